From an optimization exercise on the open Yosys and OpenROAD flow, aimed at small area and few clock cycles; shortcuts taken in it are not production practice. RTL that was checked went through simulation tests only; none was proved equivalent to the original. Order is by start time. A run may have started before the one above it ended, and the first run may already hold edits. Some runs may be left out. An edit can pass the tests and still lose a function that they never use. No functional check of the RTL was part of run 1. No activity file was given, so power comes from the tool's default toggle rates.

`design.v`:
```
module spf_rx #(
    parameter [31:0] WINDOW_LEN = 32'd3_000_000,    
    parameter [31:0] COOLDOWN   = 32'd300_000_000   
) (
    input             clk,
    input             rst,
    input             in_valid,
    input      [7:0]  in_data,
    output            in_ready,
    output            idle,
    output reg        frame_valid,
    output reg [5:0]  frame_len,
    output reg        reading_valid,
    output reg        sh_valid,
    output reg [1:0]  sh_status,
    output reg [15:0] sh_move_dist,
    output reg [7:0]  sh_move_energy,
    output reg [15:0] sh_static_dist,
    output reg [7:0]  sh_static_energy,
    output reg [15:0] sh_det_dist,
    input             tick,
    input      [31:0] now,
    output reg        pf_dyn,
    output reg        pf_stat,
    output reg        pf_robust
);
    localparam DEPTH = 64;
    localparam LMAX  = 54;            
    localparam [31:0] HDR = 32'hF4F3F2F1;
    localparam [31:0] FTR = 32'hF8F7F6F5;
    localparam [7:0]  MARKER = 8'hAA;
    localparam        TELEM_MIN_LEN = 11;
    reg [7:0] mem [0:DEPTH-1];
    reg [5:0] head;
    reg [5:0] tail;
    reg [6:0] count;
    assign in_ready = (count != DEPTH);
    wire in_fire = in_valid && in_ready;
    always @(posedge clk) begin
        if (in_fire)
            mem[tail] <= in_data;
    end
    function [7:0] at;
        input [5:0] k;
        begin
            at = mem[head + k];
        end
    endfunction
    wire [31:0] hdr_bytes = {at(6'd0), at(6'd1), at(6'd2), at(6'd3)};
    wire        hdr_ok    = (count >= 7'd4) && (hdr_bytes == HDR);
    wire [15:0] len_field = {at(6'd5), at(6'd4)};
    wire        too_long  = (len_field > LMAX);
    wire [5:0]  plen      = len_field[5:0];
    wire [6:0]  total     = {1'b0, plen} + 7'd10;
    wire [5:0]  ftr_pos   = plen + 6'd6;
    wire [31:0] ftr_bytes = {at(ftr_pos), at(ftr_pos + 6'd1),
                             at(ftr_pos + 6'd2), at(ftr_pos + 6'd3)};
    wire        ftr_ok    = (ftr_bytes == FTR);
    wire have_len  = hdr_ok && (count >= 7'd6);
    wire complete  = have_len && !too_long && (count >= total);
    wire do_drop1  = (count >= 7'd4) && !hdr_ok;
    wire do_drop4  = (have_len && too_long) || (complete && !ftr_ok);
    wire do_emit   = complete && ftr_ok;
    assign idle = !(do_drop1 || do_drop4 || do_emit);
    reg [6:0] drop_n;
    always @(*) begin
        if (do_emit)       drop_n = total;
        else if (do_drop4) drop_n = 7'd4;
        else if (do_drop1) drop_n = 7'd1;
        else               drop_n = 7'd0;
    end
    always @(posedge clk) begin
        if (rst) begin
            head  <= 6'd0;
            tail  <= 6'd0;
            count <= 7'd0;
        end else begin
            head  <= head + drop_n[5:0];
            if (in_fire)
                tail <= tail + 6'd1;
            count <= count + {6'd0, in_fire} - drop_n;
        end
    end
    wire [7:0] p1  = at(6'd7);
    wire [7:0] p2  = at(6'd8);
    wire       dec_ok = (plen >= TELEM_MIN_LEN) && (p1 == MARKER) && (p2 <= 8'd3);
    always @(posedge clk) begin
        if (rst) begin
            frame_valid      <= 1'b0;
            frame_len        <= 6'd0;
            reading_valid    <= 1'b0;
            sh_valid         <= 1'b0;
            sh_status        <= 2'd0;
            sh_move_dist     <= 16'd0;
            sh_move_energy   <= 8'd0;
            sh_static_dist   <= 16'd0;
            sh_static_energy <= 8'd0;
            sh_det_dist      <= 16'd0;
        end else begin
            frame_valid   <= do_emit;
            reading_valid <= do_emit && dec_ok;
            if (do_emit)
                frame_len <= plen;
            if (do_emit && dec_ok) begin
                sh_valid         <= 1'b1;
                sh_status        <= p2[1:0];
                sh_move_dist     <= {at(6'd10), at(6'd9)};
                sh_move_energy   <= at(6'd11);
                sh_static_dist   <= {at(6'd13), at(6'd12)};
                sh_static_energy <= at(6'd14);
                sh_det_dist      <= {at(6'd16), at(6'd15)};
            end
        end
    end
    reg [31:0] win0, win1, win2;
    reg        win0_v, win1_v, win2_v;
    reg [31:0] active_until;
    reg        active_v;
    wire motion     = sh_valid && sh_status[0];    
    wire stationary = sh_valid && sh_status[1];    
    wire [31:0] third   = motion ? win1   : win2;
    wire        third_v = motion ? win1_v : win2_v;
    wire        burst   = third_v && ((now - third) <= WINDOW_LEN);
    wire        cooling = active_v && (now <= active_until);
    always @(posedge clk) begin
        if (rst) begin
            win0_v       <= 1'b0;
            win1_v       <= 1'b0;
            win2_v       <= 1'b0;
            active_v     <= 1'b0;
            pf_dyn       <= 1'b0;
            pf_stat      <= 1'b0;
            pf_robust    <= 1'b0;
        end else if (tick) begin
            if (motion) begin
                win0   <= now;
                win1   <= win0;
                win2   <= win1;
                win0_v <= 1'b1;
                win1_v <= win0_v;
                win2_v <= win1_v;
            end
            if (burst) begin
                active_until <= now + COOLDOWN;
                active_v     <= 1'b1;
            end
            pf_dyn    <= burst || cooling;
            pf_stat   <= stationary;
            pf_robust <= (burst || cooling) && stationary;
        end
    end
endmodule
```
`run.sh`:
```
#!/bin/bash
# synth_recipe.tcl (not shown) runs the flow's synth.tcl, then flattens the netlist and writes it again
# the make line also repeats each setting of config.mk as NAME=value (left out here)
make -C /OpenROAD-flow-scripts/flow DESIGN_CONFIG=/design/flow/config.mk WORK_HOME=/design/flow/orfs CLKGATE_MAP_FILE= SYNTH_SCRIPT=/design/flow/synth_recipe.tcl finish
```
`config.mk`:
```
export PLATFORM = sky130hd
export DESIGN_NAME = spf_rx
export DESIGN_NICKNAME = spf_rx
export VERILOG_FILES = /design/flow/design.v
export SDC_FILE = /design/flow/constraint.sdc
export NUM_CORES = 4
export LEC_CHECK = 0
export CAP_MARGIN = 20
export CORE_MARGIN = 2
export CORE_UTILIZATION = 30
export SLEW_MARGIN = 20
```
`constraint.sdc`:
```
create_clock -name core_clock -period 12.0 [get_ports {clk}]
set_input_delay 2.4000 -clock core_clock [delete_from_list [all_inputs] [get_ports {clk}]]
set_output_delay 2.4000 -clock core_clock [all_outputs]
set_load 0.01 [all_outputs]
```
==> impl_metrics.json, run 1 <==
{
  "min_path_type": "reg -> reg",
  "finalWeightedCongestion": 1.18,
  "peakVddDrop_v": 0.000401,
  "critPathLaunchType": "register",
  "worstPathMaxFanout": 53,
  "rsz0062_at_grt": "no",
  "area_delta_synth_final_pct": 12.0,
  "hold_viol": 0,
  "relSlewSlack_pct": 14.8,
  "drive_gt1_share_pct": 25.3,
  "r2r-end": "count[6]",
  "power.density_mw_per_mm2": 309,
  "critPathKind": "reg -> reg",
  "slowest_stage": "a211oi_2",
  "synthFlopType": "edfxtp_1",
  "final_cell_mix": "873 x mux4_2, 640 x edfxtp_1, 420 x nand2_1",
  "cts_resized": 0,
  "cp-endpoint": "count[6]",
  "crit_required_ns": 12.57,
  "tns_ns": 0,
  "io_buffers": 123,
  "cts-hold-fix-buffers": 0,
  "fmax_ghz": 0.0908,
  "ioPinCount": 124,
  "vias": 60014,
  "drc": 0,
  "yosysSeqAreaShare_pct": 33.0,
  "gr-total-overflow": 0,
  "cts_buffer_depth": 3,
  "setup_violations": 0,
  "syn_area_mm2": 0.0643,
  "cts_buffers": 81,
  "cts.sinks": 741,
  "floorplan.initialDensity_pct": 30.3,
  "drt-total-wl_um": 358000,
  "critPathCaptureType": "register",
  "cpPeakStageDelay_ns": 0.82,
  "wl_per_cell_um": 43.8,
  "crit_top_cell": "a21oi_1",
  "synth_nets": 5459,
  "core_area_mm2": 0.213,
  "ys_ff_latch": 741,
  "antenna_found_initial": 35,
  "cap_viol_max_count": 0,
  "grt_pass1_wl_um": 481000,
  "finalCritPeriodShare_pct": 91.8,
  "post_cts_buffers": 0,
  "clkTransAtPathRegs_ns": 0.06,
  "tightest_slew_ns": 1.24,
  "status": "timing/DRC/antenna clean",
  "die_height_um": 467,
  "design.die.area_mm2": 0.218,
  "vias_per_cell": 7.34,
  "fin_skew_ns": 0.0509,
  "hold_slack_ns": 0.410,
  "dp_slack_ns": 1.51,
  "synthCells": 5289,
  "slew_violations": 0,
  "num-nets-final": 5414,
  "min_period_ns": 11.02,
  "tritoncts": "built",
  "cp.arrival_ns": 11.59,
  "insertion_delay_ns": 0.78,
  "first_iter_violations": 11932,
  "crit_start": "head[2]",
  "postRouteAntennaNets": 0,
  "dp_hpwl_um": 269000,
  "ff2ff_setup_slack_ns": 0.98,
  "final_core_util_pct": 33.9,
  "grt.total_usage_pct": 31.9,
  "cts_root_buffer": "clkbuf_16",
  "ys_types": 97,
  "rows": 169,
  "rr_startpoint": "head[2]",
  "setup_slack_ns": 0.984,
  "dr.pass1.iters": 10,
  "h-tree-depth": 3,
  "ys_warn_count": 1,
  "dieWidth_um": 467,
  "grt_max_degree": 129,
  "r2r.worst_path.cells": 34,
  "leakage_nw": 23.1,
  "grt_pass1_vias": 54440,
  "syn-mean-instance-area_um2": 12.2,
  "async_reset_ff_share_pct": 0,
  "layout_commonest_cell": "mux4_2",
  "synth_edf_count": 640
}
per-layer routing:
layer | vias up | global-route usage (%) | routed length [µm] | part of all wire [%]
met4 | 29 | 22.8 | 34800 | 9.7
li1 | 21819 | - | - | -
met2 | 6501 | 43.4 | 140000 | 39
met5 | - | 2.53 | 976 | 0.27
met1 | 29883 | 37.6 | 121000 | 34
met3 | 1782 | 17.2 | 61300 | 17
state kept, by name, summed over array words and instances (netlist names), 2 cells and up:
signal and flops:
sh_move_dist 16, sh_static_dist 16, sh_det_dist 16, mem 512, win2 32, count 7
sh_static_energy 8, head 6, win0 32, active_until 32, sh_status 2, sh_move_energy 8
win1 32, frame_len 6, tail 6
critical path: cells and delay by family, from the launching register on:
kind / cells / cell delay (ns)
AO/OA/AOI/OAI: 12 / 3.03
adder cells (fa/ha/maj): 6 / 2.25
multiplexers: 5 / 1.87
buffers and inverters: 6 / 1.32
flip-flops: 1 / 0.51
AND/OR/NAND/NOR: 3 / 0.72
XOR/XNOR: 2 / 0.93
layout make-up:
| cell class | count | area, µm² |
|---|---|---|
| diodes | 47 | 118 |
| clock buffers | 97 | 2150 |
| clock inverters | 53 | 713 |
| fillers | 20711 | 141000 |
| inverters | 158 | 594 |
| multi-input cells | 3935 | 40700 |
| flip-flops and latches | 741 | 21300 |
| well taps | 2821 | 3530 |
| repair buffers | 327 | 2940 |
kinds of logic (layout without fill, tap and decap cells):
family                     after synthesis  after routing  synth area share, %
DFF                                    741            741                 33.0
and+or+nand+nor                       1721           1721                 14.4
xor gates and xnor gates               130            130                 1.90
muxes                                 1151           1151                 35.0
buffers and inverters                  613            635                 4.43
adders and majority gates              126            126                 2.54
AOI/OAI and AO/OA                      807            807                 8.66
other                                    0             47                    0
cell usage after synthesis (all sizes together) (128+ instances only):
library cell | count | area (µm²)
mux4 | 873 | 19700
a21oi | 148 | 741
buf | 242 | 1460
edfxtp | 640 | 19200
inv | 157 | 589
clkbuf | 213 | 800
nor2 | 330 | 1250
nand3 | 149 | 746
mux2i | 231 | 2320
nor3 | 128 | 646
nand4 | 141 | 888
nand2 | 424 | 1590
stage by stage:
stage	area (µm²)	power, W	instances
floorplan	64300	0.0111	5289
global placement	68900	0.0181	7978
detailed placement	68900	0.0180	7979
CTS	71800	0.0208	8129
global route	71900	0.0219	8135
finish	72000	0.0223	8179
worst min-delay path by stage:
stage / from / endpoint / slack [ns] / cells after the start
6_report: win0[13] / win1[13] / 0.41 / 0
3_5_place_dp: win0[11] / win1[11] / 0.40 / 0
4_1_cts: win0[13] / win1[13] / 0.40 / 0
5_1_grt: win0[13] / win1[13] / 0.41 / 0
3_3_place_gp: win0[3] / win1[3] / 0.40 / 0
2_1_floorplan: win0[0] / win1[0] / 0.40 / 0
where the power goes:
group          switching (W)  internal (W)
sequential         0.0000642       0.00283
clock                0.00114       0.00156
combinational         0.0115       0.00521
total                 0.0127       0.00960
==> run 2: changes to the inputs <==
==> design.v (replaced) <==
module spf_rx #(
    parameter [31:0] WINDOW_LEN = 32'd3_000_000,    
    parameter [31:0] COOLDOWN   = 32'd300_000_000   
) (
    input             clk,
    input             rst,
    input             in_valid,
    input      [7:0]  in_data,
    output            in_ready,
    output            idle,
    output reg        frame_valid,
    output     [5:0]  frame_len,
    output            reading_valid,
    output reg        sh_valid,
    output reg [1:0]  sh_status,
    output reg [15:0] sh_move_dist,
    output reg [7:0]  sh_move_energy,
    output reg [15:0] sh_static_dist,
    output reg [7:0]  sh_static_energy,
    output reg [15:0] sh_det_dist,
    input             tick,
    input      [31:0] now,
    output reg        pf_dyn,
    output reg        pf_stat,
    output reg        pf_robust
);
    localparam LMAX  = 54;
    localparam DEPTH = LMAX - 2;
    localparam [7:0] MARKER = 8'hAA;
    localparam       TELEM_MIN_LEN = 11;
    localparam [1:0] P_MATCH = 2'd0, P_LEN0 = 2'd1, P_LEN1 = 2'd2, P_BODY = 2'd3;
    reg [7:0] sr [0:DEPTH-1];
    reg [5:0] ucnt;                   
    reg [1:0] state;                  
    reg [1:0] iph;                    
    reg [5:0] iafter;                 
    assign in_ready = (ucnt == 6'd0);
    wire in_fire = in_valid && in_ready;
    integer i;
    always @(posedge clk) begin
        if (in_fire) begin
            sr[0] <= in_data;
            for (i = 1; i < DEPTH; i = i + 1)
                sr[i] <= sr[i-1];
        end
    end
    wire [7:0] dlo = 8'd1 << ucnt[2:0];
    wire [7:0] dhi = 8'd1 << ucnt[5:3];
    reg  [7:0] b;
    always @(*) begin
        b = dlo[0] & dhi[0] ? in_data : 8'd0;
        for (i = 1; i <= DEPTH; i = i + 1)
            b = b | ((dlo[i % 8] & dhi[i / 8]) ? sr[i-1] : 8'd0);
    end
    wire sv = (ucnt != 6'd0) || in_fire;
    assign idle = (ucnt == 6'd0);
    function [1:0] hstep;             
        input [1:0] h;
        input [7:0] x;
        begin
            if ((h == 2'd0 && x == 8'hF4) || (h == 2'd1 && x == 8'hF3) ||
                (h == 2'd2 && x == 8'hF2))
                hstep = h + 2'd1;
            else if (x == 8'hF4)
                hstep = 2'd1;
            else
                hstep = 2'd0;
        end
    endfunction
    function [1:0] fstep;
        input [1:0] ph;
        input [1:0] h;
        input       lok;
        input [7:0] x;
        begin
            case (ph)
            P_MATCH: fstep = (h == 2'd3 && x == 8'hF1) ? P_LEN0 : P_MATCH;
            P_LEN0:  fstep = P_LEN1;
            P_LEN1:  fstep = (x == 8'd0 && lok) ? P_BODY : P_MATCH;
            default: fstep = P_BODY;
            endcase
        end
    endfunction
    reg  [1:0] hm;                    
    reg        lo_ok;
    reg  [5:0] len;
    reg  [1:0] im;                    
    reg        ilo_ok;
    reg  [5:0] ilen;
    wire        b_lo  = (b <= LMAX);
    wire [1:0]  m_ph  = fstep(state, hm, lo_ok, b);
    wire [1:0]  m_h   = (state == P_MATCH && m_ph == P_LEN0) ? 2'd0 : hstep(hm, b);
    wire [1:0]  i_ph  = fstep(iph, im, ilo_ok, b);
    wire [1:0]  i_h   = (iph == P_MATCH && i_ph == P_LEN0) ? 2'd0 : hstep(im, b);
    reg  [5:0] pos;                   
    reg        fok;                   
    reg        aa_ok, st_ok;
    reg  [1:0] st;
    reg  [63:0] stg;                  
    wire [5:0] fidx   = pos - len;
    wire       in_ftr = (pos >= len);
    reg  [7:0] fexp;
    always @(*) begin
        case (fidx[1:0])
            2'd0: fexp = 8'hF8;
            2'd1: fexp = 8'hF7;
            2'd2: fexp = 8'hF6;
            default: fexp = 8'hF5;
        endcase
    end
    wire fbyte_ok = (b == fexp);
    wire last     = in_ftr && (fidx[1:0] == 2'd3);
    wire match    = fok && fbyte_ok;
    wire body     = sv && (state == P_BODY);
    wire do_emit  = body && last && match;
    wire do_fail  = body && last && !match;
    wire rewind   = do_fail && (iph == P_BODY);
    reg  [1:0] n_state;
    reg  [1:0] n_hm;
    always @(*) begin
        n_state = state;
        n_hm    = hm;
        if (sv) begin
            if (state != P_BODY) begin
                n_state = m_ph;
                n_hm    = m_h;
            end else if (last) begin
                if (match) begin
                    n_state = P_MATCH;
                    n_hm    = 2'd0;
                end else begin
                    n_state = i_ph;
                    n_hm    = i_h;
                end
            end
        end
    end
    wire enter_body = sv && (n_state == P_BODY) && !(state == P_BODY && !last);
    wire dec_ok = (len >= TELEM_MIN_LEN) && aa_ok && st_ok;
    assign frame_len     = len;
    assign reading_valid = dec_ok;
    always @(posedge clk) begin
        if (rst) begin
            ucnt  <= 6'd0;
            state <= P_MATCH;
            hm    <= 2'd0;
        end else begin
            ucnt  <= ucnt + {5'd0, in_fire} - {5'd0, sv}
                   + (rewind ? iafter + 6'd1 : 6'd0);
            state <= n_state;
            hm    <= n_hm;
        end
    end
    always @(posedge clk) begin
        if (sv) begin
            if (state == P_LEN0) begin
                len   <= b[5:0];
                lo_ok <= b_lo;
            end
            if (state == P_BODY) begin
                pos <= pos + 6'd1;
                if (last && !match) begin
                    len   <= (iph == P_LEN0) ? b[5:0] : ilen;
                    lo_ok <= (iph == P_LEN0) ? b_lo : ilo_ok;
                end
                if (iph != P_BODY) begin
                    iph <= i_ph;
                    im  <= i_h;
                    if (iph == P_LEN0) begin
                        ilen   <= b[5:0];
                        ilo_ok <= b_lo;
                    end
                    iafter <= 6'd0;
                end else
                    iafter <= iafter + 6'd1;
                if (in_ftr && !fbyte_ok)
                    fok <= 1'b0;
                if (pos == 6'd1)
                    aa_ok <= (b == MARKER);
                if (pos == 6'd2) begin
                    st    <= b[1:0];
                    st_ok <= (b[7:2] == 6'd0);
                end
                if (pos >= 6'd3 && pos <= 6'd10)
                    stg <= {stg[55:0], b};
            end
            if (enter_body) begin
                pos <= 6'd0;
                iph <= P_MATCH;
                im  <= 2'd0;
                fok <= 1'b1;
            end
        end
    end
    always @(posedge clk) begin
        if (rst) begin
            frame_valid <= 1'b0;
            sh_valid    <= 1'b0;
        end else begin
            frame_valid <= do_emit;
            if (do_emit && dec_ok)
                sh_valid <= 1'b1;
        end
    end
    always @(posedge clk) begin
        if (do_emit && dec_ok) begin
            sh_status        <= st;
            sh_move_dist     <= {stg[55:48], stg[63:56]};
            sh_move_energy   <= stg[47:40];
            sh_static_dist   <= {stg[31:24], stg[39:32]};
            sh_static_energy <= stg[23:16];
            sh_det_dist      <= {stg[7:0], stg[15:8]};
        end
    end
    function [31:0] addk;
        input [31:0] x;
        input [31:0] k;
        integer j;
        reg c;
        begin
            c = 1'b0;
            for (j = 0; j < 32; j = j + 1) begin
                addk[j] = x[j] ^ k[j] ^ c;
                c = k[j] ? (x[j] | c) : (x[j] & c);
            end
        end
    endfunction
    function le;
        input [31:0] x;
        input [31:0] y;
        integer j;
        reg gt;
        begin
            gt = 1'b0;
            for (j = 0; j < 32; j = j + 1)
                gt = (x[j] & ~y[j]) | ((x[j] | ~y[j]) & gt);
            le = ~gt;
        end
    endfunction
    reg [31:0] last0, last1, last2;   
    reg        win0_v, win1_v, win2_v;
    reg [31:0] active_until;
    reg        active_v;
    wire motion     = sh_valid && sh_status[0];    
    wire stationary = sh_valid && sh_status[1];    
    wire [31:0] third   = motion ? last1  : last2;
    wire        third_v = motion ? win1_v : win2_v;
    wire        burst   = third_v && le(now, third);
    wire        cooling = active_v && le(now, active_until);
    always @(posedge clk) begin
        if (rst) begin
            win0_v       <= 1'b0;
            win1_v       <= 1'b0;
            win2_v       <= 1'b0;
            active_v     <= 1'b0;
            pf_dyn       <= 1'b0;
            pf_stat      <= 1'b0;
            pf_robust    <= 1'b0;
        end else if (tick) begin
            if (motion) begin
                win0_v <= 1'b1;
                win1_v <= win0_v;
                win2_v <= win1_v;
            end
            if (burst)
                active_v <= 1'b1;
            pf_dyn    <= burst || cooling;
            pf_stat   <= stationary;
            pf_robust <= (burst || cooling) && stationary;
        end
    end
    always @(posedge clk) begin
        if (tick) begin
            if (motion) begin
                last0 <= addk(now, WINDOW_LEN);
                last1 <= last0;
                last2 <= last1;
            end
            if (burst)
                active_until <= addk(now, COOLDOWN);
        end
    end
endmodule
--- a/config.mk
+++ b/config.mk
@@ -5,6 +5,7 @@
 export SDC_FILE = /design/flow/constraint.sdc
 export NUM_CORES = 4
 export LEC_CHECK = 0
+export ABC_AREA = 1
 export CAP_MARGIN = 20
 export CORE_MARGIN = 2
 export CORE_UTILIZATION = 30
==> run 2 against run 1 <==
- routed wire length is 79% lower
- via count down 71%
- critical path depth increased by 2
- worst hold slack worse by 0.020 ns
- largest power group is now registers
==> impl_metrics.json, run 2 <==
{
  "gr-total-overflow": 0,
  "worstPathMaxFanout": 5,
  "min_period_ns": 7.16,
  "post_cts_buffers": 0,
  "tightest_slew_ns": 1.10,
  "largest_register_ffs": 416,
  "synth_top_area_share_pct": 74.5,
  "syn_area_mm2": 0.0286,
  "first_iter_violations": 2300,
  "critPathKind": "in -> reg",
  "slew_violations": 0,
  "async_reset_ff_share_pct": 0,
  "ys_ff_latch": 728,
  "leakage_nw": 12.3,
  "dieWidth_um": 313,
  "core_area_mm2": 0.0947,
  "power.density_mw_per_mm2": 200,
  "vias": 17531,
  "grt_pass1_wl_um": 109000,
  "synth_top_cell_by_area": "edfxtp_1",
  "peakVddDrop_v": 0.000129,
  "critPathLaunchType": "input port",
  "min_path_type": "reg -> reg",
  "ioPinCount": 124,
  "grt.total_usage_pct": 14.8,
  "synthTopCellsByArea": "edfxtp_1 75%, nand2_1 5.1%, ha_1 3.2%, a22o_1 2.7%, inv_1 2.5%",
  "antenna_found_initial": 1,
  "final_cell_mix": "709 x edfxtp_1, 385 x nand2_1, 192 x inv_1",
  "largest-register": "sr",
  "crit_required_ns": 12.35,
  "status": "timing/DRC/antenna clean",
  "wl_per_cell_um": 20.7,
  "num-nets-final": 2370,
  "syn-mean-instance-area_um2": 14.3,
  "area_delta_synth_final_pct": 20.5,
  "cts.sinks": 728,
  "synth_edf_count": 709,
  "floorplan.initialDensity_pct": 30.2,
  "vias_per_cell": 4.91,
  "h-tree-depth": 3,
  "finalCritPeriodShare_pct": 59.7,
  "setup_violations": 0,
  "drc": 0,
  "relSlewSlack_pct": 26.1,
  "reg_top3": "sr: 416 flops, stg: 64 flops",
  "die_height_um": 313,
  "yosys.cell_count.top_type": "edfxtp_1",
  "cts-hold-fix-buffers": 0,
  "n_fill_cell": 8980,
  "critPathTopFamily": "adder cells",
  "synthCells": 2003,
  "grt_max_degree": 220,
  "rows": 113,
  "insertion_delay_ns": 0.66,
  "postRouteAntennaNets": 0,
  "yosysSeqAreaShare_pct": 75.9,
  "dp_hpwl_um": 46500,
  "power_w": 0.00689,
  "ys_types": 52,
  "synthTopCellsByCount": "709 x edfxtp_1, 385 x nand2_1, 193 x inv_1, 125 x nor2_1, 87 x a22o_1",
  "rsz0062_at_grt": "no",
  "fin_skew_ns": 0.0737,
  "fmax_ghz": 0.140,
  "drt-total-wl_um": 73900,
  "cpPeakStageDelay_ns": 0.46,
  "cts_resized": 0,
  "tritoncts": "built",
  "cts_buffers": 76,
  "synthFlopType": "edfxtp_1",
  "dr.pass1.iters": 8,
  "finalWeightedCongestion": 0.868,
  "cp.arrival_ns": 7.51,
  "critPathBufInv": 11,
  "grt_pass1_vias": 17054,
  "synth_nets": 2124,
  "cap_viol_max_count": 0,
  "crit_top_cell": "ha_1",
  "cts_root_buffer": "clkbuf_16",
  "layout_commonest_cell": "edfxtp_1",
  "cts_buffer_depth": 3,
  "ys_warn_count": 2,
  "clkTransAtPathRegs_ns": 0.06,
  "hold_viol": 0,
  "tns_ns": 0,
  "drive_gt1_share_pct": 11.0,
  "design.die.area_mm2": 0.0977,
  "critPathCaptureType": "register",
  "io_buffers": 123,
  "slowest_stage": "clkdlybuf4s50_1"
}
==> run 2: cell count changes in the layout (fill, tap and decap cells not counted), moves of 88 or more <==
cell	change
buf_4	-133
nor2_1	-213
nand3_1	-94
a21oi_1	-127
mux2i_1	-230
nor3_1	-111
mux4_2	-873
nand4_1	-88
==> run 2: logic make-up after synthesis <==
group | count (synthesis) | synth area share, %
XOR/XNOR | 10 | 0.307
AO/OA/AOI/OAI | 252 | 6.38
flip-flops | 728 | 75.9
AND/OR/NAND/NOR | 702 | 10.9
adder cells (fa/ha/maj) | 77 | 3.45
buffers and inverters | 234 | 3.12
==> run 2: final timing paths <==
kind | from | to | slack (ns) | depth (start not counted)
setup / recovery | now[6] | last0[31] | 4.84 | 36
hold / removal | last0[0] | last1[0] | 0.39 | 0
setup reg to reg | ucnt[0] | ucnt[5] | 6.06 | 27
hold reg to reg | last0[0] | last1[0] | 0.39 | 0
==> run 2: power by group <==
part	leakage [nW]	internal, W	switching, W
Sequential	6.61	0.00315	0.000151
Clock	1.24	0.00142	0.00102
Combinational	4.42	0.000323	0.000819
==> run 2: routing by layer <==
metal	global-route usage, %	share of wire (%)
met1	19.7	41
met2	22.9	45
met3	4.25	10
met4	5.63	3.7
met5	0	0.015
==> run 2: final cells by class <==
class	count	area [µm²]	area share, %
inverter	222	835	2.42
sequential	728	21700	62.9
clock inverter	39	552	1.60
clock buffer	96	2020	5.86
antenna	1	2.50	0.00727
timing repair buffer	180	1710	4.97
tap	1265	1580	4.60
multi-input combinational	1041	6070	17.6
==> run 2: worst reg2reg max path, stage by stage, from the launching register on <==
cell	delay (ns)
dfxtp_1	0.40
inv_2	0.09
nor3_1	0.35
inv_2	0.15
nor2_1	0.64
buf_4	0.32
a221oi_1	0.11
nand2_1	0.09
nor2_1	0.04
and3_1	0.31
nor4_2	0.73
nand4_1	0.24
nor2_1	0.23
inv_1	0.12
nand2_1	0.08
inv_1	0.10
nand2_1	0.10
ha_1	0.22
inv_1	0.06
ha_1	0.26
nand2_1	0.08
nor2_1	0.04
a211oi_1	0.30
o21ai_0	0.14
a21oi_1	0.19
xor2_1	0.21
o21ai_0	0.12
a21oi_1	0.12
==> run 2: through the flow <==
step / utilization (%) / setup WS, ns / cells / hold WS, ns / cell area (µm²)
floorplan: - / 2.99 / 2003 / 0.400 / 28600
global placement: 33.6 / 4.21 / 3434 / 0.401 / 31800
detailed placement: 33.6 / 4.20 / 3434 / 0.405 / 31800
CTS: 36.3 / 4.82 / 3569 / 0.399 / 34400
global route: 36.4 / 4.50 / 3571 / 0.398 / 34400
finish: 36.4 / 4.84 / 3572 / 0.390 / 34400
Testbench counts for the RTL of run 2, summed over its fixed seeds: cycles 72,809.
==> run 3: changes to the inputs <==
--- a/design.v
+++ b/design.v
@@ -22,10 +22,10 @@
     input      [31:0] now,
     output reg        pf_dyn,
     output reg        pf_stat,
-    output reg        pf_robust
+    output            pf_robust
 );
     localparam LMAX  = 54;
-    localparam DEPTH = LMAX - 2;
+    localparam DEPTH = LMAX - 3;
     localparam [7:0] MARKER = 8'hAA;
     localparam       TELEM_MIN_LEN = 11;
     localparam [1:0] P_MATCH = 2'd0, P_LEN0 = 2'd1, P_LEN1 = 2'd2, P_BODY = 2'd3;
@@ -33,6 +33,8 @@
     reg [5:0] ucnt;                   
     reg [1:0] state;                  
     reg [1:0] iph;                    
+    reg       p0seen;                 
+    reg       p0f4, p0f8;             
     reg [5:0] iafter;                 
     assign in_ready = (ucnt == 6'd0);
     wire in_fire = in_valid && in_ready;
@@ -94,7 +96,7 @@
     wire [1:0]  i_h   = (iph == P_MATCH && i_ph == P_LEN0) ? 2'd0 : hstep(im, b);
     reg  [5:0] pos;                   
     reg        fok;                   
-    reg        aa_ok, st_ok;
+    reg        mk_ok;                 
     reg  [1:0] st;
     reg  [63:0] stg;                  
     wire [5:0] fidx   = pos - len;
@@ -114,7 +116,10 @@
     wire body     = sv && (state == P_BODY);
     wire do_emit  = body && last && match;
     wire do_fail  = body && last && !match;
-    wire rewind   = do_fail && (iph == P_BODY);
+    wire rewind   = do_fail && (iph == P_BODY) && p0seen;
+    wire skip0    = (iph == P_BODY);                  
+    wire s0_f4    = p0seen ? p0f4 : (b == 8'hF4);
+    wire s0_f8    = p0seen ? p0f8 : (b == 8'hF8);
     reg  [1:0] n_state;
     reg  [1:0] n_hm;
     always @(*) begin
@@ -136,7 +141,7 @@
         end
     end
     wire enter_body = sv && (n_state == P_BODY) && !(state == P_BODY && !last);
-    wire dec_ok = (len >= TELEM_MIN_LEN) && aa_ok && st_ok;
+    wire dec_ok = (len >= TELEM_MIN_LEN) && mk_ok;
     assign frame_len     = len;
     assign reading_valid = dec_ok;
     always @(posedge clk) begin
@@ -171,24 +176,35 @@
                         ilo_ok <= b_lo;
                     end
                     iafter <= 6'd0;
+                    p0seen <= 1'b0;
+                end else if (!p0seen) begin
+                    p0seen <= 1'b1;
+                    p0f4   <= (b == 8'hF4);
+                    p0f8   <= (b == 8'hF8);
                 end else
                     iafter <= iafter + 6'd1;
                 if (in_ftr && !fbyte_ok)
                     fok <= 1'b0;
                 if (pos == 6'd1)
-                    aa_ok <= (b == MARKER);
+                    mk_ok <= (b == MARKER);
                 if (pos == 6'd2) begin
                     st    <= b[1:0];
-                    st_ok <= (b[7:2] == 6'd0);
+                    mk_ok <= mk_ok && (b[7:2] == 6'd0);
                 end
                 if (pos >= 6'd3 && pos <= 6'd10)
                     stg <= {stg[55:0], b};
             end
             if (enter_body) begin
-                pos <= 6'd0;
                 iph <= P_MATCH;
-                im  <= 2'd0;
-                fok <= 1'b1;
+                if (state == P_BODY && skip0) begin
+                    pos <= 6'd1;
+                    im  <= s0_f4 ? 2'd1 : 2'd0;
+                    fok <= (ilen != 6'd0) || s0_f8;
+                end else begin
+                    pos <= 6'd0;
+                    im  <= 2'd0;
+                    fok <= 1'b1;
+                end
             end
         end
     end
@@ -238,37 +254,31 @@
         end
     endfunction
     reg [31:0] last0, last1, last2;   
-    reg        win0_v, win1_v, win2_v;
+    reg  [1:0] wcnt;                  
     reg [31:0] active_until;
     reg        active_v;
     wire motion     = sh_valid && sh_status[0];    
     wire stationary = sh_valid && sh_status[1];    
     wire [31:0] third   = motion ? last1  : last2;
-    wire        third_v = motion ? win1_v : win2_v;
+    wire        third_v = motion ? (wcnt >= 2'd2) : (wcnt == 2'd3);
     wire        burst   = third_v && le(now, third);
     wire        cooling = active_v && le(now, active_until);
     always @(posedge clk) begin
         if (rst) begin
-            win0_v       <= 1'b0;
-            win1_v       <= 1'b0;
-            win2_v       <= 1'b0;
+            wcnt         <= 2'd0;
             active_v     <= 1'b0;
             pf_dyn       <= 1'b0;
             pf_stat      <= 1'b0;
-            pf_robust    <= 1'b0;
         end else if (tick) begin
-            if (motion) begin
-                win0_v <= 1'b1;
-                win1_v <= win0_v;
-                win2_v <= win1_v;
-            end
+            if (motion && wcnt != 2'd3)
+                wcnt <= wcnt + 2'd1;
             if (burst)
                 active_v <= 1'b1;
             pf_dyn    <= burst || cooling;
             pf_stat   <= stationary;
-            pf_robust <= (burst || cooling) && stationary;
-        end
-    end
+        end
+    end
+    assign pf_robust = pf_dyn && pf_stat;
     always @(posedge clk) begin
         if (tick) begin
             if (motion) begin
--- a/config.mk
+++ b/config.mk
@@ -9,4 +9,6 @@
 export CAP_MARGIN = 20
 export CORE_MARGIN = 2
 export CORE_UTILIZATION = 30
+export CTS_CLUSTER_DIAMETER = 80
+export CTS_CLUSTER_SIZE = 20
 export SLEW_MARGIN = 20
==> run 3 against run 2 <==
- clock power fell by 37%
- sequential share of layout area is 2.5 points higher
- final area down 4.8%
- power decreased by 15%
- clock skew shrank 0.038 ns
- first-iteration DRC count decreased by 11%
- clock-buffer cell count decreased by 42
- highest routed layer is now met4
- combinational power is 5% lower
- largest power group unchanged
- global-route usage fell by 1.2 points
- synthesized cell count about the same
- die area is 0.73% lower
- still clean on timing, DRC and antenna
- utilization is 1.3 points lower
==> impl_metrics.json, run 3 <==
{
  "status": "timing/DRC/antenna clean",
  "synth_compound_area_share_pct": 6.34,
  "power.density_mw_per_mm2": 179,
  "drc": 0,
  "die_height_um": 311,
  "setup_slack_ns": 4.46,
  "fin_skew_ns": 0.0362,
  "grt_max_degree": 193,
  "vias_per_cell": 4.85,
  "io_buffers": 123,
  "synth_xor_area_share_pct": 0.340,
  "ys_types": 54,
  "cts_root_buffer": "clkbuf_16",
  "setup_violations": 0,
  "crit_start": "in_data[5]",
  "min_path_type": "reg -> reg",
  "first_iter_violations": 2037,
  "cpPeakStageDelay_ns": 0.67,
  "design.die.area_mm2": 0.0970,
  "grt_pass1_vias": 16471,
  "crit_top_cell": "a21oi_1",
  "crit_required_ns": 12.54,
  "wl_per_cell_um": 19.5,
  "synthMuxAreaShare_pct": 0.0353,
  "synth_top_area_share_pct": 74.4,
  "cts_buffers": 44,
  "rr_startpoint": "ucnt[0]",
  "dr.pass1.iters": 7,
  "syn-mean-instance-area_um2": 14.1,
  "cts_buffer_depth": 3,
  "r2r.worst_path.cells": 34,
  "min_period_ns": 7.54,
  "drive_gt1_share_pct": 8.11,
  "synthFlopType": "edfxtp_1",
  "tightest_slew_ns": 1.14,
  "grt.total_usage_pct": 13.6,
  "critPathCaptureType": "register",
  "dp_hpwl_um": 46200,
  "finalCritPeriodShare_pct": 62.9,
  "ys_ff_latch": 720,
  "vias": 16888,
  "hold_viol": 0,
  "fin_area_mm2": 0.0328,
  "gr-total-overflow": 0,
  "syn_area_mm2": 0.0284,
  "placed_cell_area_mm2": 0.0315,
  "cts-hold-fix-buffers": 0,
  "cp.arrival_ns": 8.09,
  "area_delta_synth_final_pct": 15.7,
  "fmax_ghz": 0.133,
  "largest-register": "sr",
  "tns_ns": 0,
  "synth_top_cell_by_area": "edfxtp_1",
  "postRouteAntennaNets": 0,
  "synthSimpleGateAreaFrac_pct": 10.9,
  "final_core_util_pct": 35.1,
  "synth_comb_area_leader": "simple AND/OR/NAND/NOR gates",
  "floorplan.initialDensity_pct": 30.3,
  "largest_register_ffs": 408,
  "critPathLaunchType": "input port",
  "reg_top3": "sr: 408 flops, stg: 64 flops",
  "r2r-end": "ucnt[5]",
  "critPathKind": "in -> reg",
  "synthCells": 2005,
  "synth_nets": 2128,
  "layout_commonest_cell": "edfxtp_1",
  "clkTransAtPathRegs_ns": 0.09,
  "async_reset_ff_share_pct": 0,
  "cts.sinks": 720,
  "insertion_delay_ns": 0.62,
  "rsz0062_at_grt": "no",
  "finalWeightedCongestion": 0.880,
  "power_w": 0.00588,
  "synth_edf_count": 703,
  "final_cell_mix": "703 x edfxtp_1, 385 x nand2_1, 205 x inv_1",
  "h-tree-depth": 2,
  "synthTopCellsByArea": "edfxtp_1 74%, nand2_1 5.1%, ha_1 3.4%, inv_1 2.7%, a22o_1 2.2%",
  "ioPinCount": 124,
  "yosysSeqAreaShare_pct": 75.6,
  "worstPathMaxFanout": 6,
  "n_fill_cell": 8983,
  "cts_resized": 0,
  "cp-endpoint": "ucnt[5]",
  "ys_warn_count": 2,
  "drt-total-wl_um": 68100,
  "ff2ff_setup_slack_ns": 5.17,
  "yosys.cell_count.top_type": "edfxtp_1",
  "rows": 112,
  "dp_slack_ns": 4.02,
  "n_antenna_cell": 0,
  "post_cts_buffers": 0,
  "dieWidth_um": 311,
  "synthAdderAreaFrac_pct": 3.57,
  "synthTopCellsByCount": "703 x edfxtp_1, 385 x nand2_1, 206 x inv_1, 113 x nor2_1, 76 x ha_1",
  "slew_violations": 0,
  "tritoncts": "built",
  "slowest_stage": "nor4_1",
  "cap_viol_max_count": 0,
  "num-nets-final": 2335,
  "peakVddDrop_v": 0.000114,
  "antenna_found_initial": 0,
  "grt_pass1_wl_um": 102000,
  "relSlewSlack_pct": 23.4,
  "leakage_nw": 11.5,
  "core_area_mm2": 0.0935
}
[run 3: cell count changes in the layout (fill, tap and decap cells not counted), sizes merged, moves of 4 or more]
cell and change:
nand3 +9, nor3 +4, edfxtp -6, nand4 -10
a21oi +18, bufinv -10, clkinv -17, xor2 +5
a22o -16, clkbuf -42, inv +6, xnor2 -4
buf -7, nor2 -8
[run 3: cells by family (layout without fill, tap and decap cells)]
logic type                 count (synthesis)  in the layout
adders and majority gates                 79             79
and+or+nand+nor                          698            698
buffers and inverters                    239            465
DFF                                      720            720
xor gates and xnor gates                  11             11
muxes                                      1              1
AOI/OAI and AO/OA                        257            257
[run 3: routing by layer]
metal / GRT usage [%] / vias up / part of all wire, %
met3: 2.36 / 88 / 7.1
met4: 4.02 / 0 / 2.5
met5: 0 / - / 0
li1: - / 7697 / -
met1: 18.9 / 8446 / 44
met2: 21.8 / 657 / 46
[run 3: per-stage QoR]
step / hold WS (ns) / std cells
floorplan: 0.400 / 2005
global placement: 0.401 / 3420
detailed placement: 0.405 / 3420
CTS: 0.414 / 3485
global route: 0.416 / 3485
finish: 0.414 / 3485
[run 3: area by class of cell]
class | count | area, µm² | area share, %
clock inverter | 11 | 119 | 0.362
multi-input combinational | 1046 | 6030 | 18.4
timing repair buffer | 173 | 1610 | 4.92
clock buffer | 54 | 1160 | 3.54
sequential | 720 | 21500 | 65.4
inverter | 227 | 856 | 2.61
tap | 1254 | 1570 | 4.78
[run 3: how the worst min path moves through the flow]
stage                    from               to  slack [ns]  depth (start not counted)
floorplan            last0[0]         last1[0]        0.40                          0
global placement    last0[26]        last1[26]        0.40                          0
detailed placement  last0[27]        last1[27]        0.40                          0
CTS                   stg[57]  sh_move_dist[1]        0.41                          0
global route          stg[57]  sh_move_dist[1]        0.42                          0
finish              last0[29]        last1[29]        0.41                          0
[run 3: power by group]
part           internal [W]  total, W  switching (W)
combinational      0.000303   0.00108       0.000779
sequential          0.00311   0.00326       0.000144
clock              0.000699   0.00154       0.000836
total               0.00412   0.00588        0.00176
[run 3: critical path, delay by kind of cell]
kind                     cells  cell delay, ns
AO/OA/AOI/OAI                9            1.46
XOR/XNOR                     1            0.21
adder cells (fa/ha/maj)      2            0.58
buffers and inverters        4            0.60
AND/OR/NAND/NOR             13            2.80
Testbench counts for the RTL of run 3, summed over its fixed seeds: cycles 72,728.
==> run 4: changes to the inputs <==
==> flow/run.sh (new file) <==
#!/bin/bash
set -euo pipefail
export BUFFER_PORTS_ARGS="-buffer_cell sky130_fd_sc_hd__buf_1"
export CTS_ARGS="-sink_clustering_enable -repair_clock_nets -sink_clustering_size 20 -sink_clustering_max_diameter 80 -dont_use_dummy_load"
bash standard.sh > standard.log 2>&1
==> standard.sh (new file) <==
#!/bin/bash
# synth_recipe.tcl (not shown) runs the flow's synth.tcl, then flattens the netlist and writes it again
# the make line also repeats each setting of config.mk as NAME=value (left out here)
make -C /OpenROAD-flow-scripts/flow DESIGN_CONFIG=/design/flow/config.mk WORK_HOME=/design/flow/orfs CLKGATE_MAP_FILE= SYNTH_SCRIPT=/design/flow/synth_recipe.tcl "${@:-finish}"
--- a/config.mk
+++ b/config.mk
@@ -8,7 +8,5 @@
 export ABC_AREA = 1
 export CAP_MARGIN = 20
 export CORE_MARGIN = 2
-export CORE_UTILIZATION = 30
-export CTS_CLUSTER_DIAMETER = 80
-export CTS_CLUSTER_SIZE = 20
+export CORE_UTILIZATION = 50
 export SLEW_MARGIN = 20
removed: run.sh
==> run 4 against run 3 <==
- still clean on timing, DRC and antenna
- routed wire length down 4.5%
- worst hold slack better by 0.0089 ns
- power down 3.7%
- clock skew down 0.0073 ns
- die area down 40%
- largest cell class unchanged
- largest power group unchanged
- highest routed layer unchanged
==> impl_metrics.json, run 4 <==
{
  "rows": 87,
  "syn-mean-instance-area_um2": 14.1,
  "synthTopCellsByCount": "703 x edfxtp_1, 385 x nand2_1, 206 x inv_1, 113 x nor2_1, 76 x ha_1",
  "tritoncts": "built",
  "slowest_stage": "nor4_1",
  "drive_gt1_share_pct": 7.52,
  "worstHoldEndpoint": "sh_move_dist[6]",
  "relSlewSlack_pct": 24.4,
  "peakVddDrop_v": 0.0000995,
  "worstPathMaxFanout": 6,
  "drt-total-wl_um": 65000,
  "insertion_delay_ns": 0.59,
  "power.density_mw_per_mm2": 181,
  "dp_hpwl_um": 43200,
  "rsz0062_at_grt": "no",
  "floorplan.initialDensity_pct": 50.4,
  "cts-hold-fix-buffers": 0,
  "synth_top_cell_by_area": "edfxtp_1",
  "fin_skew_ns": 0.0289,
  "design.die.area_mm2": 0.0586,
  "fmax_ghz": 0.142,
  "synth_nets": 2128,
  "wl_per_cell_um": 21.9,
  "crit_top_cell": "a21oi_1",
  "tns_ns": 0,
  "critPathKind": "in -> reg",
  "die_height_um": 242,
  "layout_commonest_cell": "edfxtp_1",
  "first_iter_violations": 1625,
  "core_area_mm2": 0.0563,
  "critPathLaunchType": "input port",
  "tightest_slew_ns": 1.13,
  "antenna_found_initial": 3,
  "synthFlopType": "edfxtp_1",
  "hold_path_startpoint": "stg[62]",
  "hold_slack_ns": 0.423,
  "slew_violations": 0,
  "r2r-end": "ucnt[5]",
  "r2r.worst_path.cells": 34,
  "ff2ff_setup_slack_ns": 4.96,
  "synth_edf_count": 703,
  "hold_viol": 0,
  "dr.pass1.iters": 5,
  "postRouteAntennaNets": 0,
  "clkTransAtPathRegs_ns": 0.08,
  "final_core_util_pct": 55.4,
  "min_path_cells": 0,
  "num-nets-final": 2332,
  "rr_startpoint": "ucnt[0]",
  "grt_max_degree": 86,
  "async_reset_ff_share_pct": 0,
  "cts.sinks": 720,
  "n_fill_cell": 4644,
  "gr-total-overflow": 0,
  "final_cell_mix": "703 x edfxtp_1, 385 x nand2_1, 205 x inv_1",
  "status": "timing/DRC/antenna clean",
  "synthTopCellsByArea": "edfxtp_1 74%, nand2_1 5.1%, ha_1 3.4%, inv_1 2.7%, a22o_1 2.2%",
  "crit_required_ns": 12.52,
  "syn_area_mm2": 0.0284,
  "cap_viol_max_count": 0,
  "drc": 0,
  "reg_top3": "sr: 408 flops, stg: 64 flops",
  "vias_per_cell": 5.63,
  "dieWidth_um": 242,
  "cts_buffer_depth": 3,
  "ys_types": 54,
  "cp.arrival_ns": 7.57,
  "cts_buffers": 42,
  "finalWeightedCongestion": 0.879,
  "cts_root_buffer": "clkbuf_16",
  "ys_warn_count": 2,
  "post_cts_buffers": 0,
  "min_period_ns": 7.05,
  "yosysSeqAreaShare_pct": 75.6,
  "io_buffers": 123,
  "ys_ff_latch": 720,
  "vias": 16713,
  "setup_violations": 0,
  "largest_register_ffs": 408,
  "cts_resized": 0,
  "cpPeakStageDelay_ns": 0.60,
  "min_path_type": "reg -> reg",
  "synthCells": 2005,
  "area_delta_synth_final_pct": 9.96,
  "yosys.cell_count.top_type": "edfxtp_1",
  "grt.total_usage_pct": 21.9,
  "largest-register": "sr",
  "grt_pass1_wl_um": 97000,
  "synth_top_area_share_pct": 74.4,
  "h-tree-depth": 2,
  "leakage_nw": 11.1,
  "finalCritPeriodShare_pct": 58.7,
  "critPathCaptureType": "register",
  "ioPinCount": 124,
  "grt_pass1_vias": 16259
}
==> run 4: cell type report <==
class / instances / area, µm² / area share [%]
antenna: 3 / 7.51 / 0.0241
clock buffer: 42 / 1050 / 3.37
inverter: 227 / 856 / 2.74
multi-input combinational: 1046 / 6020 / 19.3
sequential: 720 / 21500 / 68.8
tap: 756 / 946 / 3.03
timing repair buffer: 172 / 847 / 2.72
==> run 4: critical path, delay by kind of cell <==
kind                       cells  cell delay (ns)
and+or+nand+nor               13             2.61
xor gates and xnor gates       1             0.20
AOI/OAI and AO/OA              9             1.48
buffers and inverters          4             0.28
adders and majority gates      2             0.60
==> run 4: cells by family after synthesis <==
group / count (synthesis) / synth area share, %
adder cells (fa/ha/maj): 79 / 3.57
multiplexers: 1 / 0.0353
buffers and inverters: 239 / 3.22
AND/OR/NAND/NOR: 698 / 10.9
flip-flops: 720 / 75.6
AO/OA/AOI/OAI: 257 / 6.34
XOR/XNOR: 11 / 0.340
==> run 4: through the flow <==
step / std cells / instance area [µm²] / total power, W / setup slack [ns]
2_1_floorplan: 2005 / 28400 / 0.00394 / 3.11
3_5_place_dp: 2920 / 30100 / 0.00432 / 4.54
4_1_cts: 2962 / 31200 / 0.00568 / 4.97
6_report: 2966 / 31200 / 0.00566 / 4.95
3_3_place_gp: 2919 / 30100 / 0.00428 / 4.55
5_1_grt: 2966 / 31200 / 0.00590 / 4.37
==> run 4: report_power, final <==
group          total (W)  leakage [nW]  internal [W]  switching, W
clock network    0.00137         0.518      0.000624      0.000750
registers        0.00325          6.54       0.00311      0.000142
logic            0.00103          4.04      0.000277      0.000752
total            0.00566          11.1       0.00401       0.00164
==> run 4: worst max-delay path by stage <==
stage | slack [ns] | to | startpoint
detailed placement | 4.54 | ucnt[5] | in_data[5]
CTS | 4.97 | ucnt[5] | ucnt[0]
global placement | 4.55 | last0[31] | now[6]
global route | 4.37 | ucnt[5] | ucnt[0]
floorplan | 3.11 | sr[0][0] | in_valid
finish | 4.95 | ucnt[5] | in_data[5]
==> run 4: layer usage <==
| layer | up-vias | global-route usage (%) | wire length, µm |
|---|---|---|---|
| li1 | 7667 | - | - |
| met1 | 8263 | 30.6 | 28000 |
| met2 | 655 | 33.5 | 29300 |
| met3 | 128 | 5.00 | 4990 |
| met4 | 0 | 8.97 | 2690 |
| met5 | - | 0 | 0 |
==> run 5: changes to the inputs <==
--- a/design.v
+++ b/design.v
@@ -25,7 +25,7 @@
     output            pf_robust
 );
     localparam LMAX  = 54;
-    localparam DEPTH = LMAX - 3;
+    localparam DEPTH = LMAX - 5;
     localparam [7:0] MARKER = 8'hAA;
     localparam       TELEM_MIN_LEN = 11;
     localparam [1:0] P_MATCH = 2'd0, P_LEN0 = 2'd1, P_LEN1 = 2'd2, P_BODY = 2'd3;
@@ -33,8 +33,7 @@
     reg [5:0] ucnt;                   
     reg [1:0] state;                  
     reg [1:0] iph;                    
-    reg       p0seen;                 
-    reg       p0f4, p0f8;             
+    reg [1:0] bcnt;                   
     reg [5:0] iafter;                 
     assign in_ready = (ucnt == 6'd0);
     wire in_fire = in_valid && in_ready;
@@ -116,10 +115,34 @@
     wire body     = sv && (state == P_BODY);
     wire do_emit  = body && last && match;
     wire do_fail  = body && last && !match;
-    wire rewind   = do_fail && (iph == P_BODY) && p0seen;
+    reg  [1:0] sim;                   
+    reg        sfok;                  
+    reg        smk;                   
+    reg  [1:0] sst;                   
+    function fbyte;                   
+        input [1:0] k;                
+        input [5:0] l;
+        input [7:0] x;
+        begin
+            if (l > k)
+                fbyte = 1'b1;
+            else
+                case (k - l[1:0])
+                    2'd0:    fbyte = (x == 8'hF8);
+                    2'd1:    fbyte = (x == 8'hF7);
+                    default: fbyte = (x == 8'hF6);
+                endcase
+        end
+    endfunction
+    wire       s_more = (bcnt != 2'd3);
+    wire [1:0] n_bcnt = s_more ? bcnt + 2'd1 : bcnt;
+    wire [1:0] n_sim  = s_more ? hstep((bcnt == 2'd0) ? 2'd0 : sim, b) : sim;
+    wire       n_sfok = s_more ? (((bcnt == 2'd0) || sfok) && fbyte(bcnt, ilen, b)) : sfok;
+    wire       n_smk  = (bcnt == 2'd1) ? (b == MARKER) :
+                        (bcnt == 2'd2) ? (smk && (b[7:2] == 6'd0)) : smk;
+    wire [1:0] n_sst  = (bcnt == 2'd2) ? b[1:0] : sst;
+    wire rewind   = do_fail && (iph == P_BODY) && !s_more;
     wire skip0    = (iph == P_BODY);                  
-    wire s0_f4    = p0seen ? p0f4 : (b == 8'hF4);
-    wire s0_f8    = p0seen ? p0f8 : (b == 8'hF8);
     reg  [1:0] n_state;
     reg  [1:0] n_hm;
     always @(*) begin
@@ -176,11 +199,13 @@
                         ilo_ok <= b_lo;
                     end
                     iafter <= 6'd0;
-                    p0seen <= 1'b0;
-                end else if (!p0seen) begin
-                    p0seen <= 1'b1;
-                    p0f4   <= (b == 8'hF4);
-                    p0f8   <= (b == 8'hF8);
+                    bcnt   <= 2'd0;
+                end else if (s_more) begin
+                    bcnt <= n_bcnt;
+                    sim  <= n_sim;
+                    sfok <= n_sfok;
+                    smk  <= n_smk;
+                    sst  <= n_sst;
                 end else
                     iafter <= iafter + 6'd1;
                 if (in_ftr && !fbyte_ok)
@@ -197,9 +222,11 @@
             if (enter_body) begin
                 iph <= P_MATCH;
                 if (state == P_BODY && skip0) begin
-                    pos <= 6'd1;
-                    im  <= s0_f4 ? 2'd1 : 2'd0;
-                    fok <= (ilen != 6'd0) || s0_f8;
+                    pos   <= {4'd0, n_bcnt};
+                    im    <= n_sim;
+                    fok   <= n_sfok;
+                    mk_ok <= n_smk;
+                    st    <= n_sst;
                 end else begin
                     pos <= 6'd0;
                     im  <= 2'd0;
==> run 5 against run 4 <==
- sequential power is 1% lower
- die area decreased by 0.42%
- area after synthesis shrank 0.43%
- register-to-register slack improved by 0.28 ns
- clock-buffer cell count is the same
- critical path depth shrank 1
- synthesized cell count is 0.30% lower
- still clean on timing, DRC and antenna
- routed wire length grew 3.9%
==> impl_metrics.json, run 5 <==
{
  "layout_commonest_cell": "edfxtp_1",
  "tns_ns": 0,
  "io_buffers": 123,
  "clkTransAtPathRegs_ns": 0.08,
  "tightest_slew_ns": 1.15,
  "ys_ff_latch": 709,
  "cpPeakStageDelay_ns": 0.42,
  "insertion_delay_ns": 0.60,
  "leakage_nw": 11.1,
  "critPathLaunchType": "input port",
  "postRouteAntennaNets": 0,
  "crit_top_cell": "nand2_1",
  "cts_resized": 0,
  "synthTopCellsByArea": "edfxtp_1 74%, nand2_1 4.4%, ha_1 3.6%, inv_1 2.8%, a22o_1 2.8%",
  "n_fill_cell": 4539,
  "critPathBufInv": 4,
  "crit_start": "in_data[5]",
  "crit_required_ns": 12.53,
  "rr_startpoint": "ucnt[0]",
  "grt_pass1_wl_um": 101000,
  "cts.sinks": 709,
  "placed_cell_area_mm2": 0.0300,
  "drc": 0,
  "slowest_stage": "nand4_1",
  "syn_area_mm2": 0.0282,
  "cts-hold-fix-buffers": 0,
  "grt_max_degree": 184,
  "largest_register_ffs": 392,
  "synthTopCellsByCount": "692 x edfxtp_1, 331 x nand2_1, 214 x inv_1, 126 x nor2_1, 90 x a22o_1",
  "worstPathMaxFanout": 12,
  "hold_path_startpoint": "last0[24]",
  "cp.arrival_ns": 7.38,
  "floorplan.initialDensity_pct": 50.4,
  "setup_slack_ns": 5.15,
  "cts_buffers": 42,
  "min_period_ns": 6.85,
  "vias_per_cell": 5.67,
  "core_area_mm2": 0.0561,
  "antenna_found_initial": 1,
  "critPathCaptureType": "register",
  "grt_pass1_vias": 16351,
  "drive_gt1_share_pct": 7.86,
  "finalCritPeriodShare_pct": 57.1,
  "area_delta_synth_final_pct": 10.1,
  "ys_warn_count": 2,
  "synth_top_area_share_pct": 73.6,
  "synthCells": 1999,
  "status": "timing/DRC/antenna clean",
  "final_cell_mix": "692 x edfxtp_1, 331 x nand2_1, 213 x inv_1",
  "largest-register": "sr",
  "ioPinCount": 124,
  "power.density_mw_per_mm2": 182,
  "critPathTopFamily": "simple AND/OR/NAND/NOR gates",
  "dieWidth_um": 242,
  "relSlewSlack_pct": 22.8,
  "fmax_ghz": 0.146,
  "synth_edf_count": 692,
  "cap_viol_max_count": 0,
  "reg_top3": "sr: 392 flops, stg: 64 flops",
  "rows": 87,
  "final_core_util_pct": 55.4,
  "design.die.area_mm2": 0.0584,
  "dr.pass1.iters": 5,
  "yosysSeqAreaShare_pct": 74.8,
  "first_iter_violations": 1568,
  "peakVddDrop_v": 0.000110,
  "synth_nets": 2128,
  "rsz0062_at_grt": "no",
  "min_path_type": "reg -> reg",
  "gr-total-overflow": 0,
  "finalWeightedCongestion": 0.908,
  "wl_per_cell_um": 22.8,
  "slew_violations": 0,
  "critPathKind": "in -> reg",
  "dp_hpwl_um": 45000,
  "yosys.cell_count.top_type": "edfxtp_1",
  "synthFlopType": "edfxtp_1",
  "dp_slack_ns": 4.53,
  "cts_root_buffer": "clkbuf_16",
  "post_cts_buffers": 0,
  "syn-mean-instance-area_um2": 14.1,
  "fin_area_mm2": 0.0311,
  "vias": 16753,
  "fin_skew_ns": 0.0474,
  "ys_types": 59,
  "h-tree-depth": 2,
  "synth_top_cell_by_area": "edfxtp_1",
  "setup_violations": 0,
  "drt-total-wl_um": 67500,
  "num-nets-final": 2331,
  "grt.total_usage_pct": 23.0,
  "async_reset_ff_share_pct": 0,
  "cts_buffer_depth": 3,
  "die_height_um": 242,
  "tritoncts": "built",
  "hold_viol": 0
}
## run 5: cell types whose count changed after synthesis, sizes merged, moves of 4 or more
cell    change
nor4        -4
a21oi       -6
o21ai      +11
inv        +15
ha          +6
a22o       +19
nand2      -53
nor2       +11
a221oi     +10
edfxtp     -11
## run 5: cell type report
cell class | count | area [µm²] | share of cell area (%)
tap | 756 | 946 | 3.04
sequential | 709 | 21100 | 67.9
multi-input combinational | 1034 | 6170 | 19.9
clock buffer | 42 | 1050 | 3.38
inverter | 241 | 907 | 2.92
timing repair buffer | 174 | 882 | 2.84
antenna | 1 | 2.50 | 0.00805
## run 5: metrics by stage
stage / hold slack, ns / power, W / cells
final: 0.421 / 0.00566 / 2957
after global routing: 0.429 / 0.00590 / 2957
after global placement: 0.401 / 0.00429 / 2913
after floorplan: 0.400 / 0.00391 / 1999
after CTS: 0.421 / 0.00568 / 2955
after detailed placement: 0.405 / 0.00432 / 2913
## run 5: final timing paths
path / slack [ns] / cells after the start / end
worst max-delay path: 5.15 / 28 / ucnt[5]
worst min-delay path: 0.42 / 0 / last1[24]
worst max register to register: 5.24 / 35 / ucnt[5]
worst min register to register: 0.42 / 0 / last1[24]
## run 5: cells by family after synthesis
logic type,count (synthesis),synth area share [%]
simple gates,645,10.1
flops,709,74.8
mux,2,0.0709
xor+xnor,12,0.372
compound gates,290,7.36
fa+ha+maj,85,3.85
buf+inv,256,3.43
## run 5: worst register-to-register path: cells and delay by family (launching register included)
kind                       cells  cell delay (ns)
AOI/OAI and AO/OA              8             1.13
buffers and inverters          8             0.95
and+or+nand+nor               16             3.40
xor gates and xnor gates       1             0.21
DFF                            1             0.44
adders and majority gates      2             0.60
## run 5: where the power goes
group | switching (W) | internal, W | leakage [nW]
combinational | 0.000788 | 0.000289 | 4.14
clock | 0.000752 | 0.000623 | 0.518
sequential | 0.000150 | 0.00306 | 6.44
## run 5: routing by layer
metal  wire [µm]  up-vias  global-route usage, %
met1       28200     8299                   31.7
met3        5070      112                   3.98
met2       32000      653                   37.2
li1            -     7689                      -
met4        2190        0                   8.24
met5           0        -                      0
Testbench counts for the RTL of run 5, summed over its fixed seeds: cycles 72,588.
==> run 6: changes to the inputs <==
--- a/design.v
+++ b/design.v
@@ -59,9 +59,10 @@
         input [1:0] h;
         input [7:0] x;
         begin
-            if ((h == 2'd0 && x == 8'hF4) || (h == 2'd1 && x == 8'hF3) ||
-                (h == 2'd2 && x == 8'hF2))
-                hstep = h + 2'd1;
+            if (h == 2'd1 && x == 8'hF3)
+                hstep = 2'd2;
+            else if (h == 2'd2 && x == 8'hF2)
+                hstep = 2'd3;
             else if (x == 8'hF4)
                 hstep = 2'd1;
             else
@@ -297,8 +298,8 @@
             pf_dyn       <= 1'b0;
             pf_stat      <= 1'b0;
         end else if (tick) begin
-            if (motion && wcnt != 2'd3)
-                wcnt <= wcnt + 2'd1;
+            if (motion)
+                wcnt <= {wcnt[1] | wcnt[0], wcnt[1] | ~wcnt[0]};   
             if (burst)
                 active_v <= 1'b1;
             pf_dyn    <= burst || cooling;
==> run 6 against run 5 <==
- cell count fell by 1.3%
- sequential cell count did not move
- setup slack got worse by 0.19 ns
- clock power barely moved
- clock skew rose by 0.0024 ns
- still clean
- register-to-register slack got worse by 0.11 ns
- sequential share of layout area rose by 0.93 points
- area after synthesis fell by 0.92%
- die area fell by 0.90%
- clock-buffer cell count did not move
- utilization rose by 0.11 points
- final area fell by 1.3%
==> impl_metrics.json, run 6 <==
{
  "finalCritPeriodShare_pct": 58.6,
  "vias": 16558,
  "synthTopCellsByCount": "692 x edfxtp_1, 358 x nand2_1, 208 x inv_1, 121 x nor2_1, 74 x o21ai_0",
  "hold_viol": 0,
  "synth_nets": 2101,
  "post_cts_buffers": 0,
  "status": "timing/DRC/antenna clean",
  "crit_required_ns": 12.49,
  "critPathLaunchType": "input port",
  "largest_register_ffs": 392,
  "wl_per_cell_um": 22.5,
  "slowest_stage": "and2_1",
  "grt_pass1_vias": 15582,
  "ys_types": 56,
  "cts_buffers": 42,
  "synthCells": 1985,
  "layout_commonest_cell": "edfxtp_1",
  "synth_edf_count": 692,
  "cap_viol_max_count": 0,
  "rsz0062_at_grt": "no",
  "cts.sinks": 709,
  "worstPathMaxFanout": 8,
  "cpPeakStageDelay_ns": 0.39,
  "grt_max_degree": 91,
  "cts_resized": 0,
  "power_w": 0.00561,
  "gr-total-overflow": 0,
  "cts_buffer_depth": 3,
  "clkTransAtPathRegs_ns": 0.08,
  "rr_startpoint": "ucnt[0]",
  "syn-mean-instance-area_um2": 14.1,
  "tritoncts": "built",
  "dr.pass1.iters": 5,
  "area_delta_synth_final_pct": 9.62,
  "first_iter_violations": 1982,
  "peakVddDrop_v": 0.000122,
  "synth_top_area_share_pct": 74.3,
  "min_path_type": "reg -> reg",
  "crit_top_cell": "nand2_1",
  "grt_pass1_wl_um": 97000,
  "relSlewSlack_pct": 26.9,
  "ioPinCount": 124,
  "hold_path_startpoint": "last0[1]",
  "drt-total-wl_um": 65600,
  "dp_slack_ns": 4.48,
  "leakage_nw": 10.9,
  "synthTopCellsByArea": "edfxtp_1 74%, nand2_1 4.8%, ha_1 3.1%, inv_1 2.8%, a22o_1 2.2%",
  "synthFlopType": "edfxtp_1",
  "cts-hold-fix-buffers": 0,
  "die_height_um": 241,
  "yosys.cell_count.top_type": "edfxtp_1",
  "dp_hpwl_um": 44300,
  "worstHoldEndpoint": "last1[1]",
  "critPathKind": "in -> reg",
  "design.die.area_mm2": 0.0579,
  "drc": 0,
  "antenna_found_initial": 2,
  "floorplan.initialDensity_pct": 50.7,
  "ys_warn_count": 2,
  "slew_violations": 0,
  "finalWeightedCongestion": 0.932,
  "cp.arrival_ns": 7.53,
  "r2r.worst_path.cells": 32,
  "ff2ff_setup_slack_ns": 5.13,
  "tightest_slew_ns": 1.09,
  "rows": 86,
  "power.density_mw_per_mm2": 183,
  "final_cell_mix": "692 x edfxtp_1, 358 x nand2_1, 207 x inv_1",
  "io_buffers": 123,
  "fin_area_mm2": 0.0307,
  "postRouteAntennaNets": 0,
  "setup_violations": 0,
  "placed_cell_area_mm2": 0.0296,
  "n_antenna_cell": 0,
  "r2r-end": "ucnt[5]",
  "min_path_cells": 0,
  "grt.total_usage_pct": 22.6,
  "hold_slack_ns": 0.417,
  "synth_top_cell_by_area": "edfxtp_1",
  "vias_per_cell": 5.67,
  "syn_area_mm2": 0.0280,
  "num-nets-final": 2290,
  "ys_ff_latch": 709,
  "cts_root_buffer": "clkbuf_16",
  "setup_slack_ns": 4.96,
  "h-tree-depth": 2,
  "critPathCaptureType": "register",
  "core_area_mm2": 0.0552,
  "fmax_ghz": 0.142,
  "largest-register": "sr",
  "insertion_delay_ns": 0.60,
  "min_period_ns": 7.04,
  "n_fill_cell": 4504,
  "fin_skew_ns": 0.0498,
  "yosysSeqAreaShare_pct": 75.5,
  "reg_top3": "sr: 392 flops, stg: 64 flops",
  "tns_ns": 0,
  "async_reset_ff_share_pct": 0,
  "dieWidth_um": 241,
  "drive_gt1_share_pct": 6.81
}
-- run 6: cell count changes in the layout (fill, tap and decap cells not counted), sizes merged, moves of 3 or more --
cell and change:
nand3b +3, o21ai -3, buf -15, inv -11
a22o -21, ha -13, nand2 +25, a221oi +4
nor2 -3, or2 +4, a31oi +3
-- run 6: per-layer routing --
metal  global-route usage, %  part of all wire, %  up-vias  routed length, µm
met2                    34.2                   45      672              29500
li1                        -                    -     7602                  -
met1                    34.0                   45     8182              29400
met3                    3.77                  8.0      100               5250
met4                    6.06                  2.3        2               1520
met5                       0                0.020        -                 13
-- run 6: worst max-delay path by stage --
stage / startpoint / end / slack (ns) / cells after the start
after floorplan: in_valid / sr[0][0] / 3.35 / 2
after global placement: in_data[5] / ucnt[5] / 4.64 / 30
after detailed placement: in_data[5] / ucnt[5] / 4.48 / 30
after CTS: in_data[5] / ucnt[5] / 5.06 / 30
after global routing: in_data[3] / ucnt[5] / 4.37 / 32
final: in_data[3] / ucnt[5] / 4.96 / 32
-- run 6: area by class of cell --
cell class / instances / area [µm²] / area share [%]
multi-input combinational: 1033 / 5950 / 19.4
tap: 748 / 936 / 3.05
inverter: 229 / 865 / 2.82
sequential: 709 / 21100 / 68.9
clock buffer: 42 / 1050 / 3.43
timing repair buffer: 159 / 741 / 2.42
-- run 6: logic make-up (layout without fill, tap and decap cells) --
kind of cell	Yosys count	after routing	synth area share [%]
DFF	709	709	75.5
and+or+nand+nor	672	672	10.5
AOI/OAI and AO/OA	274	274	6.93
buffers and inverters	243	430	3.31
adders and majority gates	72	72	3.30
xor gates and xnor gates	12	12	0.376
muxes	3	3	0.107
-- run 6: worst max-delay path, delay by kind of cell --
family                     cells  cell delay [ns]
and+or+nand+nor               14             2.35
AOI/OAI and AO/OA              8             1.40
adders and majority gates      2             0.58
buffers and inverters          7             0.56
xor gates and xnor gates       1             0.21
-- run 6: report_power, final --
group	total [W]	leakage (nW)	internal (W)	switching [W]
registers	0.00321	6.44	0.00306	0.000148
logic	0.00102	3.98	0.000279	0.000738
clock network	0.00138	0.518	0.000624	0.000754
total	0.00561	10.9	0.00397	0.00164
-- run 6: metrics by stage --
stage               cells  utilization [%]
floorplan            1985                -
global placement     2877             53.6
detailed placement   2878             53.6
CTS                  2920             55.5
global route         2920             55.6
finish               2920             55.6
Testbench counts for the RTL of run 6, summed over its fixed seeds: cycles 72,588.
==> run 7: changes to the inputs <==
==> flow/run.sh (replaced) <==
#!/bin/bash
set -euo pipefail
export BUFFER_PORTS_ARGS="-buffer_cell sky130_fd_sc_hd__buf_1"
export CTS_ARGS="-sink_clustering_enable -repair_clock_nets -sink_clustering_size 25 -sink_clustering_max_diameter 80 -dont_use_dummy_load"
bash standard.sh > standard.log 2>&1
==> run 7 against run 6 <==
- area after synthesis stayed put
- power is 1.8% lower
- clock skew grew 0.014 ns
- cell count is 0.17% lower
- setup slack better by 0.033 ns
- first-iteration DRC count shrank 5.1%
- critical endpoint unchanged
==> impl_metrics.json, run 7 <==
{
  "cts_buffers": 36,
  "yosysSeqAreaShare_pct": 75.5,
  "largest_register_ffs": 392,
  "core_area_mm2": 0.0552,
  "cts_resized": 0,
  "clkTransAtPathRegs_ns": 0.09,
  "worstHoldEndpoint": "last1[9]",
  "cts.sinks": 709,
  "cts_root_buffer": "clkbuf_16",
  "vias_per_cell": 5.70,
  "power.density_mw_per_mm2": 180,
  "crit_top_cell": "nand2_1",
  "grt_pass1_wl_um": 96300,
  "hold_slack_ns": 0.411,
  "status": "timing/DRC/antenna clean",
  "floorplan.initialDensity_pct": 50.7,
  "io_buffers": 123,
  "r2r.worst_path.cells": 32,
  "critPathCaptureType": "register",
  "cap_viol_max_count": 0,
  "synthFlopType": "edfxtp_1",
  "ys_ff_latch": 709,
  "slew_violations": 0,
  "synthCells": 1985,
  "dp_slack_ns": 4.48,
  "layout_commonest_cell": "edfxtp_1",
  "synthTopCellsByArea": "edfxtp_1 74%, nand2_1 4.8%, ha_1 3.1%, inv_1 2.8%, a22o_1 2.2%",
  "die_height_um": 241,
  "rsz0062_at_grt": "no",
  "tns_ns": 0,
  "cpPeakStageDelay_ns": 0.38,
  "postRouteAntennaNets": 0,
  "insertion_delay_ns": 0.59,
  "async_reset_ff_share_pct": 0,
  "rows": 86,
  "h-tree-depth": 2,
  "crit_required_ns": 12.49,
  "rr_startpoint": "ucnt[0]",
  "first_iter_violations": 1881,
  "slowest_stage": "and2_1",
  "leakage_nw": 10.9,
  "area_delta_synth_final_pct": 9.16,
  "ys_types": 56,
  "min_period_ns": 7.01,
  "dp_hpwl_um": 44300,
  "tightest_slew_ns": 1.14,
  "synth_top_cell_by_area": "edfxtp_1",
  "ff2ff_setup_slack_ns": 5.18,
  "r2r-end": "ucnt[5]",
  "reg_top3": "sr: 392 flops, stg: 64 flops",
  "fin_skew_ns": 0.0638,
  "grt_pass1_vias": 15473,
  "num-nets-final": 2285,
  "drive_gt1_share_pct": 6.60,
  "cp.arrival_ns": 7.49,
  "setup_slack_ns": 4.99,
  "n_antenna_cell": 0,
  "ioPinCount": 124,
  "cts-hold-fix-buffers": 0,
  "syn_area_mm2": 0.0280,
  "synth_top_area_share_pct": 74.3,
  "ys_warn_count": 2,
  "drc": 0,
  "fmax_ghz": 0.143,
  "final_cell_mix": "692 x edfxtp_1, 358 x nand2_1, 207 x inv_1",
  "dr.pass1.iters": 5,
  "design.die.area_mm2": 0.0579,
  "synthTopCellsByCount": "692 x edfxtp_1, 358 x nand2_1, 208 x inv_1, 121 x nor2_1, 74 x o21ai_0",
  "wl_per_cell_um": 22.4,
  "setup_violations": 0,
  "hold_path_startpoint": "last0[9]",
  "cts_buffer_depth": 3,
  "synth_nets": 2101,
  "peakVddDrop_v": 0.000111,
  "antenna_found_initial": 3,
  "dieWidth_um": 241,
  "critPathKind": "in -> reg",
  "finalCritPeriodShare_pct": 58.4,
  "gr-total-overflow": 0,
  "relSlewSlack_pct": 23.5,
  "hold_viol": 0,
  "drt-total-wl_um": 65200,
  "min_path_cells": 0,
  "tritoncts": "built",
  "yosys.cell_count.top_type": "edfxtp_1",
  "worstPathMaxFanout": 8,
  "critPathLaunchType": "input port",
  "grt.total_usage_pct": 22.4,
  "vias": 16605,
  "min_path_type": "reg -> reg",
  "post_cts_buffers": 0,
  "grt_max_degree": 91,
  "final_core_util_pct": 55.3,
  "largest-register": "sr",
  "finalWeightedCongestion": 0.932,
  "synth_edf_count": 692,
  "syn-mean-instance-area_um2": 14.1
}
-- run 7: logic make-up (layout without fill, tap and decap cells) --
logic type                 Yosys count  after routing  synth area share (%)
muxes                                3              3                 0.107
xor gates and xnor gates            12             12                 0.376
buffers and inverters              243            425                  3.31
DFF                                709            709                  75.5
and+or+nand+nor                    672            672                  10.5
AOI/OAI and AO/OA                  274            274                  6.93
adders and majority gates           72             72                  3.30
-- run 7: cell type report --
class,count,area [µm²]
fill,4517,24700
sequential,709,21100
multi-input combinational,1033,5950
tap,748,936
clock buffer,36,901
inverter,229,865
timing repair buffer,160,764
-- run 7: metal layers --
layer | global-route usage (%) | up-vias | share of wire (%)
met1 | 34.1 | 8239 | 44
met5 | 0 | - | 0.020
met2 | 33.9 | 686 | 45
met3 | 4.05 | 87 | 8.5
met4 | 5.04 | 2 | 1.9
li1 | - | 7591 | -
-- run 7: power breakdown --
group | switching, W | internal, W | leakage, nW
registers | 0.000148 | 0.00306 | 6.44
clock network | 0.000736 | 0.000540 | 0.444
logic | 0.000737 | 0.000283 | 3.99
-- run 7: worst max-delay path: cells and delay by family --
kind	cells	cell delay, ns
xor+xnor	1	0.21
compound gates	8	1.40
buf+inv	7	0.56
fa+ha+maj	2	0.58
simple gates	14	2.32
-- run 7: worst max path at each step --
stage,start,endpoint,depth (start not counted)
2_1_floorplan,in_valid,sr[0][0],2
3_3_place_gp,in_data[5],ucnt[5],30
3_5_place_dp,in_data[5],ucnt[5],30
4_1_cts,in_data[5],ucnt[5],30
5_1_grt,in_data[3],ucnt[5],32
6_report,in_data[3],ucnt[5],32
-- run 7: per-stage QoR --
step | instance area, µm² | power (W) | std cells
floorplan | 28000 | 0.00390 | 1985
global placement | 29600 | 0.00424 | 2877
detailed placement | 29600 | 0.00426 | 2878
CTS | 30500 | 0.00554 | 2914
global route | 30500 | 0.00575 | 2915
finish | 30500 | 0.00550 | 2915
==> run 8: changes to the inputs <==
==> flow/run.sh (replaced) <==
#!/bin/bash
set -euo pipefail
export BUFFER_PORTS_ARGS="-buffer_cell sky130_fd_sc_hd__buf_1"
export CTS_ARGS="-sink_clustering_enable -repair_clock_nets -sink_clustering_size 15 -sink_clustering_max_diameter 60 -dont_use_dummy_load -buf_list sky130_fd_sc_hd__clkbuf_8"
bash standard.sh > standard.log 2>&1
==> run 8 against run 7 <==
- first-iteration DRC count shrank 7.5%
- area after synthesis stayed put
- clock-buffer cell count up 20
- power fell by 2.2%
- cell count grew 0.72%
- sequential cell count stayed put
- register-to-register slack better by 0.02 ns
- setup slack better by 0.059 ns
- critical endpoint unchanged
- critical path depth did not move
- sequential share of layout area grew 0.29 points
- still clean on timing, DRC and antenna
- utilization down 0.23 points
==> impl_metrics.json, run 8 <==
{
  "fmax_ghz": 0.144,
  "cts-hold-fix-buffers": 0,
  "synth_edf_count": 692,
  "area_delta_synth_final_pct": 8.71,
  "multi_input_area_mm2": 0.00595,
  "cts_resized": 0,
  "slowest_stage": "and2_1",
  "critPathLaunchType": "input port",
  "async_reset_ff_share_pct": 0,
  "power.density_mw_per_mm2": 177,
  "drt-total-wl_um": 65600,
  "dp_hpwl_um": 44300,
  "synth_compound_area_share_pct": 6.93,
  "grt_pass1_wl_um": 96800,
  "cts_root_buffer": "clkbuf_8",
  "drc": 0,
  "final_core_util_pct": 55.1,
  "finalCritPeriodShare_pct": 57.9,
  "gr-total-overflow": 0,
  "rows": 86,
  "drive_gt1_share_pct": 7.45,
  "cts.sinks": 709,
  "yosys.cell_count.top_type": "edfxtp_1",
  "status": "timing/DRC/antenna clean",
  "syn_area_mm2": 0.0280,
  "hold_viol": 0,
  "design.die.area_mm2": 0.0579,
  "ys_warn_count": 2,
  "min_period_ns": 6.95,
  "synth_top_area_share_pct": 74.3,
  "largest_register_ffs": 392,
  "synthSimpleGateAreaFrac_pct": 10.5,
  "ff2ff_setup_slack_ns": 5.20,
  "first_iter_violations": 1740,
  "regArea_mm2": 0.0211,
  "dieWidth_um": 241,
  "tritoncts": "built",
  "use_met2_pct": 34.0,
  "cts_buffer_depth": 3,
  "yosysSeqAreaShare_pct": 75.5,
  "synth_nets": 2101,
  "grt.busiest_layer": "met1",
  "grt_max_degree": 91,
  "clkTransAtPathRegs_ns": 0.11,
  "place_inst": 2878,
  "grt.total_usage_pct": 22.5,
  "critPathKind": "in -> reg",
  "synthAdderAreaFrac_pct": 3.30,
  "insertion_delay_ns": 0.71,
  "critPathCaptureType": "register",
  "synthFlopType": "edfxtp_1",
  "ys_ff_latch": 709,
  "ys_types": 56,
  "reg_top3": "sr: 392 flops, stg: 64 flops",
  "synth_comb_area_leader": "simple AND/OR/NAND/NOR gates",
  "antenna_found_initial": 3,
  "crit_required_ns": 12.59,
  "synthTopCellsByCount": "692 x edfxtp_1, 358 x nand2_1, 208 x inv_1, 121 x nor2_1, 74 x o21ai_0",
  "n_fill_cell": 4547,
  "wl_per_cell_um": 22.3,
  "cpPeakStageDelay_ns": 0.38,
  "synthMuxAreaShare_pct": 0.107,
  "grt_pass1_vias": 15660,
  "layout_commonest_cell": "edfxtp_1",
  "layoutNonFillerInstCount": 2936,
  "hold_slack_ns": 0.373,
  "met3_usage_pct": 3.77,
  "io_buffers": 123,
  "ioPinCount": 124,
  "crit_top_cell": "nand2_1",
  "rsz0062_at_grt": "no",
  "syn-mean-instance-area_um2": 14.1,
  "cp.arrival_ns": 7.54,
  "dr.pass1.iters": 5,
  "use_met1_pct": 34.2,
  "vias_per_cell": 5.67,
  "vias": 16640,
  "floorplan.initialDensity_pct": 50.7,
  "post_cts_buffers": 0,
  "synth_top_cell_by_area": "edfxtp_1",
  "cts_buffers": 56,
  "worstPathMaxFanout": 8,
  "critPathTopFamily": "simple AND/OR/NAND/NOR gates",
  "synthTopCellsByArea": "edfxtp_1 74%, nand2_1 4.8%, ha_1 3.1%, inv_1 2.8%, a22o_1 2.2%",
  "core_area_mm2": 0.0552,
  "peakVddDrop_v": 0.000106,
  "slew_violations": 0,
  "postRouteAntennaNets": 0,
  "tns_ns": 0,
  "h-tree-depth": 2,
  "finalWeightedCongestion": 0.932,
  "cap_viol_max_count": 0,
  "relSlewSlack_pct": 22.6,
  "num-nets-final": 2305,
  "largest-register": "sr",
  "synthCells": 1985,
  "fin_skew_ns": 0.0863,
  "die_height_um": 241,
  "synth_xor_area_share_pct": 0.376,
  "tightest_slew_ns": 1.16,
  "final_cell_mix": "692 x edfxtp_1, 358 x nand2_1, 207 x inv_1",
  "critPathBufInv": 7,
  "leakage_nw": 10.8,
  "setup_violations": 0,
  "min_path_type": "reg -> reg"
}
-- run 8: cell counts after synthesis --
Identical to the previous run, type by type.
-- run 8: logic make-up after synthesis --
| kind of cell | after synthesis |
|---|---|
| DFF | 709 |
| and+or+nand+nor | 672 |
| AOI/OAI and AO/OA | 274 |
| buffers and inverters | 243 |
| adders and majority gates | 72 |
| xor gates and xnor gates | 12 |
| muxes | 3 |
-- run 8: layout make-up --
| cell class | count | share of cell area, % |
|---|---|---|
| flip-flops and latches | 709 | 69.4 |
| multi-input cells | 1033 | 19.6 |
| well taps | 748 | 3.08 |
| inverters | 229 | 2.84 |
| clock buffers | 56 | 2.53 |
| repair buffers | 160 | 2.51 |
| diodes | 1 | 0.00823 |
-- run 8: routing by layer --
metal  vias to the layer above  share of wire (%)  wire (µm)
met2                       657                 45      29700
met1                      8272                 44      29100
met4                         2                2.1       1380
met5                         -              0.020         13
li1                       7615                  -          -
met3                        94                8.3       5450
-- run 8: final timing paths --
check | startpoint | to | depth (start not counted)
min reg2reg | sr[17][7] | sr[18][7] | 0
max reg2reg | ucnt[4] | ucnt[5] | 33
max | in_data[3] | ucnt[5] | 32
min | sr[17][7] | sr[18][7] | 0
-- run 8: power by group --
part / switching (W) / internal (W) / leakage, nW
Clock: 0.000739 / 0.000416 / 0.403
Combinational: 0.000739 / 0.000283 / 3.99
Sequential: 0.000147 / 0.00306 / 6.44
-- run 8: stage by stage --
| stage | total power (W) | area [µm²] | worst slack (ns) |
|---|---|---|---|
| finish | 0.00539 | 30400 | 5.05 |
| CTS | 0.00541 | 30400 | 5.18 |
| global placement | 0.00424 | 29600 | 4.64 |
| detailed placement | 0.00426 | 29600 | 4.48 |
| floorplan | 0.00390 | 28000 | 3.35 |
| global route | 0.00563 | 30400 | 4.48 |
-- run 8: worst reg2reg max path, delay by kind of cell, from the launching register on --
kind            cells  cell delay (ns)
simple gates       13             3.07
xor+xnor            1             0.21
buf+inv             6             0.62
compound gates     11             1.90
flops               1             0.45
fa+ha+maj           2             0.48

-- re-timing with driven ports --
No port has a modelled driver above. Below, the same layouts with a new extraction and two added sets of constraints.
Step 1, drivers: a clkbuf_16 drives clk and a buf_2 each remaining input, both assumed.
Step 2 moves the port delays by t, midway between the first and last clock arrival at a register: inputs arrive t later, outputs are due t later. That takes back most of the time a late clock gives input paths.
Slacks: no drivers / after step 1 / after step 2; pairs: no drivers / after step 1.
run	t, ns	slack for setup (ns)	worst data-port slew with drivers (ns)
run 1	0.853	0.984 / 0.984 / 0.984	0.17
run 2	0.680	4.838 / 4.875 / 4.195	0.11
run 3	0.660	4.458 / 4.494 / 3.834	0.08
run 4	0.631	4.953 / 4.961 / 4.364	0.10
run 5	0.639	5.148 / 5.189 / 4.550	0.07
run 6	0.637	4.962 / 5.004 / 4.367	0.06
run 7	0.621	4.995 / 5.033 / 4.413	0.07
run 8	0.729	5.054 / 5.093 / 4.364	0.06
After both steps every run listed still meets setup and hold. For run 8, which loses most, drivers alone change the setup slack by +0.039 ns; drivers and shift together by -0.690 ns.
